This design comes from an exercise in tuning for small area, a short achievable clock period and few clock cycles on the open sky130 flow, not from production work. At most, simulation tests tie the RTL to the original design; equivalence was not proved. The runs stand in the order in which they began. Some may have run side by side, so a run need not build on the results above it, and the first need not be the original design. Not every run is shown, and edits may drop behaviour that the tests do not exercise. Only the layout flow was run in runs 2 and 5; the RTL was not checked for function there. Power figures rest on the tool's default switching activity, not on a simulated workload.

[flow/design.v]
module vt52_term #(
    parameter ROWS    = 8,
    parameter COLS    = 32,
    parameter ESC_CAP = 8
) (
    input  wire       clk,
    input  wire       rst,           
    input  wire       term_valid,
    input  wire [2:0] term_op,
    input  wire [7:0] term_data,
    output wire       term_ready,
    output wire       ev_valid,
    input  wire       ev_ready,
    output reg  [2:0] ev_kind,
    output reg  [7:0] ev_x,
    output reg  [7:0] ev_y,
    output reg  [7:0] ev_c
);
    localparam CELLS = ROWS * COLS;
    localparam XW    = (COLS > 1) ? $clog2(COLS) : 1;
    localparam YW    = (ROWS > 1) ? $clog2(ROWS) : 1;
    localparam AW    = $clog2(ESC_CAP + 1);
    localparam [7:0] BLANK  = 8'h20;
    localparam [7:0] Y_BIAS = 8'h20;
    localparam [2:0] OP_BYTE = 3'd0, OP_END = 3'd1, OP_BACKCELL = 3'd2, OP_INIT = 3'd3;
    localparam [2:0] S_N = 3'd0;
    localparam [3:0] CL_NL = 4'd1;
    localparam [4:0] A_PRINT = 5'd0, A_NEWLINE = 5'd1, A_ESC_START = 5'd2,
                     A_UP = 5'd3, A_DOWN = 5'd4, A_RIGHT = 5'd5, A_LEFT = 5'd6,
                     A_CLEAR_HOME = 5'd7, A_HOME = 5'd8, A_CLR_EOS = 5'd9,
                     A_CLR_EOL = 5'd10, A_Y_START = 5'd11, A_Y_ROW = 5'd12,
                     A_Y_ADDR = 5'd13, A_ESC_NOP = 5'd14, A_ACCUM = 5'd15;
    localparam [2:0] EV_PUTC = 3'd0, EV_CUR_ERASE = 3'd1, EV_CUR_DRAW = 3'd2,
                     EV_SCROLL = 3'd3, EV_REFRESH = 3'd4;
    localparam [2:0] ST_IDLE    = 3'd0,   
                     ST_PUT     = 3'd1,   
                     ST_SCROLL  = 3'd2,   
                     ST_ERASE   = 3'd3,   
                     ST_DRAW    = 3'd4,   
                     ST_CLR     = 3'd5,   
                     ST_FLNEXT  = 3'd6,   
                     ST_REFRESH = 3'd7;   
    function [3:0] class_rom;
        input [7:0] b;
        begin
            case (b)
                8'h0A, 8'h0D: class_rom = 4'd1;
                8'h1B:        class_rom = 4'd2;
                8'h41:        class_rom = 4'd3;
                8'h42:        class_rom = 4'd4;
                8'h43:        class_rom = 4'd5;
                8'h44:        class_rom = 4'd6;
                8'h45:        class_rom = 4'd7;
                8'h48:        class_rom = 4'd8;
                8'h4A:        class_rom = 4'd9;
                8'h4B:        class_rom = 4'd10;
                8'h59:        class_rom = 4'd11;
                default:
                    if ((b >= 8'h41 && b <= 8'h5A) || (b >= 8'h61 && b <= 8'h7A))
                        class_rom = 4'd12;
                    else
                        class_rom = 4'd0;
            endcase
        end
    endfunction
    function [7:0] trans_rom;
        input [6:0] a;    
        begin
            case (a[6:4])
                3'd0: case (a[3:0])
                          4'd1:    trans_rom = 8'h01;
                          4'd2:    trans_rom = 8'h22;
                          default: trans_rom = 8'h00;
                      endcase
                3'd1: case (a[3:0])
                          4'd3:    trans_rom = 8'h03;
                          4'd4:    trans_rom = 8'h04;
                          4'd5:    trans_rom = 8'h05;
                          4'd6:    trans_rom = 8'h06;
                          4'd7:    trans_rom = 8'h07;
                          4'd8:    trans_rom = 8'h08;
                          4'd9:    trans_rom = 8'h09;
                          4'd10:   trans_rom = 8'h0A;
                          4'd11:   trans_rom = 8'h4B;
                          4'd12:   trans_rom = 8'h0E;
                          default: trans_rom = 8'h8F;
                      endcase
                3'd2:    trans_rom = 8'h6C;
                3'd3:    trans_rom = 8'h0D;
                3'd4:    trans_rom = 8'h8F;
                default: trans_rom = 8'h00;
            endcase
        end
    endfunction
    reg  [2:0]    st;
    reg  [XW-1:0] cx, px, clr_x, clr_ex;
    reg  [YW-1:0] cy, py, clr_y, clr_ey;
    reg  [2:0]    tstate;
    reg  [7:0]    acc [0:ESC_CAP-1];
    reg  [AW-1:0] acc_len;
    reg  [7:0]    ch;           
    reg           put_adv;      
    reg           flushing;
    reg  [AW-1:0] fl_i, fl_n;
    reg           refresh_after;
    reg           g_we;
    reg  [XW-1:0] g_wx;
    reg  [YW-1:0] g_wy;
    reg  [7:0]    g_wd;
    reg           g_scroll;
    reg           g_clear;
    wire [8*CELLS-1:0] grid;
    wire [15:0] g_wa = g_wy * COLS + g_wx;
    genvar gi;
    generate
        for (gi = 0; gi < CELLS; gi = gi + 1) begin : g_cell
            reg  [7:0] q;
            wire [7:0] below;
            if (gi < CELLS - COLS) begin : g_below
                assign below = grid[8*(gi+COLS) +: 8];
            end else begin : g_bottom
                assign below = BLANK;
            end
            always @(posedge clk) begin
                if (rst || g_clear)
                    q <= BLANK;
                else if (g_scroll)
                    q <= below;
                else if (g_we && g_wa == gi)
                    q <= g_wd;
            end
            assign grid[8*gi +: 8] = q;
        end
    endgenerate
    wire [7:0] cell_at_prev = grid[8*(py * COLS + px) +: 8];
    wire [3:0] in_cls  = class_rom(term_data);
    wire [7:0] in_word = trans_rom({tstate, in_cls});
    wire [4:0] in_act  = in_word[4:0];
    wire [2:0] in_nxt  = in_word[7:5];
    wire [7:0] y_row   = acc[2] - Y_BIAS;
    wire [7:0] y_col   = term_data - Y_BIAS;
    wire       y_ok    = (acc[2] >= Y_BIAS) && (y_row < ROWS) &&
                         (term_data >= Y_BIAS) && (y_col < COLS);
    wire [7:0] fl_byte = acc[fl_i];
    assign term_ready = (st == ST_IDLE) && !rst;
    assign ev_valid   = !rst && (st == ST_PUT || st == ST_SCROLL || st == ST_ERASE ||
                                 st == ST_DRAW || st == ST_CLR || st == ST_REFRESH);
    wire   ev_take    = ev_valid && ev_ready;
    always @* begin
        ev_kind = 3'd0;
        ev_x    = 8'd0;
        ev_y    = 8'd0;
        ev_c    = 8'd0;
        case (st)
            ST_PUT:     begin ev_kind = EV_PUTC;      ev_x = cx;    ev_y = cy;    ev_c = ch; end
            ST_CLR:     begin ev_kind = EV_PUTC;      ev_x = clr_x; ev_y = clr_y; ev_c = BLANK; end
            ST_SCROLL:  begin ev_kind = EV_SCROLL; end
            ST_ERASE:   begin ev_kind = EV_CUR_ERASE; ev_x = px;    ev_y = py;    ev_c = cell_at_prev; end
            ST_DRAW:    begin ev_kind = EV_CUR_DRAW;  ev_x = cx;    ev_y = cy; end
            ST_REFRESH: begin ev_kind = EV_REFRESH; end
            default: ;
        endcase
    end
    always @* begin
        g_we     = 1'b0;
        g_wx     = cx;
        g_wy     = cy;
        g_wd     = ch;
        g_scroll = 1'b0;
        g_clear  = 1'b0;
        if (st == ST_PUT && ev_take) begin
            g_we = 1'b1;
        end else if (st == ST_CLR && ev_take) begin
            g_we = 1'b1;
            g_wx = clr_x;
            g_wy = clr_y;
            g_wd = BLANK;
        end else if (st == ST_SCROLL && ev_take) begin
            g_scroll = 1'b1;
        end else if (st == ST_IDLE && term_valid && term_op == OP_INIT) begin
            g_clear = 1'b1;
        end
    end
    integer k;
    always @(posedge clk) begin
        if (rst) begin
            st            <= ST_IDLE;
            cx            <= 0;
            cy            <= 0;
            px            <= 0;
            py            <= 0;
            tstate        <= S_N;
            acc_len       <= 0;
            flushing      <= 1'b0;
            refresh_after <= 1'b0;
            fl_i          <= 0;
            fl_n          <= 0;
            put_adv       <= 1'b0;
            ch            <= BLANK;
            clr_x         <= 0;
            clr_y         <= 0;
            clr_ex        <= 0;
            clr_ey        <= 0;
        end else begin
            case (st)
                ST_IDLE: if (term_valid) begin
                    case (term_op)
                        OP_BYTE: begin
                            tstate <= in_nxt;
                            case (in_act)
                                A_PRINT: begin
                                    ch      <= term_data;
                                    put_adv <= 1'b1;
                                    st      <= ST_PUT;
                                end
                                A_NEWLINE: begin
                                    cx <= 0;
                                    if (cy < ROWS - 1) begin
                                        cy <= cy + 1'b1;
                                        st <= ST_ERASE;
                                    end else begin
                                        st <= ST_SCROLL;
                                    end
                                end
                                A_ESC_START: begin
                                    acc[0]  <= term_data;
                                    acc_len <= 1;
                                end
                                A_UP: begin
                                    acc_len <= 0;
                                    if (cy > 0) begin
                                        cy <= cy - 1'b1;
                                        st <= ST_ERASE;
                                    end
                                end
                                A_DOWN: begin
                                    acc_len <= 0;
                                    if (cy < ROWS - 1) begin
                                        cy <= cy + 1'b1;
                                        st <= ST_ERASE;
                                    end
                                end
                                A_RIGHT: begin
                                    acc_len <= 0;
                                    if (cx < COLS - 1) begin
                                        cx <= cx + 1'b1;
                                        st <= ST_ERASE;
                                    end
                                end
                                A_LEFT: begin
                                    acc_len <= 0;
                                    if (cx > 0) begin
                                        cx <= cx - 1'b1;
                                        st <= ST_ERASE;
                                    end
                                end
                                A_CLEAR_HOME: begin
                                    acc_len <= 0;
                                    cx      <= 0;
                                    cy      <= 0;
                                    clr_x   <= 0;
                                    clr_y   <= 0;
                                    clr_ex  <= COLS - 1;
                                    clr_ey  <= ROWS - 1;
                                    st      <= ST_CLR;
                                end
                                A_HOME: begin
                                    acc_len <= 0;
                                    cx      <= 0;
                                    cy      <= 0;
                                    st      <= ST_ERASE;
                                end
                                A_CLR_EOS: begin
                                    acc_len <= 0;
                                    clr_x   <= cx;
                                    clr_y   <= cy;
                                    clr_ex  <= COLS - 1;
                                    clr_ey  <= ROWS - 1;
                                    st      <= ST_CLR;
                                end
                                A_CLR_EOL: begin
                                    acc_len <= 0;
                                    clr_x   <= cx;
                                    clr_y   <= cy;
                                    clr_ex  <= COLS - 1;
                                    clr_ey  <= cy;
                                    st      <= ST_CLR;
                                end
                                A_Y_START: begin
                                    acc[1]  <= term_data;
                                    acc_len <= 2;
                                end
                                A_Y_ROW: begin
                                    acc[2]  <= term_data;
                                    acc_len <= 3;
                                end
                                A_Y_ADDR: begin
                                    acc_len <= 0;
                                    if (y_ok) begin
                                        cx <= y_col[XW-1:0];
                                        cy <= y_row[YW-1:0];
                                        st <= ST_ERASE;
                                    end
                                end
                                A_ESC_NOP: begin
                                    acc_len <= 0;
                                end
                                A_ACCUM: begin
                                    for (k = 0; k < ESC_CAP; k = k + 1)
                                        if (acc_len == k)
                                            acc[k] <= term_data;
                                    if (acc_len == ESC_CAP - 1) begin
                                        acc_len  <= 0;
                                        tstate   <= S_N;
                                        flushing <= 1'b1;
                                        fl_i     <= 0;
                                        fl_n     <= ESC_CAP;
                                        st       <= ST_FLNEXT;
                                    end else begin
                                        acc_len <= acc_len + 1'b1;
                                    end
                                end
                                default: ;
                            endcase
                        end
                        OP_END: begin
                            if (tstate != S_N) begin
                                acc_len       <= 0;
                                tstate        <= S_N;
                                flushing      <= 1'b1;
                                fl_i          <= 0;
                                fl_n          <= acc_len;
                                refresh_after <= 1'b1;
                                st            <= ST_FLNEXT;
                            end else begin
                                st <= ST_REFRESH;
                            end
                        end
                        OP_BACKCELL: begin
                            if (cx != 0 || cy != 0) begin
                                if (cx != 0) begin
                                    cx <= cx - 1'b1;
                                end else begin
                                    cx <= COLS - 1;
                                    cy <= cy - 1'b1;
                                end
                                ch            <= BLANK;
                                put_adv       <= 1'b0;
                                refresh_after <= 1'b1;
                                st            <= ST_PUT;
                            end
                        end
                        OP_INIT: begin
                            cx      <= 0;
                            cy      <= 0;
                            px      <= 0;
                            py      <= 0;
                            tstate  <= S_N;
                            acc_len <= 0;
                        end
                        default: ;
                    endcase
                end
                ST_FLNEXT: begin
                    fl_i <= fl_i + 1'b1;
                    if (class_rom(fl_byte) == CL_NL) begin
                        cx <= 0;
                        if (cy < ROWS - 1) begin
                            cy <= cy + 1'b1;
                            st <= ST_ERASE;
                        end else begin
                            st <= ST_SCROLL;
                        end
                    end else begin
                        ch      <= fl_byte;
                        put_adv <= 1'b1;
                        st      <= ST_PUT;
                    end
                end
                ST_PUT: if (ev_take) begin
                    st <= ST_ERASE;
                    if (put_adv) begin
                        if (cx < COLS - 1) begin
                            cx <= cx + 1'b1;
                        end else begin
                            cx <= 0;
                            if (cy < ROWS - 1)
                                cy <= cy + 1'b1;
                            else
                                st <= ST_SCROLL;
                        end
                    end
                end
                ST_SCROLL: if (ev_take) begin
                    if (py > 0)
                        py <= py - 1'b1;
                    st <= ST_ERASE;
                end
                ST_CLR: if (ev_take) begin
                    if (clr_x == clr_ex && clr_y == clr_ey) begin
                        st <= ST_ERASE;
                    end else if (clr_x == COLS - 1) begin
                        clr_x <= 0;
                        clr_y <= clr_y + 1'b1;
                    end else begin
                        clr_x <= clr_x + 1'b1;
                    end
                end
                ST_ERASE: if (ev_take) begin
                    st <= ST_DRAW;
                end
                ST_DRAW: if (ev_take) begin
                    px <= cx;
                    py <= cy;
                    if (flushing && fl_i != fl_n) begin
                        st <= ST_FLNEXT;
                    end else begin
                        flushing <= 1'b0;
                        if (refresh_after)
                            st <= ST_REFRESH;
                        else
                            st <= ST_IDLE;
                    end
                end
                ST_REFRESH: if (ev_take) begin
                    refresh_after <= 1'b0;
                    st            <= ST_IDLE;
                end
                default: st <= ST_IDLE;
            endcase
        end
    end
endmodule
[flow/run.sh]
#!/bin/bash
# synth_recipe.tcl (not shown) runs the flow's synth.tcl, then flattens the netlist and writes it again
# the make line also repeats each setting of config.mk as NAME=value (left out here)
make -C /OpenROAD-flow-scripts/flow DESIGN_CONFIG=/design/flow/config.mk WORK_HOME=/design/flow/orfs CLKGATE_MAP_FILE= SYNTH_SCRIPT=/design/flow/synth_recipe.tcl finish
[flow/config.mk]
export PLATFORM = sky130hd
export DESIGN_NAME = vt52_term
export DESIGN_NICKNAME = vt52_term
export VERILOG_FILES = /design/flow/design.v
export SDC_FILE = /design/flow/constraint.sdc
export NUM_CORES = 4
export LEC_CHECK = 0
export CAP_MARGIN = 20
export CORE_MARGIN = 2
export CORE_UTILIZATION = 40
export SLEW_MARGIN = 20
[flow/constraint.sdc]
create_clock -name core_clock -period 10.0 [get_ports {clk}]
set_input_delay 2.0000 -clock core_clock [delete_from_list [all_inputs] [get_ports {clk}]]
set_output_delay 2.0000 -clock core_clock [all_outputs]
set_load 0.01 [all_outputs]
==> results of run 1 <==
-- power breakdown --
part	switching (mW)	total, mW	internal (mW)
Clock	3.81	8.94	5.13
Combinational	3.92	5.43	1.51
Sequential	0.681	9.85	9.17
-- worst max path at each step --
stage,start,end,slack (ns),cells past startpoint
after detailed placement,px[0],ev_c[7],3.14,9
after floorplan,px[0],ev_c[0],4.75,10
final,px[1],ev_c[2],2.12,10
after CTS,px[0],ev_c[7],2.19,9
after global placement,rst,g_cell[173].q[5],2.94,10
after global routing,px[0],ev_c[7],2.03,9
-- per-layer routing --
| layer | vias up | track usage (%) | part of all wire [%] |
|---|---|---|---|
| met2 | 5860 | 49.9 | 44 |
| met4 | 26 | 18.8 | 6.7 |
| met3 | 1360 | 9.44 | 11 |
| met5 | - | 0 | 0.040 |
| li1 | 42200 | - | - |
| met1 | 47700 | 41.5 | 38 |
-- worst max-delay path: cells and delay by family, from the launching register on --
kind	cells	cell delay, ns
AOI/OAI and AO/OA	2	0.58
buffers and inverters	3	1.56
DFF	1	0.72
muxes	4	1.86
and+or+nand+nor	1	0.10
-- per-stage QoR --
| stage | std cells | cell area, um^2 | utilization (%) | setup WS, ns |
|---|---|---|---|---|
| floorplan | 12000 | 105000 | - | 4.75 |
| global placement | 14500 | 107000 | 41.1 | 2.94 |
| detailed placement | 14500 | 107000 | 41.2 | 3.14 |
| CTS | 14900 | 115000 | 44.2 | 2.19 |
| global route | 14900 | 115000 | 44.3 | 2.03 |
| finish | 14900 | 115000 | 44.3 | 2.12 |
-- logic make-up (layout without fill, tap and decap cells) --
| kind of cell | count (synthesis) | after routing | synth area share [%] |
|---|---|---|---|
| AO/OA/AOI/OAI | 4555 | 4555 | 25.6 |
| AND/OR/NAND/NOR | 3094 | 3094 | 11.7 |
| flip-flops | 2169 | 2169 | 42.1 |
| buffers and inverters | 1374 | 846 | 5.17 |
| multiplexers | 720 | 720 | 14.9 |
| adder cells (fa/ha/maj) | 24 | 24 | 0.287 |
| XOR/XNOR | 23 | 23 | 0.193 |
| other | 1 | 22 | 0.00359 |
-- placed cells by master, fill, tap and decap left out, types with 9 or more instances in the layout --
cell type and n:
clkbuf_1 52, and3_1 22, xor2_1 13, inv_1 149, edfxtp_1 64, buf_12 30
nand3_1 67, nand2_1 469, nor2b_1 13, clkbuf_16 233, a21oi_1 2502, a31oi_1 14
or3_1 9, diode_2 14, clkinv_2 39, nand2b_1 15, xnor2_1 10, o21ai_2 59
nand4_1 16, ha_1 24, a22oi_1 26, a211oi_1 949, a21oi_2 56, clkbuf_8 53
dfxtp_1 2100, o211ai_1 328, o21ai_1 78, clkinvlp_4 9, clkdlybuf4s50_1 34, buf_4 204
bufinv_16 18, nor2_1 2364, mux2i_1 46, a221oi_1 9, mux4_2 672, nor3_1 26
and2_1 19, o21ai_0 418
-- cell usage after synthesis (30+ instances only) --
cell / n / area, um^2
a21oi_1: 2538 / 12700
nor2_1: 2366 / 8880
dfxtp_1: 2105 / 42100
clkbuf_1: 972 / 3650
a211oi_1: 949 / 7120
mux4_2: 672 / 15100
nand2_1: 474 / 1780
o21ai_0: 419 / 2100
o211ai_1: 328 / 2460
inv_1: 149 / 559
buf_2: 132 / 661
o21ai_1: 127 / 636
buf_1: 98 / 368
nand3_1: 71 / 355
edfxtp_1: 64 / 1920
mux2i_1: 46 / 460
and3_1: 30 / 188
-- flip-flops by register name, indices dropped and copies added (netlist names), 4 cells and up --
| register | count |
|---|---|
| g_cell.q | 2048 |
| acc | 64 |
| ch | 8 |
| clr_x | 5 |
| cx | 5 |
| px | 5 |
| acc_len | 4 |
| fl_i | 4 |
| fl_n | 4 |
-- final cells by class --
cell class | instances | area [um^2] | area share, %
flip-flops and latches | 2169 | 44100 | 38.3
diodes | 14 | 35.0 | 0.0304
well taps | 3496 | 4370 | 3.80
multi-input cells | 8424 | 55700 | 48.4
repair buffers | 277 | 2630 | 2.28
clock buffers | 338 | 6760 | 5.86
clock inverters | 80 | 1070 | 0.928
inverters | 151 | 567 | 0.492
==> qor.yml, run 1 <==
min_path_cells: 2
cts_resized: 0
cts_tree: "built"
synth_warnings: 2
start_util_pct: 40.2
async_flop_share_pct: 0
clkTransAtPathRegs_ns: 0.07
power_density_mw_per_mm2: 210
grt_usage_pct: 32.8
num-nets-final: 11300
p_leak_nw: 35.4
grt_max_degree: 254
cp.arrival_ns: 5.88
reg2regPathDepth: 11
synth_cell_types: 98
remaining_drc_errors: 0
setup_tns_ns: 0
grt_pass1_vias: 90400
power_mw: 24.2
clk_latency_ns: 0.90
antenna_found_initial: 40
setup.reg_to_reg.worst_slack_ns: 5.06
post-cts-setup-buffers: 0
num_io_pins: 44
worstHoldStart: "g_cell[14].q[7]"
ys.flop_type: "dfxtp_1"
min_to: "g_cell[14].q[7]"
hold_viol: 0
finalWirelength_um: 448000
vias: 97100
ys_seq_elements: 2169
grt_pass1_wl_um: 646000
vias_per_cell: 6.50
peakVddDrop_uv: 206
syn_inst: 12000
setup_viol_count_final: 0
crit_path_frequent_cell: "mux4_2"
worstSetupPathType: "reg -> out"
place_congestion: 1.00
synth_edf_count: 64
dp.final_hpwl_um: 309000
slew_headroom_pct: 7.52
slowest_delay_ns: 0.72
drt_pre_antenna_iters: 8
nFillCells: 25100
htree_levels: 4
io_buffers: 35
die_area_mm2: 0.266
status: "timing/DRC/antenna clean"
avgRoutedWirePerCell_um: 30.0
whs_ns: 0.484
worstPathCellList: "buf_12, buf_4, mux4_2, mux4_2, mux4_2, mux2i_1, nor2_1, a21oi_1, o21ai_0, clkdlybuf4s50_1"
critPathCaptureType: "output port"
row_count: 187
hp-class: "reg -> reg"
tightestPinTransition_ns: 1.39
rsz0062_at_grt: "no"
maxSlewViolCount: 0
cp_max_fo: 58
cts-root-buf: "clkbuf_16"
ant_nets: 0
r2r-end: "g_cell[207].q[6]"
drive_gt1_share_pct: 12.9
final.min_clock_period_ns: 7.88
critical_path_required_ns: 8.00
fmax_mhz: 127
hold_buffers: 0
synth_area_per_cell_um2: 8.75
cts_buffers: 228
critPathSlowestCell: "dfxtp_4"
ys_seq_area_share_pct: 42.1
die_w_um: 515
coreArea_mm2: 0.260
startpoint_type: "register"
timing.rr.start: "st[0]"
area_growth_pct: 10.2
drt_iter0_drc: 13300
syn_area_mm2: 0.105
cts_sinks: 2169
die_h_um: 515
maxCapViolations: 0
fin_skew_ns: 0.0538
clock_path_buffers: 3
grt.overflow.total: 0
post-route-period-util_pct: 78.8
Testbench counts, summed over its fixed seeds: cycles 50,560.
==> run 2: changes to the inputs <==
==> flow/design.v (replaced) <==
module vt52_term #(
    parameter ROWS    = 8,
    parameter COLS    = 32,
    parameter ESC_CAP = 8
) (
    input  wire       clk,
    input  wire       rst,           
    input  wire       term_valid,
    input  wire [2:0] term_op,
    input  wire [7:0] term_data,
    output wire       term_ready,
    output wire       ev_valid,
    input  wire       ev_ready,
    output wire [2:0] ev_kind,
    output wire [7:0] ev_x,
    output wire [7:0] ev_y,
    output wire [7:0] ev_c
);
    localparam [7:0] BLANK = 8'h20;
    localparam [2:0] EV_PUTC = 3'd0, EV_CUR_ERASE = 3'd1, EV_CUR_DRAW = 3'd2,
                     EV_SCROLL = 3'd3, EV_REFRESH = 3'd4;
    localparam [3:0] C_PRINT = 4'd0, C_NL = 4'd1, C_UP = 4'd2, C_DOWN = 4'd3,
                     C_RIGHT = 4'd4, C_LEFT = 4'd5, C_CLRALL = 4'd6, C_HOME = 4'd7,
                     C_EOS = 4'd8, C_EOL = 4'd9, C_GOTO = 4'd10, C_BACK = 4'd11,
                     C_REFRESH = 4'd12, C_INIT = 4'd13;
    localparam [2:0] AS_N = 3'd0, AS_E1 = 3'd1, AS_EY1 = 3'd2, AS_EY2 = 3'd3,
                     AS_EX = 3'd4, AS_FL = 3'd5, AS_FR = 3'd6;
    localparam [2:0] B_RDY = 3'd0, B_SCR = 3'd1, B_ERA = 3'd2, B_DRW = 3'd3,
                     B_REF = 3'd4, B_CLR = 3'd5;
    reg        ih_v, is_v;
    reg [10:0] ih, is_d;
    wire       a_take;
    assign term_ready = !is_v;
    wire in_fire = term_valid && !is_v;
    always @(posedge clk) begin
        if (rst) begin
            ih_v <= 1'b0;
            is_v <= 1'b0;
        end else if (is_v) begin
            if (a_take) begin
                ih   <= is_d;
                is_v <= 1'b0;
            end
        end else if (in_fire) begin
            if (!ih_v || a_take) begin
                ih   <= {term_op, term_data};
                ih_v <= 1'b1;
            end else begin
                is_d <= {term_op, term_data};
                is_v <= 1'b1;
            end
        end else if (a_take) begin
            ih_v <= 1'b0;
        end
    end
    reg  [2:0] as;
    reg  [2:0] alen;           
    reg  [2:0] fl_i;
    reg        fl_end;
    reg  [7:0] acc [1:7];
    reg        cmd_v;
    reg  [3:0] cmd_k;
    reg  [7:0] cmd_b;
    wire       take_cmd;
    wire       cmd_free = !cmd_v || take_cmd;
    wire [2:0] op = ih[10:8];
    wire [7:0] d  = ih[7:0];
    wire d_nl     = (d == 8'h0A) || (d == 8'h0D);
    wire d_esc    = (d == 8'h1B);
    wire d_letter = (d >= 8'h41 && d <= 8'h5A) || (d >= 8'h61 && d <= 8'h7A);
    wire [7:0] fl_byte = (fl_i == 3'd0) ? 8'h1B : acc[fl_i];
    wire       fl_nl   = (fl_byte == 8'h0A) || (fl_byte == 8'h0D);
    wire [7:0] y_row = acc[2] - 8'h20;
    wire [7:0] y_col = d - 8'h20;
    wire       y_ok  = (acc[2] >= 8'h20) && (y_row < 8'd8) && (d >= 8'h20) && (y_col < 8'd32);
    reg        a_tk, c_emit, acc_we;
    reg  [3:0] c_k;
    reg  [7:0] c_b;
    reg  [2:0] nas, nalen, nfl_i;
    reg        nfl_end;
    assign a_take = a_tk;
    always @* begin
        a_tk    = 1'b0;
        c_emit  = 1'b0;
        c_k     = C_PRINT;
        c_b     = d;
        acc_we  = 1'b0;
        nas     = as;
        nalen   = alen;
        nfl_i   = fl_i;
        nfl_end = fl_end;
        case (as)
            AS_FL: if (cmd_free) begin
                c_emit = 1'b1;
                c_k    = fl_nl ? C_NL : C_PRINT;
                c_b    = fl_byte;
                if (fl_i == alen)
                    nas = fl_end ? AS_FR : AS_N;
                else
                    nfl_i = fl_i + 1'b1;
            end
            AS_FR: if (cmd_free) begin
                c_emit = 1'b1;
                c_k    = C_REFRESH;
                nas    = AS_N;
            end
            default: if (ih_v) begin
                case (op)
                    3'd0: case (as)
                        AS_N: begin
                            if (d_esc) begin
                                a_tk  = 1'b1;
                                nas   = AS_E1;
                                nalen = 3'd0;
                            end else if (cmd_free) begin
                                a_tk   = 1'b1;
                                c_emit = 1'b1;
                                c_k    = d_nl ? C_NL : C_PRINT;
                            end
                        end
                        AS_E1: begin
                            if (d_letter && d != 8'h59) begin
                                case (d)
                                    8'h41: c_k = C_UP;
                                    8'h42: c_k = C_DOWN;
                                    8'h43: c_k = C_RIGHT;
                                    8'h44: c_k = C_LEFT;
                                    8'h45: c_k = C_CLRALL;
                                    8'h48: c_k = C_HOME;
                                    8'h4A: c_k = C_EOS;
                                    8'h4B: c_k = C_EOL;
                                    default: c_k = C_PRINT;
                                endcase
                                if (c_k == C_PRINT) begin
                                    a_tk = 1'b1;
                                    nas  = AS_N;
                                end else if (cmd_free) begin
                                    a_tk   = 1'b1;
                                    c_emit = 1'b1;
                                    nas    = AS_N;
                                end
                            end else begin
                                a_tk   = 1'b1;
                                acc_we = 1'b1;
                                nalen  = 3'd1;
                                nas    = (d == 8'h59) ? AS_EY1 : AS_EX;
                            end
                        end
                        AS_EY1: begin
                            a_tk   = 1'b1;
                            acc_we = 1'b1;
                            nalen  = 3'd2;
                            nas    = AS_EY2;
                        end
                        AS_EY2: begin
                            c_k = C_GOTO;
                            c_b = {y_row[2:0], y_col[4:0]};
                            if (!y_ok) begin
                                a_tk = 1'b1;
                                nas  = AS_N;
                            end else if (cmd_free) begin
                                a_tk   = 1'b1;
                                c_emit = 1'b1;
                                nas    = AS_N;
                            end
                        end
                        default: begin  
                            a_tk   = 1'b1;
                            acc_we = 1'b1;
                            nalen  = alen + 1'b1;
                            if (alen == 3'd6) begin
                                nas     = AS_FL;
                                nfl_i   = 3'd0;
                                nfl_end = 1'b0;
                            end
                        end
                    endcase
                    3'd1: begin  
                        if (as != AS_N) begin
                            a_tk    = 1'b1;
                            nas     = AS_FL;
                            nfl_i   = 3'd0;
                            nfl_end = 1'b1;
                        end else if (cmd_free) begin
                            a_tk   = 1'b1;
                            c_emit = 1'b1;
                            c_k    = C_REFRESH;
                        end
                    end
                    3'd2: if (cmd_free) begin  
                        a_tk   = 1'b1;
                        c_emit = 1'b1;
                        c_k    = C_BACK;
                    end
                    3'd3: if (cmd_free) begin  
                        a_tk   = 1'b1;
                        c_emit = 1'b1;
                        c_k    = C_INIT;
                        nas    = AS_N;
                        nalen  = 3'd0;
                    end
                    default: a_tk = 1'b1;
                endcase
            end
        endcase
    end
    integer k;
    always @(posedge clk) begin
        if (acc_we)
            for (k = 1; k < 8; k = k + 1)
                if (alen + 1'b1 == k)
                    acc[k] <= d;
        if (rst) begin
            as     <= AS_N;
            alen   <= 3'd0;
            fl_i   <= 3'd0;
            fl_end <= 1'b0;
            cmd_v  <= 1'b0;
        end else begin
            as     <= nas;
            alen   <= nalen;
            fl_i   <= nfl_i;
            fl_end <= nfl_end;
            if (c_emit) begin
                cmd_v <= 1'b1;
                cmd_k <= c_k;
                cmd_b <= c_b;
            end else if (take_cmd) begin
                cmd_v <= 1'b0;
            end
        end
    end
    reg        eh_v, es_v;
    reg [26:0] eh, es;
    wire       b_go = !es_v;
    reg        e_v;
    reg [26:0] e_new;
    assign ev_valid = eh_v;
    assign {ev_kind, ev_x, ev_y, ev_c} = eh;
    wire eh_take = eh_v && ev_ready;
    always @(posedge clk) begin
        if (rst) begin
            eh_v <= 1'b0;
            es_v <= 1'b0;
        end else if (es_v) begin
            if (eh_take) begin
                eh   <= es;
                es_v <= 1'b0;
            end
        end else if (e_v) begin
            if (!eh_v || eh_take) begin
                eh   <= e_new;
                eh_v <= 1'b1;
            end else begin
                es   <= e_new;
                es_v <= 1'b1;
            end
        end else if (eh_take) begin
            eh_v <= 1'b0;
        end
    end
    reg        wq_one, wq_rc, wq_all;
    reg  [2:0] wq_row;
    reg  [4:0] wq_x;
    reg  [7:0] wq_d;
    wire [2047:0] grid;
    genvar gr, gc;
    generate
        for (gr = 0; gr < 8; gr = gr + 1) begin : g_row
            wire rsel = wq_all || ((wq_one || wq_rc) && wq_row == gr);
            for (gc = 0; gc < 32; gc = gc + 1) begin : g_col
                wire csel = wq_all || wq_rc || (wq_one && wq_x == gc);
                reg [7:0] q;
                always @(posedge clk)
                    if (rsel && csel)
                        q <= wq_d;
                assign grid[8*(gr*32+gc) +: 8] = q;
            end
        end
    endgenerate
    reg  [4:0] rx;
    reg  [2:0] rrow;
    wire [7:0] g_rd = grid[8*{rrow, rx} +: 8];
    wire [7:0] rd = (wq_all || (wq_rc && wq_row == rrow)) ? BLANK :
                    (wq_one && wq_row == rrow && wq_x == rx) ? wq_d : g_rd;
    reg [2:0] bph;
    reg [4:0] cx, px, kx;
    reg [2:0] cy, py, ky, key;
    reg       refa;
    reg [2:0] top;
    reg [7:0] U;
    reg [2:0] nbph;
    reg [4:0] ncx, npx, nkx;
    reg [2:0] ncy, npy, nky, nkey;
    reg       nrefa;
    reg [7:0] nU;
    reg       tk, scroll, u_rd, w_one, w_all;
    reg [4:0] w_x;
    reg [2:0] w_y;
    reg [7:0] w_d;
    assign take_cmd = tk;
    always @* begin
        rx   = (bph == B_DRW) ? cx : px;
        rrow = (bph == B_DRW) ? cy + top : top + 3'd1;
    end
    always @* begin
        nbph   = bph;
        ncx    = cx;
        ncy    = cy;
        npx    = px;
        npy    = py;
        nkx    = kx;
        nky    = ky;
        nkey   = key;
        nrefa  = refa;
        nU     = U;
        tk     = 1'b0;
        scroll = 1'b0;
        u_rd   = 1'b0;
        w_one  = 1'b0;
        w_all  = 1'b0;
        w_x    = cx;
        w_y    = cy;
        w_d    = BLANK;
        e_v    = 1'b0;
        e_new  = {EV_REFRESH, 24'd0};
        if (b_go) begin
            case (bph)
                B_RDY: if (cmd_v) begin
                    tk = 1'b1;
                    case (cmd_k)
                        C_PRINT: begin
                            e_v   = 1'b1;
                            e_new = {EV_PUTC, 3'd0, cx, 5'd0, cy, cmd_b};
                            w_one = 1'b1;
                            w_d   = cmd_b;
                            if (cx != 5'd31) begin
                                ncx  = cx + 1'b1;
                                nbph = B_ERA;
                            end else begin
                                ncx = 5'd0;
                                if (cy != 3'd7) begin
                                    ncy  = cy + 1'b1;
                                    nbph = B_ERA;
                                end else begin
                                    nbph = B_SCR;
                                end
                            end
                        end
                        C_NL: begin
                            ncx = 5'd0;
                            e_v = 1'b1;
                            if (cy != 3'd7) begin
                                ncy   = cy + 1'b1;
                                e_new = {EV_CUR_ERASE, 3'd0, px, 5'd0, py, U};
                                nbph  = B_DRW;
                            end else begin
                                scroll = 1'b1;
                                e_new  = {EV_SCROLL, 24'd0};
                                nbph   = B_ERA;
                            end
                        end
                        C_UP, C_DOWN, C_RIGHT, C_LEFT, C_HOME, C_GOTO: begin
                            case (cmd_k)
                                C_UP:    if (cy != 3'd0)  begin e_v = 1'b1; ncy = cy - 1'b1; end
                                C_DOWN:  if (cy != 3'd7)  begin e_v = 1'b1; ncy = cy + 1'b1; end
                                C_RIGHT: if (cx != 5'd31) begin e_v = 1'b1; ncx = cx + 1'b1; end
                                C_LEFT:  if (cx != 5'd0)  begin e_v = 1'b1; ncx = cx - 1'b1; end
                                C_HOME:  begin e_v = 1'b1; ncx = 5'd0; ncy = 3'd0; end
                                default: begin e_v = 1'b1; ncx = cmd_b[4:0]; ncy = cmd_b[7:5]; end
                            endcase
                            e_new = {EV_CUR_ERASE, 3'd0, px, 5'd0, py, U};
                            if (e_v)
                                nbph = B_DRW;
                        end
                        C_CLRALL, C_EOS, C_EOL: begin
                            e_v   = 1'b1;
                            w_one = 1'b1;
                            if (cmd_k == C_CLRALL) begin
                                ncx = 5'd0;
                                ncy = 3'd0;
                                w_x = 5'd0;
                                w_y = 3'd0;
                            end
                            e_new = {EV_PUTC, 3'd0, w_x, 5'd0, w_y, BLANK};
                            nkey  = (cmd_k == C_EOL) ? cy : 3'd7;
                            if (w_x == 5'd31 && w_y == nkey) begin
                                nbph = B_ERA;
                            end else begin
                                nbph = B_CLR;
                                nkx  = w_x + 1'b1;
                                nky  = (w_x == 5'd31) ? w_y + 1'b1 : w_y;
                            end
                        end
                        C_BACK: if (cx != 5'd0 || cy != 3'd0) begin
                            if (cx != 5'd0) begin
                                ncx = cx - 1'b1;
                            end else begin
                                ncx = 5'd31;
                                ncy = cy - 1'b1;
                            end
                            w_one = 1'b1;
                            w_x   = ncx;
                            w_y   = ncy;
                            e_v   = 1'b1;
                            e_new = {EV_PUTC, 3'd0, ncx, 5'd0, ncy, BLANK};
                            nrefa = 1'b1;
                            nbph  = B_ERA;
                        end
                        C_REFRESH: begin
                            e_v   = 1'b1;
                            e_new = {EV_REFRESH, 24'd0};
                        end
                        C_INIT: begin
                            ncx   = 5'd0;
                            ncy   = 3'd0;
                            npx   = 5'd0;
                            npy   = 3'd0;
                            w_all = 1'b1;
                        end
                        default: ;
                    endcase
                end
                B_SCR: begin
                    e_v    = 1'b1;
                    e_new  = {EV_SCROLL, 24'd0};
                    scroll = 1'b1;
                    nbph   = B_ERA;
                end
                B_ERA: begin
                    e_v   = 1'b1;
                    e_new = {EV_CUR_ERASE, 3'd0, px, 5'd0, py, U};
                    nbph  = B_DRW;
                end
                B_DRW: begin
                    e_v   = 1'b1;
                    e_new = {EV_CUR_DRAW, 3'd0, cx, 5'd0, cy, 8'd0};
                    npx   = cx;
                    npy   = cy;
                    u_rd  = 1'b1;
                    nbph  = refa ? B_REF : B_RDY;
                end
                B_REF: begin
                    e_v   = 1'b1;
                    e_new = {EV_REFRESH, 24'd0};
                    nrefa = 1'b0;
                    nbph  = B_RDY;
                end
                default: begin  
                    e_v   = 1'b1;
                    w_one = 1'b1;
                    w_x   = kx;
                    w_y   = ky;
                    e_new = {EV_PUTC, 3'd0, kx, 5'd0, ky, BLANK};
                    if (kx == 5'd31 && ky == key) begin
                        nbph = B_ERA;
                    end else begin
                        nkx = kx + 1'b1;
                        if (kx == 5'd31)
                            nky = ky + 1'b1;
                    end
                end
            endcase
            if (scroll) begin
                if (py != 3'd0)
                    npy = py - 1'b1;
                else
                    u_rd = 1'b1;
            end
            if (w_one && w_x == px && w_y == py)
                nU = w_d;
            if (w_all)
                nU = BLANK;
            if (u_rd)
                nU = rd;
        end
    end
    always @(posedge clk) begin
        if (rst) begin
            bph    <= B_RDY;
            cx     <= 5'd0;
            cy     <= 3'd0;
            px     <= 5'd0;
            py     <= 3'd0;
            refa   <= 1'b0;
            top    <= 3'd0;
            U      <= BLANK;
            wq_one <= 1'b0;
            wq_rc  <= 1'b0;
            wq_all <= 1'b1;
            wq_d   <= BLANK;
        end else begin
            bph    <= nbph;
            cx     <= ncx;
            cy     <= ncy;
            px     <= npx;
            py     <= npy;
            kx     <= nkx;
            ky     <= nky;
            key    <= nkey;
            refa   <= nrefa;
            U      <= nU;
            if (scroll)
                top <= top + 1'b1;
            wq_one <= w_one;
            wq_rc  <= scroll;
            wq_all <= w_all;
            wq_x   <= w_x;
            wq_row <= scroll ? top : w_y + top;
            wq_d   <= w_one ? w_d : BLANK;
        end
    end
endmodule
==> run 2 against run 1 <==
  * Still clean on timing, DRC and antenna
  * Power shrank 16%
  * Via count shrank 38%
  * Routed wire length shrank 38%
  * Die area shrank 12%
  * Setup slack gained 2.2 ns
  * First-iteration DRC count shrank 40%
  * Count of clock-buffer cells in the layout shrank 70
  * Area after synthesis shrank 12%
  * Combinational power shrank 74%
  * Sequential power grew 12%
  * Design area shrank 11%
  * Critical endpoint is now U[0]
==> qor.yml, run 2 <==
die_w_um: 483
startpoint_type: "register"
largest-register: "g_row.g_col.q"
cts_resized: 0
internal_power_mw: 15.5
remaining_drc_errors: 0
fmax_mhz: 176
p_sw_mw: 4.92
cp_max_fo: 133
io_buffers: 35
grt.overflow.total: 0
drt-met1-wl_um: 113000
wl_met2_um: 127000
drive_gt1_share_pct: 8.04
setup_viol_count_final: 0
synth.top_cells.by_count: "edfxtp_1, nand2_1, a21oi_1, nor2_1, nand3_1"
clkTransAtPathRegs_ns: 0.07
dp.final_hpwl_um: 165000
cts-root-buf: "clkbuf_16"
post-route-period-util_pct: 56.9
drt_iter0_drc: 7988
syn_area_mm2: 0.0919
antenna_found_initial: 9
hp-class: "reg -> reg"
syn_inst: 7003
async_flop_share_pct: 0
setup_tns_ns: 0
synth_edf_count: 2195
seqPwrFrac_pct: 53.8
ant_nets: 0
maxCapViolations: 0
slew_headroom_pct: 20.1
ys.flop_type: "edfxtp_1"
clock_path_buffers: 3
ys_seq_area_share_pct: 72.9
htree_levels: 4
final.min_clock_period_ns: 5.69
synth_warnings: 10
p_leak_nw: 34.6
worstSetupPathType: "reg -> reg"
cts_buffers: 220
grt_pass1_vias: 57500
avgRoutedWirePerCell_um: 27.5
critPathSlowestCell: "buf_4"
vias_per_cell: 5.96
p_clk_share_pct: 39.2
power_mw: 20.4
num-nets-final: 6975
drt_pre_antenna_iters: 8
finalWirelength_um: 279000
synth_area_per_cell_um2: 13.1
ys_seq_elements: 2252
die_area_mm2: 0.234
grt_max_degree: 163
power_density_mw_per_mm2: 200
coreArea_mm2: 0.228
vias: 60400
status: "timing/DRC/antenna clean"
start_util_pct: 40.3
pwr-share-comb_pct: 7.0
grt_usage_pct: 23.3
tightestPinTransition_ns: 1.19
rsz0062_at_grt: "no"
layout_commonest_cell: "edfxtp_1"
peakVddDrop_uv: 171
fin_skew_ns: 0.0397
die_h_um: 483
largest_reg_flops: 2048
synth_area_leaders: "edfxtp_1, nand2_1, a21oi_1"
setup.reg_to_reg.worst_slack_ns: 4.31
hold_viol: 0
worstPathCellList: "nand3b_1, buf_4, a21o_4, buf_12, buf_4, a21oi_1, a22oi_1, a21oi_1, nor4_1, a31oi_1, nor3_1, a221oi_1, nor3_1"
topRoutingLayerUsed: "met4"
cts_sinks: 2252
cts_tree: "built"
grt_pass1_wl_um: 404000
row_count: 175
critPathCaptureType: "register"
place_congestion: 0.914
cp.arrival_ns: 6.50
yosys.area.top_type: "edfxtp_1"
wl_met3_um: 28000
num_io_pins: 44
maxSlewViolCount: 0
yosysMostFrequentCell: "edfxtp_1"
synth.top_cell.area_share_pct: 71.7
post-cts-setup-buffers: 0
critical_path_required_ns: 10.81
hold_buffers: 0
final_cell_mix: "edfxtp_1, nand2_1, a21oi_1"
reg.largest.list: "g_row.g_col.q: 2048 flops, acc: 56 flops"
slowest_delay_ns: 0.72
synth_cell_types: 88
area_growth_pct: 11.5
clk_latency_ns: 0.89
switching_share_pct: 24.1
-- run 2: changes by cell type in the layout (fill, tap and decap cells not counted), moves of 652 or more --
| cell | change |
|---|---|
| nor2_1 | -1953 |
| dfxtp_1 | -2051 |
| a211oi_1 | -918 |
| mux4_2 | -652 |
| a21oi_1 | -1778 |
| nand2_1 | +1005 |
| edfxtp_1 | +2131 |
-- run 2: kinds of logic after synthesis --
logic type                 Yosys count  synth area share, %
and+or+nand+nor                   2517                 11.6
DFF                               2252                 72.9
AOI/OAI and AO/OA                 1498                 10.1
buffers and inverters              510                 2.59
muxes                              154                 2.02
xor gates and xnor gates            40                0.396
adders and majority gates           31                0.438
other                                1              0.00408
-- run 2: layer usage --
metal | GRT usage, % | vias up
met5 | 0 | -
met4 | 9.31 | 0
met3 | 4.34 | 521
met2 | 35.8 | 3296
met1 | 32.6 | 30400
li1 | - | 26100
-- run 2: path summary, 6_finish.rpt --
check | startpoint | end | cells after the start
worst max-delay path | bph[2] | U[0] | 13
worst min-delay path | fl_end | fl_end | 2
worst max register to register | bph[2] | U[0] | 13
worst min register to register | fl_end | fl_end | 2
-- run 2: layout make-up --
cell class	instances	area, um^2
Fill cell	20200	125000
Timing Repair Buffer	160	1510
Multi-Input combinational cell	4248	23000
Tap cell	3009	3760
Inverter	47	176
Clock inverter	141	1250
Sequential cell	2252	67100
Clock buffer	268	5690
Antenna cell	3	7.51
-- run 2: through the flow --
stage               std cells  hold WS [ns]  utilization, %  cell area (um^2)  setup slack (ns)
finish                  10100         0.475            45.0            102000              4.31
global route            10100         0.494            45.0            102000              4.11
global placement         9712         0.446            41.9             95500              4.59
detailed placement       9715         0.468            41.9             95500              4.57
CTS                     10100         0.476            44.9            102000              4.49
floorplan                7010         0.437               -             92000              5.10
-- run 2: power by group through the flow --
stage / Clock (mW) / Combinational [mW] / Sequential, mW
global placement: 0 / 1.38 / 11.2
finish: 8.02 / 1.42 / 11.0
CTS: 8.09 / 1.40 / 11.0
detailed placement: 0 / 1.39 / 11.2
floorplan: 0 / 0.752 / 11.1
global route: 8.46 / 1.49 / 11.0
-- run 2: worst max-delay path: cells and delay by family (launching register included) --
family	cells	cell delay, ns
AO/OA/AOI/OAI	6	1.59
flip-flops	1	0.68
AND/OR/NAND/NOR	4	1.50
buffers and inverters	3	1.61
==> run 3: changes to the inputs <==
--- a/flow/design.v
+++ b/flow/design.v
@@ -259,30 +259,56 @@
             eh_v <= 1'b0;
         end
     end
-    reg        wq_one, wq_rc, wq_all;
-    reg  [2:0] wq_row;
-    reg  [4:0] wq_x;
-    reg  [7:0] wq_d;
-    wire [2047:0] grid;
-    genvar gr, gc;
+    reg  [1:0] ph;
+    reg        e0v, e1v;
+    reg  [4:0] e0x, e1x;
+    reg  [2:0] e0r, e1r;
+    reg  [7:0] e0d, e1d;
+    wire       wfull;
+    reg        wact, wpart;
+    reg  [1:0] wcnt;
+    reg  [7:0] wmask;
+    reg  [2:0] wprow;
+    reg  [4:0] ws;
+    wire       d0 = !wact && e0v && e0x[1:0] == ph;
+    wire       d1 = !wact && !d0 && e1v && e1x[1:0] == ph;
+    wire       dv = d0 || d1;
+    assign     wfull = e0v && e1v && !dv;
+    wire [4:0] dx = d0 ? e0x : e1x;
+    wire [2:0] dr = d0 ? e0r : e1r;
+    wire [7:0] bus = wact ? BLANK : (d0 ? e0d : e1d);
+    wire [2047:0] cells;
+    genvar gr, gg;
     generate
         for (gr = 0; gr < 8; gr = gr + 1) begin : g_row
-            wire rsel = wq_all || ((wq_one || wq_rc) && wq_row == gr);
-            for (gc = 0; gc < 32; gc = gc + 1) begin : g_col
-                wire csel = wq_all || wq_rc || (wq_one && wq_x == gc);
-                reg [7:0] q;
-                always @(posedge clk)
-                    if (rsel && csel)
-                        q <= wq_d;
-                assign grid[8*(gr*32+gc) +: 8] = q;
+            wire rwin = wmask[gr];
+            wire rpar = wpart && wprow == gr;
+            wire rdr  = dv && dr == gr;
+            for (gg = 0; gg < 8; gg = gg + 1) begin : g_grp
+                wire en = wact ? (rwin || (rpar && {gg[2:0], ph} >= ws))
+                               : (rdr && dx[4:2] == gg);
+                reg [7:0] s0, s1, s2, s3;
+                always @(posedge clk) begin
+                    s0 <= s1;
+                    s1 <= s2;
+                    s2 <= s3;
+                    s3 <= en ? bus : s0;
+                end
+                assign cells[8*(gr*32+gg*4+0) +: 8] = s0;
+                assign cells[8*(gr*32+gg*4+1) +: 8] = s1;
+                assign cells[8*(gr*32+gg*4+2) +: 8] = s2;
+                assign cells[8*(gr*32+gg*4+3) +: 8] = s3;
             end
         end
     endgenerate
     reg  [4:0] rx;
     reg  [2:0] rrow;
-    wire [7:0] g_rd = grid[8*{rrow, rx} +: 8];
-    wire [7:0] rd = (wq_all || (wq_rc && wq_row == rrow)) ? BLANK :
-                    (wq_one && wq_row == rrow && wq_x == rx) ? wq_d : g_rd;
+    reg  [1:0] rpos;
+    wire [7:0] g_rd = cells[8*{rrow, rx[4:2], rpos} +: 8];
+    wire       e1hit = e1v && e1r == rrow && e1x == rx;
+    wire       e0hit = e0v && e0r == rrow && e0x == rx;
+    wire       whit  = wact && (wmask[rrow] || (wpart && wprow == rrow && rx >= ws));
+    wire [7:0] rd = e1hit ? e1d : e0hit ? e0d : whit ? BLANK : g_rd;
     reg [2:0] bph;
     reg [4:0] cx, px, kx;
     reg [2:0] cy, py, ky, key;
@@ -294,37 +320,53 @@
     reg [2:0] ncy, npy, nky, nkey;
     reg       nrefa;
     reg [7:0] nU;
-    reg       tk, scroll, u_rd, w_one, w_all;
+    reg       tk, scroll, u_rd, w_one, h_one;
     reg [4:0] w_x;
     reg [2:0] w_y;
     reg [7:0] w_d;
+    reg       clr, clr_part;
+    reg [7:0] clr_mask;
+    reg [2:0] clr_prow;
+    reg [4:0] clr_ws;
+    reg [7:0] below;       
     assign take_cmd = tk;
+    wire need_clr = (bph == B_SCR) ||
+                    (bph == B_RDY && cmd_v &&
+                     (cmd_k == C_CLRALL || cmd_k == C_EOS || cmd_k == C_EOL ||
+                      cmd_k == C_INIT || (cmd_k == C_NL && cy == 3'd7)));
+    wire go = b_go && !wfull && !(need_clr && wact);
+    integer i;
     always @* begin
-        rx   = (bph == B_DRW) ? cx : px;
-        rrow = (bph == B_DRW) ? cy + top : top + 3'd1;
+        for (i = 0; i < 8; i = i + 1)
+            below[i] = (i[2:0] - top) > cy;
     end
     always @* begin
-        nbph   = bph;
-        ncx    = cx;
-        ncy    = cy;
-        npx    = px;
-        npy    = py;
-        nkx    = kx;
-        nky    = ky;
-        nkey   = key;
-        nrefa  = refa;
-        nU     = U;
-        tk     = 1'b0;
-        scroll = 1'b0;
-        u_rd   = 1'b0;
-        w_one  = 1'b0;
-        w_all  = 1'b0;
-        w_x    = cx;
-        w_y    = cy;
-        w_d    = BLANK;
-        e_v    = 1'b0;
-        e_new  = {EV_REFRESH, 24'd0};
-        if (b_go) begin
+        nbph     = bph;
+        ncx      = cx;
+        ncy      = cy;
+        npx      = px;
+        npy      = py;
+        nkx      = kx;
+        nky      = ky;
+        nkey     = key;
+        nrefa    = refa;
+        nU       = U;
+        tk       = 1'b0;
+        scroll   = 1'b0;
+        u_rd     = 1'b0;
+        w_one    = 1'b0;
+        h_one    = 1'b0;
+        w_x      = cx;
+        w_y      = cy;
+        w_d      = BLANK;
+        clr      = 1'b0;
+        clr_part = 1'b0;
+        clr_mask = 8'd0;
+        clr_prow = cy + top;
+        clr_ws   = cx;
+        e_v      = 1'b0;
+        e_new    = {EV_REFRESH, 24'd0};
+        if (go) begin
             case (bph)
                 B_RDY: if (cmd_v) begin
                     tk = 1'b1;
@@ -333,6 +375,7 @@
                             e_v   = 1'b1;
                             e_new = {EV_PUTC, 3'd0, cx, 5'd0, cy, cmd_b};
                             w_one = 1'b1;
+                            h_one = 1'b1;
                             w_d   = cmd_b;
                             if (cx != 5'd31) begin
                                 ncx  = cx + 1'b1;
@@ -375,12 +418,18 @@
                         end
                         C_CLRALL, C_EOS, C_EOL: begin
                             e_v   = 1'b1;
-                            w_one = 1'b1;
+                            h_one = 1'b1;
+                            clr   = 1'b1;
                             if (cmd_k == C_CLRALL) begin
-                                ncx = 5'd0;
-                                ncy = 3'd0;
-                                w_x = 5'd0;
-                                w_y = 3'd0;
+                                ncx      = 5'd0;
+                                ncy      = 3'd0;
+                                w_x      = 5'd0;
+                                w_y      = 3'd0;
+                                clr_mask = 8'hFF;
+                            end else begin
+                                clr_part = 1'b1;
+                                if (cmd_k == C_EOS)
+                                    clr_mask = below;
                             end
                             e_new = {EV_PUTC, 3'd0, w_x, 5'd0, w_y, BLANK};
                             nkey  = (cmd_k == C_EOL) ? cy : 3'd7;
@@ -400,6 +449,7 @@
                                 ncy = cy - 1'b1;
                             end
                             w_one = 1'b1;
+                            h_one = 1'b1;
                             w_x   = ncx;
                             w_y   = ncy;
                             e_v   = 1'b1;
@@ -412,11 +462,12 @@
                             e_new = {EV_REFRESH, 24'd0};
                         end
                         C_INIT: begin
-                            ncx   = 5'd0;
-                            ncy   = 3'd0;
-                            npx   = 5'd0;
-                            npy   = 3'd0;
-                            w_all = 1'b1;
+                            ncx      = 5'd0;
+                            ncy      = 3'd0;
+                            npx      = 5'd0;
+                            npy      = 3'd0;
+                            clr      = 1'b1;
+                            clr_mask = 8'hFF;
                         end
                         default: ;
                     endcase
@@ -448,7 +499,7 @@
                 end
                 default: begin  
                     e_v   = 1'b1;
-                    w_one = 1'b1;
+                    h_one = 1'b1;
                     w_x   = kx;
                     w_y   = ky;
                     e_new = {EV_PUTC, 3'd0, kx, 5'd0, ky, BLANK};
@@ -462,52 +513,94 @@
                 end
             endcase
             if (scroll) begin
+                clr      = 1'b1;
+                clr_mask = 8'd1 << top;
                 if (py != 3'd0)
                     npy = py - 1'b1;
                 else
                     u_rd = 1'b1;
             end
-            if (w_one && w_x == px && w_y == py)
+            if (h_one && w_x == px && w_y == py)
                 nU = w_d;
-            if (w_all)
+            if (cmd_k == C_INIT && tk)
                 nU = BLANK;
             if (u_rd)
                 nU = rd;
         end
     end
+    wire [2:0] w_row = w_y + top;
+    wire k0 = e0v && !d0 && !(clr && (clr_mask[e0r] ||
+              (clr_part && clr_prow == e0r && e0x >= clr_ws)));
+    wire k1 = e1v && !d1 && !(clr && (clr_mask[e1r] ||
+              (clr_part && clr_prow == e1r && e1x >= clr_ws)));
+    wire [2:0] ntop = scroll ? top + 3'd1 : top;
+    wire [4:0] nrx  = (nbph == B_DRW) ? ncx : npx;
     always @(posedge clk) begin
+        rx   <= nrx;
+        rrow <= (nbph == B_DRW) ? ncy + ntop : ntop + 3'd1;
+        rpos <= nrx[1:0] - ph - 2'd1;
         if (rst) begin
-            bph    <= B_RDY;
-            cx     <= 5'd0;
-            cy     <= 3'd0;
-            px     <= 5'd0;
-            py     <= 3'd0;
-            refa   <= 1'b0;
-            top    <= 3'd0;
-            U      <= BLANK;
-            wq_one <= 1'b0;
-            wq_rc  <= 1'b0;
-            wq_all <= 1'b1;
-            wq_d   <= BLANK;
+            bph   <= B_RDY;
+            cx    <= 5'd0;
+            cy    <= 3'd0;
+            px    <= 5'd0;
+            py    <= 3'd0;
+            refa  <= 1'b0;
+            top   <= 3'd0;
+            U     <= BLANK;
+            ph    <= 2'd0;
+            e0v   <= 1'b0;
+            e1v   <= 1'b0;
+            wact  <= 1'b1;
+            wcnt  <= 2'd0;
+            wmask <= 8'hFF;
+            wpart <= 1'b0;
         end else begin
-            bph    <= nbph;
-            cx     <= ncx;
-            cy     <= ncy;
-            px     <= npx;
-            py     <= npy;
-            kx     <= nkx;
-            ky     <= nky;
-            key    <= nkey;
-            refa   <= nrefa;
-            U      <= nU;
+            bph  <= nbph;
+            cx   <= ncx;
+            cy   <= ncy;
+            px   <= npx;
+            py   <= npy;
+            kx   <= nkx;
+            ky   <= nky;
+            key  <= nkey;
+            refa <= nrefa;
+            U    <= nU;
+            ph   <= ph + 1'b1;
             if (scroll)
                 top <= top + 1'b1;
-            wq_one <= w_one;
-            wq_rc  <= scroll;
-            wq_all <= w_all;
-            wq_x   <= w_x;
-            wq_row <= scroll ? top : w_y + top;
-            wq_d   <= w_one ? w_d : BLANK;
+            if (k0) begin
+                e1v <= k1;
+                if (k1) begin
+                    e1x <= e1x; e1r <= e1r; e1d <= e1d;
+                end
+            end else if (k1) begin
+                e0x <= e1x; e0r <= e1r; e0d <= e1d;
+                e1v <= 1'b0;
+            end else begin
+                e1v <= 1'b0;
+            end
+            e0v <= k0 || k1 || w_one;
+            if (w_one) begin
+                if (k0 || k1) begin
+                    e1v <= 1'b1;
+                    e1x <= w_x; e1r <= w_row; e1d <= w_d;
+                end else begin
+                    e0x <= w_x; e0r <= w_row; e0d <= w_d;
+                end
+            end
+            if (clr) begin
+                wact  <= 1'b1;
+                wcnt  <= 2'd0;
+                wmask <= clr_mask;
+                wpart <= clr_part;
+                wprow <= clr_prow;
+                ws    <= clr_ws;
+            end else if (wact) begin
+                wcnt <= wcnt + 1'b1;
+                if (wcnt == 2'd3)
+                    wact <= 1'b0;
+            end
         end
     end
 endmodule
==> run 3 against run 2 <==
  * Still clean
  * Synthesized cell count shrank 11%
  * Critical path depth did not move
  * Count of clock-buffer cells in the layout up 46
  * Register-to-register slack gained 0.61 ns
  * First-iteration DRC count down 44%
  * Clock skew is 0.087 ns higher
  * Setup slack better by 0.61 ns
  * Routed wire length shrank 19%
  * Combinational power up 7%
  * Core utilization increased by 0.54 points
  * Sequential power fell by 7%
  * Critical endpoint is now rrow[2]
==> qor.yml, run 3 <==
status: "timing/DRC/antenna clean"
synth_compound_area_share_pct: 9.91
power_density_mw_per_mm2: 221
layout_commonest_cell: "dfxtp_1"
worstPathCellList: "buf_4, nand2b_1, or3_1, a41oi_2, nand2_1, a21o_1, a21oi_1, nand3_2, nand2b_1, ha_1, fa_1, xor2_1, xnor2_1"
final_cell_mix: "dfxtp_1, mux2_2, mux2i_1"
cts-root-buf: "clkbuf_16"
setup.reg_to_reg.worst_slack_ns: 4.92
cp.arrival_ns: 5.78
start_util_pct: 40.3
num-nets-final: 6285
vias: 51200
drt-met1-wl_um: 104000
coreArea_mm2: 0.202
row_count: 165
cts_tree: "built"
post-route-period-util_pct: 50.8
endpoint: "rrow[2]"
switching_share_pct: 23.9
tightestPinTransition_ns: 1.19
wl_met3_um: 12600
place_area_mm2: 0.0843
r2r-end: "rrow[2]"
maxSlewViolCount: 0
final_area_mm2: 0.0921
dp_cells: 8636
yosys.area.top_type: "dfxtp_1"
crit_path_frequent_cell: "nand2b_1"
die_h_um: 455
synth.top_cells.by_count: "dfxtp_1, mux2_2, mux2i_1, mux4_2, clkbuf_1"
final.min_clock_period_ns: 5.08
place_congestion: 0.922
p_sw_mw: 4.86
peakVddDrop_uv: 199
synth_area_leaders: "dfxtp_1, mux4_2, mux2_2"
synthSimpleGateAreaFrac_pct: 5.18
worstSetupPathType: "reg -> reg"
timing.rr.start: "wact"
num_io_pins: 44
hp-class: "reg -> reg"
drive_gt1_share_pct: 22.5
grt_usage_pct: 21.5
async_flop_share_pct: 0
yosysMostFrequentCell: "dfxtp_1"
slew_headroom_pct: 19.9
layoutNonFillerInstCount: 9052
syn_inst: 6245
ant_nets: 0
vias_per_cell: 5.66
finish.utilization_pct: 45.5
synth.top_cell.area_share_pct: 52.1
rsz0062_at_grt: "no"
synth_xor_area_share_pct: 0.774
cp_max_fo: 29
syn_area_mm2: 0.0815
startpoint_type: "register"
nFillCells: 18000
grt.overflow.total: 0
clkTransAtPathRegs_ns: 0.06
slowest_delay_ns: 0.76
critical_path_required_ns: 10.70
clk_latency_ns: 0.90
setup_viol_count_final: 0
cts_sinks: 2299
reg2regPathDepth: 13
synth_mux_area_share_pct: 21.5
p_leak_nw: 35.5
dp.final_hpwl_um: 143000
hold_viol: 0
ys_seq_area_share_pct: 58.7
cts_resized: 0
fin_skew_ns: 0.127
grt_pass1_vias: 52400
grt_pass1_wl_um: 339000
post-cts-setup-buffers: 0
hold_buffers: 0
fmax_mhz: 197
finalWirelength_um: 227000
wl_met2_um: 103000
drt_pre_antenna_iters: 6
critPathCaptureType: "register"
htree_levels: 4
io_buffers: 35
die_w_um: 455
die_area_mm2: 0.207
ys.flop_type: "dfxtp_1"
cts_buffers: 225
pwr-share-comb_pct: 7.5
synth_edf_count: 179
avgRoutedWirePerCell_um: 25.0
seqPwrFrac_pct: 50.0
maxCapViolations: 0
synth_comb_area_leader: "multiplexers"
grt_max_degree: 116
area_growth_pct: 13.0
p_clk_share_pct: 42.6
internal_power_mw: 15.5
antenna_found_initial: 6
synthAdderAreaFrac_pct: 1.24
synth_warnings: 10
crit_start: "wact"
topRoutingLayerUsed: "met4"
remaining_drc_errors: 0
ys_seq_elements: 2299
drt_iter0_drc: 4440
synth_area_per_cell_um2: 13.0
setup_tns_ns: 0
clock_path_buffers: 3
synth_cell_types: 102
critPathSlowestCell: "or3_1"
## run 3: how the worst min path moves through the flow
| stage | startpoint | end | slack (ns) | cells after the start |
|---|---|---|---|---|
| floorplan | g_row[0].g_grp[6].s2[3] | g_row[0].g_grp[6].s1[3] | 0.32 | 0 |
| global placement | g_row[6].g_grp[1].s2[5] | g_row[6].g_grp[1].s1[5] | 0.33 | 0 |
| detailed placement | g_row[0].g_grp[3].s2[7] | g_row[0].g_grp[3].s1[7] | 0.33 | 0 |
| CTS | g_row[6].g_grp[7].s2[0] | g_row[6].g_grp[7].s1[0] | 0.26 | 0 |
| global route | g_row[6].g_grp[7].s2[0] | g_row[6].g_grp[7].s1[0] | 0.27 | 0 |
| finish | g_row[6].g_grp[7].s2[0] | g_row[6].g_grp[7].s1[0] | 0.27 | 0 |
## run 3: logic make-up (layout without fill, tap and decap cells)
group / Yosys count / count (layout)
flops: 2299 / 2299
mux: 1241 / 1241
buf+inv: 506 / 632
xor+xnor: 72 / 72
simple gates: 887 / 887
other cells: 1 / 10
fa+ha+maj: 79 / 79
compound gates: 1160 / 1160
## run 3: metrics by stage
stage | hold WS, ns | power, mW | setup WS (ns)
after floorplan | 0.324 | 11.3 | 5.05
after global placement | 0.327 | 11.8 | 4.83
after detailed placement | 0.331 | 11.9 | 4.96
after CTS | 0.264 | 20.5 | 4.94
after global routing | 0.274 | 21.0 | 4.69
final | 0.271 | 20.4 | 4.92
## run 3: layout make-up
class	instances	area [um^2]	area share, %
antenna	2	5.00	0.00544
clock buffer	314	6490	7.05
clock inverter	99	1220	1.32
inverter	81	314	0.341
multi-input combinational	3447	31700	34.4
sequential	2299	47800	52.0
tap	2672	3340	3.63
timing repair buffer	138	1190	1.29
## run 3: worst max-delay path: cells and delay by family (launching register included)
family                   cells  cell delay (ns)
XOR/XNOR                     2             0.31
flip-flops                   1             0.41
buffers and inverters        1             0.27
adder cells (fa/ha/maj)      2             0.64
AND/OR/NAND/NOR              5             2.13
AO/OA/AOI/OAI                3             1.17
## run 3: power by group through the flow
stage | logic (mW) | clock network, mW | registers, mW
CTS | 1.52 | 8.82 | 10.2
detailed placement | 1.51 | 0 | 10.4
global route | 1.60 | 9.18 | 10.2
floorplan | 1.06 | 0 | 10.2
finish | 1.52 | 8.67 | 10.2
global placement | 1.50 | 0 | 10.3
## run 3: per-layer routing
layer	track usage, %	vias to the layer above
li1	-	23200
met1	29.9	26000
met2	34.0	1608
met3	3.52	455
met4	7.48	0
met5	0	-
Testbench counts for the RTL of run 3, summed over its fixed seeds: cycles 38,713.
==> run 4: changes to the inputs <==
--- a/flow/design.v
+++ b/flow/design.v
@@ -27,30 +27,36 @@
                      AS_EX = 3'd4, AS_FL = 3'd5, AS_FR = 3'd6;
     localparam [2:0] B_RDY = 3'd0, B_SCR = 3'd1, B_ERA = 3'd2, B_DRW = 3'd3,
                      B_REF = 3'd4, B_CLR = 3'd5;
+    reg rst_q;
+    always @(posedge clk)
+        rst_q <= rst;
     reg        ih_v, is_v;
     reg [10:0] ih, is_d;
     wire       a_take;
-    assign term_ready = !is_v;
+    reg  tr_q;
+    assign term_ready = tr_q;
     wire in_fire = term_valid && !is_v;
+    wire is_v_n  = is_v ? !a_take : (in_fire && ih_v && !a_take);
     always @(posedge clk) begin
-        if (rst) begin
+        tr_q <= rst ? 1'b0 : (rst_q || !is_v_n);
+        if (rst_q) begin
             ih_v <= 1'b0;
             is_v <= 1'b0;
-        end else if (is_v) begin
-            if (a_take) begin
-                ih   <= is_d;
-                is_v <= 1'b0;
-            end
-        end else if (in_fire) begin
-            if (!ih_v || a_take) begin
-                ih   <= {term_op, term_data};
-                ih_v <= 1'b1;
-            end else begin
-                is_d <= {term_op, term_data};
-                is_v <= 1'b1;
+        end else begin
+            is_v <= is_v_n;
+            if (is_v) begin
+                if (a_take)
+                    ih <= is_d;
+            end else if (in_fire) begin
+                if (!ih_v || a_take) begin
+                    ih   <= {term_op, term_data};
+                    ih_v <= 1'b1;
+                end else begin
+                    is_d <= {term_op, term_data};
+                end
+            end else if (a_take) begin
+                ih_v <= 1'b0;
             end
-        end else if (a_take) begin
-            ih_v <= 1'b0;
         end
     end
     reg  [2:0] as;
@@ -206,11 +212,15 @@
     end
     integer k;
     always @(posedge clk) begin
+        if (cmd_free) begin
+            cmd_k <= c_k;
+            cmd_b <= c_b;
+        end
         if (acc_we)
             for (k = 1; k < 8; k = k + 1)
                 if (alen + 1'b1 == k)
                     acc[k] <= d;
-        if (rst) begin
+        if (rst_q) begin
             as     <= AS_N;
             alen   <= 3'd0;
             fl_i   <= 3'd0;
@@ -221,106 +231,113 @@
             alen   <= nalen;
             fl_i   <= nfl_i;
             fl_end <= nfl_end;
-            if (c_emit) begin
+            if (c_emit)
                 cmd_v <= 1'b1;
-                cmd_k <= c_k;
-                cmd_b <= c_b;
-            end else if (take_cmd) begin
+            else if (take_cmd)
                 cmd_v <= 1'b0;
-            end
         end
     end
     reg        eh_v, es_v;
-    reg [26:0] eh, es;
+    reg [18:0] eh, es;       
     wire       b_go = !es_v;
     reg        e_v;
     reg [26:0] e_new;
+    wire [18:0] e_cut = {e_new[26:24], e_new[20:16], e_new[10:8], e_new[7:0]};
     assign ev_valid = eh_v;
-    assign {ev_kind, ev_x, ev_y, ev_c} = eh;
+    assign ev_kind = eh[18:16];
+    assign ev_x    = {3'd0, eh[15:11]};
+    assign ev_y    = {5'd0, eh[10:8]};
+    assign ev_c    = eh[7:0];
     wire eh_take = eh_v && ev_ready;
+    wire eh_load = !eh_v || eh_take;
     always @(posedge clk) begin
-        if (rst) begin
+        if (!es_v)
+            es <= e_cut;
+        if (eh_load)
+            eh <= es_v ? es : e_cut;
+        if (rst || rst_q) begin
             eh_v <= 1'b0;
             es_v <= 1'b0;
-        end else if (es_v) begin
-            if (eh_take) begin
-                eh   <= es;
-                es_v <= 1'b0;
-            end
-        end else if (e_v) begin
-            if (!eh_v || eh_take) begin
-                eh   <= e_new;
-                eh_v <= 1'b1;
-            end else begin
-                es   <= e_new;
-                es_v <= 1'b1;
-            end
-        end else if (eh_take) begin
-            eh_v <= 1'b0;
+        end else begin
+            if (eh_load)
+                eh_v <= es_v || e_v;
+            es_v <= es_v ? !eh_load : (e_v && !eh_load);
         end
     end
-    reg  [1:0] ph;
+    localparam RL = 4;                  
+    localparam LB = 2;                  
+    localparam NG = 32 / RL;            
+    reg  [LB-1:0] ph;
+    reg           q;        
     reg        e0v, e1v;
     reg  [4:0] e0x, e1x;
     reg  [2:0] e0r, e1r;
     reg  [7:0] e0d, e1d;
     wire       wfull;
-    reg        wact, wpart;
-    reg  [1:0] wcnt;
-    reg  [7:0] wmask;
-    reg  [2:0] wprow;
-    reg  [4:0] ws;
-    wire       d0 = !wact && e0v && e0x[1:0] == ph;
-    wire       d1 = !wact && !d0 && e1v && e1x[1:0] == ph;
+    reg  [7:0]    wact;
+    reg  [LB-1:0] wph [0:7];
+    reg           wpart;
+    reg  [LB-1:0] wpph;
+    reg  [2:0]    wprow;
+    reg  [4:0]    ws;
+    reg           wany;
+    wire       d0 = !wany && e0v && e0x[LB-1:0] == ph;
+    wire       d1 = !wany && !d0 && e1v && e1x[LB-1:0] == ph;
     wire       dv = d0 || d1;
     assign     wfull = e0v && e1v && !dv;
     wire [4:0] dx = d0 ? e0x : e1x;
     wire [2:0] dr = d0 ? e0r : e1r;
-    wire [7:0] bus = wact ? BLANK : (d0 ? e0d : e1d);
-    wire [2047:0] cells;
-    genvar gr, gg;
+    wire [7:0] bus = (wany ? BLANK : (d0 ? e0d : e1d)) ^ {8{q}};
+    wire [8*8*NG-1:0] taps;             
+    genvar gr, gg, gp;
     generate
         for (gr = 0; gr < 8; gr = gr + 1) begin : g_row
-            wire rwin = wmask[gr];
+            wire rwin = wact[gr];
             wire rpar = wpart && wprow == gr;
             wire rdr  = dv && dr == gr;
-            for (gg = 0; gg < 8; gg = gg + 1) begin : g_grp
-                wire en = wact ? (rwin || (rpar && {gg[2:0], ph} >= ws))
-                               : (rdr && dx[4:2] == gg);
-                reg [7:0] s0, s1, s2, s3;
-                always @(posedge clk) begin
-                    s0 <= s1;
-                    s1 <= s2;
-                    s2 <= s3;
-                    s3 <= en ? bus : s0;
+            for (gg = 0; gg < NG; gg = gg + 1) begin : g_grp
+                wire [4:0] col = gg * RL + ph;
+                wire en = wany ? (rwin || (rpar && col >= ws))
+                               : (rdr && dx[4:LB] == gg);
+                reg [7:0] s [0:RL-1];
+                for (gp = 0; gp < RL - 1; gp = gp + 1) begin : g_pos
+                    always @(posedge clk)
+                        s[gp] <= s[gp+1];
                 end
-                assign cells[8*(gr*32+gg*4+0) +: 8] = s0;
-                assign cells[8*(gr*32+gg*4+1) +: 8] = s1;
-                assign cells[8*(gr*32+gg*4+2) +: 8] = s2;
-                assign cells[8*(gr*32+gg*4+3) +: 8] = s3;
+                always @(posedge clk)
+                    s[RL-1] <= ~(en ? bus : s[0]);
+                assign taps[8*(gr*NG+gg) +: 8] = s[0];
             end
         end
     endgenerate
-    reg  [4:0] rx;
-    reg  [2:0] rrow;
-    reg  [1:0] rpos;
-    wire [7:0] g_rd = cells[8*{rrow, rx[4:2], rpos} +: 8];
-    wire       e1hit = e1v && e1r == rrow && e1x == rx;
-    wire       e0hit = e0v && e0r == rrow && e0x == rx;
-    wire       whit  = wact && (wmask[rrow] || (wpart && wprow == rrow && rx >= ws));
-    wire [7:0] rd = e1hit ? e1d : e0hit ? e0d : whit ? BLANK : g_rd;
     reg [2:0] bph;
     reg [4:0] cx, px, kx;
     reg [2:0] cy, py, ky, key;
     reg       refa;
     reg [2:0] top;
-    reg [7:0] U;
+    reg [2:0] cyp, pyp;    
+    reg [7:0] U, S;
+    reg       U_v, S_v;
+    reg  [4:0] rx;         
+    reg  [2:0] rrow;       
+    wire [7:0] t_rd  = taps[8*{rrow, rx[4:LB]} +: 8] ^ {8{q}};
+    wire       e1hit = e1v && e1r == rrow && e1x == rx;
+    wire       e0hit = e0v && e0r == rrow && e0x == rx;
+    wire       whit  = wact[rrow] || (wpart && wprow == rrow && rx >= ws);
+    wire       f_ok  = e1hit || e0hit || whit || rx[LB-1:0] == ph;
+    wire [7:0] f_val = e1hit ? e1d : e0hit ? e0d : whit ? BLANK : t_rd;
+    wire       u_ok  = U_v || f_ok;
+    wire [7:0] u_val = U_v ? U : f_val;
+    wire       s_ok  = S_v || (U_v && f_ok);
+    wire [7:0] s_val = S_v ? S : f_val;
     reg [2:0] nbph;
     reg [4:0] ncx, npx, nkx;
     reg [2:0] ncy, npy, nky, nkey;
+    reg [2:0] ncyp, npyp, w_row;
     reg       nrefa;
-    reg [7:0] nU;
-    reg       tk, scroll, u_rd, w_one, h_one;
+    reg [7:0] nU, nS;
+    reg       nU_v, nS_v;
+    reg       tk, scroll, w_one, h_one, s_inv, s_blank, do_init, draw;
     reg [4:0] w_x;
     reg [2:0] w_y;
     reg [7:0] w_d;
@@ -330,11 +347,10 @@
     reg [4:0] clr_ws;
     reg [7:0] below;       
     assign take_cmd = tk;
-    wire need_clr = (bph == B_SCR) ||
-                    (bph == B_RDY && cmd_v &&
-                     (cmd_k == C_CLRALL || cmd_k == C_EOS || cmd_k == C_EOL ||
-                      cmd_k == C_INIT || (cmd_k == C_NL && cy == 3'd7)));
-    wire go = b_go && !wfull && !(need_clr && wact);
+    wire cmd_noop = (cmd_k == C_UP && cy == 3'd0) || (cmd_k == C_DOWN && cy == 3'd7) ||
+                    (cmd_k == C_RIGHT && cx == 5'd31) || (cmd_k == C_LEFT && cx == 5'd0) ||
+                    (cmd_k == C_BACK && cx == 5'd0 && cy == 3'd0);
+    wire go = b_go && !wfull;
     integer i;
     always @* begin
         for (i = 0; i < 8; i = i + 1)
@@ -346,23 +362,28 @@
         ncy      = cy;
         npx      = px;
         npy      = py;
+        ncyp     = cyp;
+        npyp     = pyp;
+        w_row    = cyp;
         nkx      = kx;
         nky      = ky;
         nkey     = key;
         nrefa    = refa;
-        nU       = U;
         tk       = 1'b0;
         scroll   = 1'b0;
-        u_rd     = 1'b0;
         w_one    = 1'b0;
         h_one    = 1'b0;
+        s_inv    = 1'b0;
+        s_blank  = 1'b0;
+        do_init  = 1'b0;
+        draw     = 1'b0;
         w_x      = cx;
         w_y      = cy;
         w_d      = BLANK;
         clr      = 1'b0;
         clr_part = 1'b0;
         clr_mask = 8'd0;
-        clr_prow = cy + top;
+        clr_prow = cyp;
         clr_ws   = cx;
         e_v      = 1'b0;
         e_new    = {EV_REFRESH, 24'd0};
@@ -376,6 +397,7 @@
                             e_new = {EV_PUTC, 3'd0, cx, 5'd0, cy, cmd_b};
                             w_one = 1'b1;
                             h_one = 1'b1;
+                            s_inv = 1'b1;
                             w_d   = cmd_b;
                             if (cx != 5'd31) begin
                                 ncx  = cx + 1'b1;
@@ -384,6 +406,7 @@
                                 ncx = 5'd0;
                                 if (cy != 3'd7) begin
                                     ncy  = cy + 1'b1;
+                                    ncyp = cyp + 1'b1;
                                     nbph = B_ERA;
                                 end else begin
                                     nbph = B_SCR;
@@ -391,38 +414,46 @@
                             end
                         end
                         C_NL: begin
-                            ncx = 5'd0;
-                            e_v = 1'b1;
+                            ncx   = 5'd0;
+                            s_inv = 1'b1;
                             if (cy != 3'd7) begin
                                 ncy   = cy + 1'b1;
-                                e_new = {EV_CUR_ERASE, 3'd0, px, 5'd0, py, U};
-                                nbph  = B_DRW;
+                                ncyp  = cyp + 1'b1;
+                                e_v   = u_ok;
+                                e_new = {EV_CUR_ERASE, 3'd0, px, 5'd0, py, u_val};
+                                nbph  = u_ok ? B_DRW : B_ERA;
                             end else begin
                                 scroll = 1'b1;
+                                e_v    = 1'b1;
                                 e_new  = {EV_SCROLL, 24'd0};
                                 nbph   = B_ERA;
                             end
                         end
                         C_UP, C_DOWN, C_RIGHT, C_LEFT, C_HOME, C_GOTO: begin
+                            s_inv = 1'b1;
                             case (cmd_k)
-                                C_UP:    if (cy != 3'd0)  begin e_v = 1'b1; ncy = cy - 1'b1; end
-                                C_DOWN:  if (cy != 3'd7)  begin e_v = 1'b1; ncy = cy + 1'b1; end
+                                C_UP:    if (cy != 3'd0)  begin e_v = 1'b1; ncy = cy - 1'b1; ncyp = cyp - 1'b1; end
+                                C_DOWN:  if (cy != 3'd7)  begin e_v = 1'b1; ncy = cy + 1'b1; ncyp = cyp + 1'b1; end
                                 C_RIGHT: if (cx != 5'd31) begin e_v = 1'b1; ncx = cx + 1'b1; end
                                 C_LEFT:  if (cx != 5'd0)  begin e_v = 1'b1; ncx = cx - 1'b1; end
-                                C_HOME:  begin e_v = 1'b1; ncx = 5'd0; ncy = 3'd0; end
-                                default: begin e_v = 1'b1; ncx = cmd_b[4:0]; ncy = cmd_b[7:5]; end
+                                C_HOME:  begin e_v = 1'b1; ncx = 5'd0; ncy = 3'd0; ncyp = top; end
+                                default: begin e_v = 1'b1; ncx = cmd_b[4:0]; ncy = cmd_b[7:5]; ncyp = cmd_b[7:5] + top; end
                             endcase
-                            e_new = {EV_CUR_ERASE, 3'd0, px, 5'd0, py, U};
-                            if (e_v)
-                                nbph = B_DRW;
+                            e_new = {EV_CUR_ERASE, 3'd0, px, 5'd0, py, u_val};
+                            if (e_v) begin
+                                nbph = u_ok ? B_DRW : B_ERA;
+                                e_v  = u_ok;
+                            end
                         end
                         C_CLRALL, C_EOS, C_EOL: begin
-                            e_v   = 1'b1;
-                            h_one = 1'b1;
-                            clr   = 1'b1;
+                            e_v     = 1'b1;
+                            h_one   = 1'b1;
+                            clr     = 1'b1;
+                            s_blank = 1'b1;
                             if (cmd_k == C_CLRALL) begin
                                 ncx      = 5'd0;
                                 ncy      = 3'd0;
+                                ncyp     = top;
                                 w_x      = 5'd0;
                                 w_y      = 3'd0;
                                 clr_mask = 8'hFF;
@@ -445,17 +476,20 @@
                             if (cx != 5'd0) begin
                                 ncx = cx - 1'b1;
                             end else begin
-                                ncx = 5'd31;
-                                ncy = cy - 1'b1;
+                                ncx  = 5'd31;
+                                ncy  = cy - 1'b1;
+                                ncyp = cyp - 1'b1;
                             end
-                            w_one = 1'b1;
-                            h_one = 1'b1;
-                            w_x   = ncx;
-                            w_y   = ncy;
-                            e_v   = 1'b1;
-                            e_new = {EV_PUTC, 3'd0, ncx, 5'd0, ncy, BLANK};
-                            nrefa = 1'b1;
-                            nbph  = B_ERA;
+                            w_row   = ncyp;
+                            w_one   = 1'b1;
+                            h_one   = 1'b1;
+                            s_blank = 1'b1;
+                            w_x     = ncx;
+                            w_y     = ncy;
+                            e_v     = 1'b1;
+                            e_new   = {EV_PUTC, 3'd0, ncx, 5'd0, ncy, BLANK};
+                            nrefa   = 1'b1;
+                            nbph    = B_ERA;
                         end
                         C_REFRESH: begin
                             e_v   = 1'b1;
@@ -466,8 +500,11 @@
                             ncy      = 3'd0;
                             npx      = 5'd0;
                             npy      = 3'd0;
+                            ncyp     = top;
+                            npyp     = top;
                             clr      = 1'b1;
                             clr_mask = 8'hFF;
+                            do_init  = 1'b1;
                         end
                         default: ;
                     endcase
@@ -479,23 +516,27 @@
                     nbph   = B_ERA;
                 end
                 B_ERA: begin
-                    e_v   = 1'b1;
-                    e_new = {EV_CUR_ERASE, 3'd0, px, 5'd0, py, U};
-                    nbph  = B_DRW;
+                    e_v   = u_ok;
+                    e_new = {EV_CUR_ERASE, 3'd0, px, 5'd0, py, u_val};
+                    if (u_ok)
+                        nbph = B_DRW;
                 end
                 B_DRW: begin
                     e_v   = 1'b1;
                     e_new = {EV_CUR_DRAW, 3'd0, cx, 5'd0, cy, 8'd0};
                     npx   = cx;
                     npy   = cy;
-                    u_rd  = 1'b1;
+                    npyp  = cyp;
+                    draw  = 1'b1;
                     nbph  = refa ? B_REF : B_RDY;
+                    tk    = !refa && cmd_v && cmd_noop;
                 end
                 B_REF: begin
                     e_v   = 1'b1;
                     e_new = {EV_REFRESH, 24'd0};
                     nrefa = 1'b0;
                     nbph  = B_RDY;
+                    tk    = cmd_v && cmd_noop;
                 end
                 default: begin  
                     e_v   = 1'b1;
@@ -515,65 +556,111 @@
             if (scroll) begin
                 clr      = 1'b1;
                 clr_mask = 8'd1 << top;
+                s_inv    = 1'b1;
+                ncyp     = cyp + 1'b1;
                 if (py != 3'd0)
                     npy = py - 1'b1;
                 else
-                    u_rd = 1'b1;
+                    npyp = top + 1'b1;
             end
-            if (h_one && w_x == px && w_y == py)
-                nU = w_d;
-            if (cmd_k == C_INIT && tk)
-                nU = BLANK;
-            if (u_rd)
-                nU = rd;
         end
     end
-    wire [2:0] w_row = w_y + top;
+    always @* begin
+        nU   = U;
+        nU_v = U_v;
+        if (!U_v && f_ok) begin
+            nU   = f_val;
+            nU_v = 1'b1;
+        end
+        if (scroll && py == 3'd0)
+            nU_v = 1'b0;
+        if (h_one && w_x == px && w_y == py) begin
+            nU   = w_d;
+            nU_v = 1'b1;
+        end
+        if (draw) begin
+            nU   = s_val;
+            nU_v = s_ok;
+        end
+        if (do_init) begin
+            nU   = BLANK;
+            nU_v = 1'b1;
+        end
+        nS   = S;
+        nS_v = S_v;
+        if (U_v && f_ok) begin
+            nS   = f_val;
+            nS_v = 1'b1;
+        end
+        if (s_inv)
+            nS_v = 1'b0;
+        if (s_blank || do_init) begin
+            nS   = BLANK;
+            nS_v = 1'b1;
+        end
+    end
+    reg  [7:0] wact_n;
+    reg        wpart_n;
+    always @* begin
+        for (i = 0; i < 8; i = i + 1)
+            wact_n[i] = (clr && clr_mask[i]) || (wact[i] && wph[i] != ph);
+        wpart_n = (clr && clr_part) || (wpart && wpph != ph);
+    end
     wire k0 = e0v && !d0 && !(clr && (clr_mask[e0r] ||
               (clr_part && clr_prow == e0r && e0x >= clr_ws)));
     wire k1 = e1v && !d1 && !(clr && (clr_mask[e1r] ||
               (clr_part && clr_prow == e1r && e1x >= clr_ws)));
-    wire [2:0] ntop = scroll ? top + 3'd1 : top;
-    wire [4:0] nrx  = (nbph == B_DRW) ? ncx : npx;
     always @(posedge clk) begin
-        rx   <= nrx;
-        rrow <= (nbph == B_DRW) ? ncy + ntop : ntop + 3'd1;
-        rpos <= nrx[1:0] - ph - 2'd1;
-        if (rst) begin
+        if (rst_q) begin
             bph   <= B_RDY;
             cx    <= 5'd0;
             cy    <= 3'd0;
             px    <= 5'd0;
             py    <= 3'd0;
+            cyp   <= 3'd0;
+            pyp   <= 3'd0;
             refa  <= 1'b0;
             top   <= 3'd0;
             U     <= BLANK;
-            ph    <= 2'd0;
+            U_v   <= 1'b1;
+            rx    <= 5'd0;
+            rrow  <= 3'd0;
+            S     <= BLANK;
+            S_v   <= 1'b1;
+            ph    <= {LB{1'b0}};
+            q     <= 1'b0;
             e0v   <= 1'b0;
             e1v   <= 1'b0;
-            wact  <= 1'b1;
-            wcnt  <= 2'd0;
-            wmask <= 8'hFF;
+            wact  <= 8'hFF;
             wpart <= 1'b0;
+            wany  <= 1'b1;
+            for (i = 0; i < 8; i = i + 1)
+                wph[i] <= {LB{1'b1}};
         end else begin
             bph  <= nbph;
             cx   <= ncx;
             cy   <= ncy;
             px   <= npx;
             py   <= npy;
+            cyp  <= ncyp;
+            pyp  <= npyp;
             kx   <= nkx;
             ky   <= nky;
             key  <= nkey;
             refa <= nrefa;
             U    <= nU;
+            U_v  <= nU_v;
+            rx   <= nU_v ? ncx : npx;
+            rrow <= nU_v ? ncyp : npyp;
+            S    <= nS;
+            S_v  <= nS_v;
             ph   <= ph + 1'b1;
+            if (ph == RL - 1)
+                q <= !q;
             if (scroll)
                 top <= top + 1'b1;
             if (k0) begin
                 e1v <= k1;
-                if (k1) begin
-                    e1x <= e1x; e1r <= e1r; e1d <= e1d;
-                end
             end else if (k1) begin
                 e0x <= e1x; e0r <= e1r; e0d <= e1d;
                 e1v <= 1'b0;
@@ -589,18 +676,23 @@
                     e0x <= w_x; e0r <= w_row; e0d <= w_d;
                 end
             end
-            if (clr) begin
-                wact  <= 1'b1;
-                wcnt  <= 2'd0;
-                wmask <= clr_mask;
-                wpart <= clr_part;
+            for (i = 0; i < 8; i = i + 1) begin
+                if (clr && clr_mask[i]) begin
+                    wact[i] <= 1'b1;
+                    wph[i]  <= ph;
+                end else if (wph[i] == ph) begin
+                    wact[i] <= 1'b0;
+                end
+            end
+            if (clr && clr_part) begin
+                wpart <= 1'b1;
+                wpph  <= ph;
                 wprow <= clr_prow;
                 ws    <= clr_ws;
-            end else if (wact) begin
-                wcnt <= wcnt + 1'b1;
-                if (wcnt == 2'd3)
-                    wact <= 1'b0;
+            end else if (wpph == ph) begin
+                wpart <= 1'b0;
             end
+            wany <= wact_n != 8'd0 || wpart_n;
         end
     end
 endmodule
==> flow/flow/run.sh (new file) <==
#!/bin/bash
export SETUP_SLACK_MARGIN=7.0
bash standard.sh > standard.log 2>&1
==> flow/standard.sh (new file) <==
#!/bin/bash
# synth_recipe.tcl (not shown) runs the flow's synth.tcl, then flattens the netlist and writes it again
# the make line also repeats each setting of config.mk as NAME=value (left out here)
make -C /OpenROAD-flow-scripts/flow DESIGN_CONFIG=/design/flow/config.mk WORK_HOME=/design/flow/orfs CLKGATE_MAP_FILE= SYNTH_SCRIPT=/design/flow/synth_recipe.tcl "${@:-finish}"
--- a/flow/config.mk
+++ b/flow/config.mk
@@ -7,5 +7,9 @@
 export LEC_CHECK = 0
 export CAP_MARGIN = 20
 export CORE_MARGIN = 2
-export CORE_UTILIZATION = 40
+export CORE_UTILIZATION = 55
+export CTS_BUF_LIST = sky130_fd_sc_hd__clkbuf_16
+export CTS_CLUSTER_DIAMETER = 50
+export CTS_CLUSTER_SIZE = 20
 export SLEW_MARGIN = 20
+export TNS_END_PERCENT = 5
removed: flow/run.sh
==> run 4 against run 3 <==
  * Sequential cell count grew 33
  * Core utilization is 19 points higher
  * Register-to-register slack improved by 1.4 ns
  * Global-route usage increased by 4.6 points
  * Area after synthesis is 16% lower
  * Setup slack improved by 1.4 ns
  * First-iteration DRC count down 24%
  * Critical path depth decreased by 3
  * Via count down 25%
  * Design area down 14%
  * Routed wire length down 26%
  * Synthesized cell count shrank 20%
  * Critical endpoint is now eh[0]
==> qor.yml, run 4 <==
clk_latency_ns: 0.81
place_area_mm2: 0.0710
worstSetupPathType: "reg -> reg"
crit_start: "rx[2]"
synth_edf_count: 162
final_cell_mix: "dfxtp_1, mux2i_1, nand2_1"
tightestPinTransition_ns: 1.06
synth.top_cells.by_count: "dfxtp_1, mux2i_1, nand2_1, nor2_1, a21oi_1"
layoutNonFillerInstCount: 6935
die_area_mm2: 0.128
timing.rr.start: "rx[2]"
htree_levels: 4
critPathSlowestCell: "a221oi_1"
worstHoldStart: "g_row[3].g_grp[7].s[2][4]"
status: "timing/DRC/antenna clean"
largest_reg_flops: 2048
num-nets-final: 5275
min_to: "g_row[3].g_grp[7].s[1][4]"
layout_commonest_cell: "dfxtp_1"
maxSlewViolCount: 0
cts_sinks: 2332
coreArea_mm2: 0.124
area_growth_pct: 15.6
cts_buffers: 162
r2r-end: "eh[0]"
maxCapViolations: 0
final.min_clock_period_ns: 3.64
grt.overflow.total: 0
ant_nets: 0
vias_per_cell: 5.56
syn_inst: 4984
power_density_mw_per_mm2: 259
place_congestion: 0.943
die_h_um: 357
row_count: 129
fmax_mhz: 275
drt_pre_antenna_iters: 6
vias: 38500
synth_area_per_cell_um2: 13.8
synth_cell_types: 95
startpoint_type: "register"
reg2regPathDepth: 10
synth_warnings: 75
start_util_pct: 55.5
yosys.area.top_type: "dfxtp_1"
p_leak_nw: 32.2
clock_path_buffers: 3
remaining_drc_errors: 0
critPathCaptureType: "register"
synth_area_leaders: "dfxtp_1, mux2i_1, edfxtp_1"
synth.top_cell.area_share_pct: 63.3
largest-register: "g_row.g_grp.s"
io_buffers: 35
ys.flop_type: "dfxtp_1"
num_io_pins: 44
cts_tree: "built"
setup_tns_ns: 0
clkTransAtPathRegs_ns: 0.08
slowest_delay_ns: 0.63
syn_area_mm2: 0.0686
avgRoutedWirePerCell_um: 24.0
grt_pass1_wl_um: 248000
worstPathCellList: "buf_16, buf_4, mux4_2, a221oi_1, o21ai_0, nand4b_1, xor2_1, o21ai_2, mux2i_1, o221ai_1"
cts-root-buf: "clkbuf_16"
drive_gt1_share_pct: 17.1
grt_max_degree: 66
dp.final_hpwl_um: 104000
async_flop_share_pct: 0
hp-class: "reg -> reg"
min_path_cells: 0
ys_seq_elements: 2332
reg.largest.list: "g_row.g_grp.s: 2048 flops, acc: 56 flops"
finalWirelength_um: 167000
antenna_found_initial: 2
dp_cells: 6507
rsz0062_at_grt: "yes"
cp_max_fo: 11
critical_path_required_ns: 10.53
yosysMostFrequentCell: "dfxtp_1"
setup.reg_to_reg.worst_slack_ns: 6.36
die_w_um: 357
fin_skew_ns: 0.0380
final_area_mm2: 0.0793
cp.arrival_ns: 4.17
grt_usage_pct: 26.1
setup_viol_count_final: 0
drt_iter0_drc: 3392
post-route-period-util_pct: 36.4
grt_pass1_vias: 38200
hold_viol: 0
peakVddDrop_uv: 238
slew_headroom_pct: 29.0
ys_seq_area_share_pct: 70.4
run 4: cell types whose count changed in the layout (fill, tap and decap cells not counted), sizes merged, moves of 46 or more:
cell | before | now
a221oi | 151 | 25
a31oi | 76 | 19
buf | 103 | 232
clkbuf | 314 | 164
dfxtp | 2120 | 2170
mux2 | 499 | 15
mux2i | 388 | 557
mux4 | 354 | 138
nand2 | 258 | 212
o21ai | 230 | 169
run 4: layout make-up:
type,instances,area (um^2)
Antenna cell,2,5.00
Clock buffer,164,4100
Clock inverter,109,1190
Fill cell,9349,44400
Inverter,76,320
Multi-Input combinational cell,2344,20400
Sequential cell,2332,48400
Tap cell,1637,2050
Timing Repair Buffer,271,2880
run 4: worst max-delay path, delay by kind of cell, from the launching register on:
family | cells | cell delay (ns)
compound gates | 4 | 1.30
mux | 2 | 0.71
flops | 1 | 0.47
buf+inv | 2 | 0.34
simple gates | 1 | 0.26
xor+xnor | 1 | 0.26
run 4: how the worst max path moves through the flow:
stage                     endpoint  slack [ns]
final                        eh[0]        6.36
after global routing       rrow[2]        6.34
after CTS                  ev_c[2]        6.44
after detailed placement    e1d[7]        4.99
after global placement       eh[7]        4.56
after floorplan             e1d[0]        6.60
run 4: logic make-up (layout without fill, tap and decap cells):
family / after synthesis / count (layout) / synth area share [%]
AND/OR/NAND/NOR: 702 / 704 / 4.96
flip-flops: 2332 / 2332 / 70.4
multiplexers: 710 / 710 / 12.9
buffers and inverters: 318 / 620 / 1.91
XOR/XNOR: 93 / 93 / 1.19
other: 1 / 10 / 0.00547
adder cells (fa/ha/maj): 73 / 73 / 1.34
AO/OA/AOI/OAI: 755 / 756 / 7.24
run 4: layer usage:
layer | vias up | share of wire (%) | GRT usage (%)
li1 | 18000 | - | -
met1 | 19100 | 46 | 37.1
met2 | 1137 | 46 | 41.1
met3 | 307 | 5.0 | 4.07
met4 | 0 | 3.0 | 8.66
met5 | - | 0 | 0
run 4: repair_timing:
item                                    4_1_cts  5_1_grt
endpoints found under the setup margin      776      720
resized for setup                           264       83
setup buffers                               110       31
hold buffers                                  0        0
pin swaps                                    45       14
gates cloned                                 10        2
run 4: through the flow:
step / power, mW / hold slack, ns / utilization [%] / setup WS, ns
6_report: 20.5 / 0.308 / 64.1 / 6.36
5_1_grt: 21.3 / 0.313 / 64.1 / 6.34
4_1_cts: 20.6 / 0.306 / 63.6 / 6.44
3_5_place_dp: 13.6 / 0.312 / 57.4 / 4.99
3_3_place_gp: 13.6 / 0.310 / 57.4 / 4.56
2_1_floorplan: 12.7 / 0.310 / - / 6.60
run 4: report_power, final:
part / switching [mW] / leakage [nW] / internal [mW]
sequential: 0.536 / 19.4 / 10.7
combinational: 1.50 / 10.2 / 1.12
clock: 3.28 / 2.62 / 3.39
total: 5.32 / 32.2 / 15.2
Testbench counts for the RTL of run 4, summed over its fixed seeds: cycles 39,053.
==> run 5: changes to the inputs <==
--- a/flow/design.v
+++ b/flow/design.v
@@ -268,7 +268,6 @@
     localparam LB = 2;                  
     localparam NG = 32 / RL;            
     reg  [LB-1:0] ph;
-    reg           q;        
     reg        e0v, e1v;
     reg  [4:0] e0x, e1x;
     reg  [2:0] e0r, e1r;
@@ -287,7 +286,7 @@
     assign     wfull = e0v && e1v && !dv;
     wire [4:0] dx = d0 ? e0x : e1x;
     wire [2:0] dr = d0 ? e0r : e1r;
-    wire [7:0] bus = (wany ? BLANK : (d0 ? e0d : e1d)) ^ {8{q}};
+    wire [7:0] bus = wany ? BLANK : (d0 ? e0d : e1d);
     wire [8*8*NG-1:0] taps;             
     genvar gr, gg, gp;
     generate
@@ -305,7 +304,7 @@
                         s[gp] <= s[gp+1];
                 end
                 always @(posedge clk)
-                    s[RL-1] <= ~(en ? bus : s[0]);
+                    s[RL-1] <= en ? bus : s[0];
                 assign taps[8*(gr*NG+gg) +: 8] = s[0];
             end
         end
@@ -320,7 +319,7 @@
     reg       U_v, S_v;
     reg  [4:0] rx;         
     reg  [2:0] rrow;       
-    wire [7:0] t_rd  = taps[8*{rrow, rx[4:LB]} +: 8] ^ {8{q}};
+    wire [7:0] t_rd  = taps[8*{rrow, rx[4:LB]} +: 8];
     wire       e1hit = e1v && e1r == rrow && e1x == rx;
     wire       e0hit = e0v && e0r == rrow && e0x == rx;
     wire       whit  = wact[rrow] || (wpart && wprow == rrow && rx >= ws);
@@ -628,7 +627,6 @@
             S     <= BLANK;
             S_v   <= 1'b1;
             ph    <= {LB{1'b0}};
-            q     <= 1'b0;
             e0v   <= 1'b0;
             e1v   <= 1'b0;
             wact  <= 8'hFF;
@@ -655,8 +653,6 @@
             S    <= nS;
             S_v  <= nS_v;
             ph   <= ph + 1'b1;
-            if (ph == RL - 1)
-                q <= !q;
             if (scroll)
                 top <= top + 1'b1;
             if (k0) begin
==> flow/flow/run.sh (replaced) <==
#!/bin/bash
export SETUP_SLACK_MARGIN=6.6
bash standard.sh > standard.log 2>&1
==> run 5 against run 4 <==
  * Still clean on timing, DRC and antenna
  * Via count increased by 0.48%
  * Die area up 1.4%
  * Setup slack better by 0.046 ns
  * Core utilization fell by 0.22 points
  * Sequential power down 13%
  * Hold slack lost 0.0027 ns
  * Synthesized cell count is 0.40% lower
  * Count of clock-buffer cells in the layout up 13
  * Cell count fell by 0.19%
  * Non-clock buffer count down 26
  * Clock power grew 3.9%
  * Power down 9.5%
  * Largest cell class unchanged
==> qor.yml, run 5 <==
ys.flop_type: "dfxtp_1"
finalWirelength_um: 167000
slowest_delay_ns: 0.50
cp_max_fo: 14
pwr-share-comb_pct: 10.5
grt_pass1_vias: 37400
p_sw_mw: 4.69
vias: 38700
switching_share_pct: 25.3
use_met1_pct: 38.2
critPathCaptureType: "register"
startpoint_type: "register"
final.min_clock_period_ns: 3.59
cts-root-buf: "clkbuf_16"
met2_usage_pct: 37.4
drt_iter0_drc: 3385
remaining_drc_errors: 0
maxSlewViolCount: 0
endpoint: "g_row[3].g_grp[2].s[3][4]"
clkTransAtPathRegs_ns: 0.08
antenna_found_initial: 1
clock_path_buffers: 3
coreArea_mm2: 0.126
grtUsageMet3_pct: 4.06
critical_path_required_ns: 10.68
synth.top_cells.by_count: "dfxtp_1, mux2_2, a21oi_1, nand2_1, nor2_1"
fin_skew_ns: 0.0333
internal_power_mw: 13.9
grt_max_degree: 65
die_w_um: 360
setup.reg_to_reg.worst_slack_ns: 6.41
ant_nets: 0
hp-class: "reg -> reg"
post-route-period-util_pct: 35.9
htree_levels: 4
cts_sinks: 2331
yosys.area.top_type: "dfxtp_1"
grt_usage_pct: 25.3
synthSimpleGateAreaFrac_pct: 4.87
finish.utilization_pct: 63.9
status: "timing/DRC/antenna clean"
maxCapViolations: 0
num_io_pins: 44
final_area_mm2: 0.0802
cts_buffers: 170
num-nets-final: 5236
synth_edf_count: 162
worstSetupPathType: "reg -> reg"
r2r-end: "g_row[3].g_grp[2].s[3][4]"
syn_area_mm2: 0.0695
synthAdderAreaFrac_pct: 1.31
io_buffers: 35
avgRoutedWirePerCell_um: 24.1
timing.rr.start: "ph[0]"
synth_compound_area_share_pct: 7.29
crit_path_frequent_cell: "a21oi_1"
worstPathCellList: "buf_4, clkinv_2, ha_1, nand2b_1, a21oi_1, or2_2, a21oi_2, a21oi_1, o22ai_4, mux2_2"
slew_headroom_pct: 28.9
die_h_um: 360
cp.arrival_ns: 4.27
seqPwrFrac_pct: 52.2
syn_inst: 4964
multi_input_area_mm2: 0.0213
place_area_mm2: 0.0717
synth_xor_area_share_pct: 0.932
reg.largest.list: "g_row.g_grp.s: 2048 flops, acc: 56 flops"
die_area_mm2: 0.129
vias_per_cell: 5.59
largest_reg_flops: 2048
synth_warnings: 75
clk_latency_ns: 0.80
p_clk_share_pct: 37.3
setup_viol_count_final: 0
reg2regPathDepth: 10
hold_viol: 0
final_cell_mix: "dfxtp_1, mux2_2, nand2_1"
yosysMostFrequentCell: "dfxtp_1"
nFillCells: 9444
peakVddDrop_uv: 176
area_growth_pct: 15.4
grt.overflow.total: 0
rsz0062_at_grt: "yes"
setup_tns_ns: 0
power_density_mw_per_mm2: 232
busiest_layer: "met1"
drt_pre_antenna_iters: 6
place_congestion: 0.936
dp.final_hpwl_um: 104000
tightestPinTransition_ns: 1.06
grt_pass1_wl_um: 246000
synth.top_cell.area_share_pct: 62.5
largest-register: "g_row.g_grp.s"
synth_cell_types: 106
async_flop_share_pct: 0
synth_mux_area_share_pct: 14.2
synth_area_per_cell_um2: 14.0
hold_buffers: 0
p_leak_nw: 30.9
seq_area_mm2: 0.0483
drive_gt1_share_pct: 26.6
ys_seq_area_share_pct: 69.5
start_util_pct: 55.4
layout_commonest_cell: "dfxtp_1"
synth_comb_area_leader: "multiplexers"
crit_start: "ph[0]"
row_count: 130
critPathSlowestCell: "o22ai_4"
synth_area_leaders: "dfxtp_1, mux2_2, edfxtp_1"
ys_seq_elements: 2331
fmax_mhz: 278
cts_tree: "built"
-- run 5: timing repair --
action / in CTS / in global routing
endpoints found under the setup margin: 669 / 605
hold endpoints to repair: 0 / 0
gates cloned: 6 / 6
setup buffers: 43 / 90
pin swaps: 21 / 46
resized for setup: 184 / 128
-- run 5: final cells by class --
class	count	area share [%]
clock buffers	177	5.52
inverters	81	0.423
well taps	1650	2.57
multi-input cells	2320	26.6
repair buffers	245	3.21
flip-flops and latches	2331	60.2
clock inverters	117	1.45
diodes	1	0.00312
-- run 5: logic make-up (layout without fill, tap and decap cells) --
group,Yosys count,count (layout)
DFF,2331,2331
AOI/OAI and AO/OA,733,735
other,1,9
and+or+nand+nor,696,696
adders and majority gates,72,72
buffers and inverters,322,620
xor gates and xnor gates,74,74
muxes,735,735
-- run 5: metrics by stage --
stage                     worst slack, ns  cells  hold WS [ns]  total power [mW]
after global routing                 6.35   6921         0.317              19.2
final                                6.41   6922         0.306              18.6
after detailed placement             5.23   6482         0.312              11.5
after floorplan                      6.51   4971         0.310              10.9
after global placement               5.32   6482         0.310              11.5
after CTS                            6.36   6825         0.306              18.5
-- run 5: routing by layer --
metal	routed length, um	share of wire, %
met1	80400	48
met2	71500	43
met4	4970	3.0
met3	9980	6.0
met5	0	0
-- run 5: worst max-delay path: cells and delay by family (launching register included) --
| kind | cells | cell delay, ns |
|---|---|---|
| adders and majority gates | 1 | 0.33 |
| muxes | 1 | 0.41 |
| buffers and inverters | 2 | 0.56 |
| and+or+nand+nor | 2 | 0.44 |
| AOI/OAI and AO/OA | 4 | 1.27 |
| DFF | 1 | 0.46 |
-- run 5: how the worst min path moves through the flow --
stage,startpoint,to,slack [ns],cells past startpoint
final,g_row[6].g_grp[7].s[2][4],g_row[6].g_grp[7].s[1][4],0.31,0
after global placement,g_row[4].g_grp[5].s[3][5],g_row[4].g_grp[5].s[2][5],0.31,0
after floorplan,g_row[0].g_grp[0].s[1][0],g_row[0].g_grp[0].s[0][0],0.31,0
after detailed placement,g_row[3].g_grp[5].s[3][2],g_row[3].g_grp[5].s[2][2],0.31,0
after CTS,g_row[6].g_grp[7].s[2][4],g_row[6].g_grp[7].s[1][4],0.31,0
after global routing,g_row[6].g_grp[7].s[2][6],g_row[6].g_grp[7].s[1][6],0.32,0
-- run 5: power groups by stage --
stage          clock network, mW  registers [mW]  logic (mW)
3_3_place_gp                   0            9.94        1.57
6_report                    6.93            9.69        1.96
5_1_grt                     7.44            9.70        2.08
4_1_cts                     7.08            9.69        1.77
3_5_place_dp                   0            9.94        1.59
2_1_floorplan                  0            9.79        1.12

re-timing with driven ports:
In the flow no input, the clock included, has a driving cell. The finished layouts below were timed again as built, in two steps. Step 1: set_driving_cell puts a clkbuf_16 on clk and a buf_2 on each other input, an assumption about the parent block. Step 2 moves the port delays by t, midway between the first and last clock arrival at a register: inputs arrive t later, outputs are due t later. That takes back most of the time a late clock gives input paths. a / b / c = no drivers / after step 1 / after step 2; a / b = the first two.
| run | t, ns | setup slack, ns | cell pins on the clock port's net |
|---|---|---|---|
| run 1 | 0.975 | 2.117 / 2.021 / 2.996 | 1 |
| run 2 | 0.966 | 4.310 / 4.310 / 4.310 | 1 |
| run 3 | 0.917 | 4.917 / 4.917 / 4.917 | 1 |
| run 4 | 0.862 | 6.364 / 6.364 / 6.364 | 1 |
| run 5 | 0.864 | 6.409 / 6.336 / 6.267 | 1 |
After both steps setup and hold are still met in every run listed. The setup slack of run 5, which loses most, moves by -0.073 ns with the drivers and by -0.142 ns with both steps.
